This is an optimization exercise on Yosys and OpenROAD, whose aim is small area, a short achievable clock period and few clock cycles per item, not a production implementation.
The RTL was checked by simulation tests, not by an equivalence proof against the original design.
Order is by start time. A run may have started before the one above it ended, and the first run may already hold edits.
The series may have gaps, and a smaller design here may also do less where the tests do not look.
Power and IR drop assume default switching activity.

File: flow/config.mk
export PLATFORM = sky130hd
export DESIGN_NAME = gbq_core
export DESIGN_NICKNAME = gbq_core
export VERILOG_FILES = /design/flow/design.v
export SDC_FILE = /design/flow/constraint.sdc
export NUM_CORES = 4
export LEC_CHECK = 0
export CAP_MARGIN = 20
export CORE_MARGIN = 2
export CORE_UTILIZATION = 40
export SLEW_MARGIN = 20
File: flow/constraint.sdc
create_clock -name core_clock -period 22.0 [get_ports {clk}]
set_input_delay 4.4000 -clock core_clock [delete_from_list [all_inputs] [get_ports {clk}]]
set_output_delay 4.4000 -clock core_clock [all_outputs]
set_load 0.01 [all_outputs]
File: flow/design.v
module gbq_fmul (
    input  wire [31:0] a,
    input  wire [31:0] b,
    output reg  [31:0] y
);
    wire       sa = a[31];
    wire       sb = b[31];
    wire [7:0] ea = a[30:23];
    wire [7:0] eb = b[30:23];
    wire [22:0] fa = a[22:0];
    wire [22:0] fb = b[22:0];
    wire a_nan  = (ea == 8'hFF) && (fa != 0);
    wire b_nan  = (eb == 8'hFF) && (fb != 0);
    wire a_inf  = (ea == 8'hFF) && (fa == 0);
    wire b_inf  = (eb == 8'hFF) && (fb == 0);
    wire a_zero = (ea == 8'h00) && (fa == 0);
    wire b_zero = (eb == 8'h00) && (fb == 0);
    wire        sy = sa ^ sb;
    wire [23:0] ma = {(ea != 0), fa};
    wire [23:0] mb = {(eb != 0), fb};
    wire [9:0]  eau = (ea == 0) ? 10'd1 : {2'b00, ea};
    wire [9:0]  ebu = (eb == 0) ? 10'd1 : {2'b00, eb};
    wire [47:0] p = ma * mb;
    reg [5:0] lz;
    integer i;
    always @(*) begin
        lz = 6'd48;
        for (i = 0; i < 48; i = i + 1)
            if (p[i]) lz = 6'd47 - i[5:0];
    end
    reg signed [11:0] e;         
    reg [47:0]        pn;        
    reg [47:0]        ps;        
    reg               sticky_sh;
    reg [11:0]        sh;
    reg [7:0]         e_enc;
    reg [22:0]        frac;
    reg               guard, sticky, inc;
    reg [30:0]        mag;
    always @(*) begin
        pn = p << lz;
        e  = $signed({2'b00, eau}) + $signed({2'b00, ebu}) - 12'sd126 - $signed({6'b0, lz});
        ps = pn;
        sticky_sh = 1'b0;
        sh = 12'd0;
        if (e <= 0) begin
            sh = 12'd1 - e;
            if (sh > 12'd48) begin
                ps = 48'd0;
                sticky_sh = |pn;
            end else begin
                ps = pn >> sh;
                sticky_sh = |(pn & ~({48{1'b1}} << sh));
            end
            e_enc = 8'd0;
        end else begin
            e_enc = e[7:0];
        end
        frac   = ps[46:24];
        guard  = ps[23];
        sticky = (|ps[22:0]) | sticky_sh;
        inc    = guard & (sticky | frac[0]);
        mag    = {e_enc, frac} + {30'd0, inc};
        if (a_nan || b_nan || (a_inf && b_zero) || (a_zero && b_inf))
            y = 32'h7FC00000;
        else if (a_inf || b_inf)
            y = {sy, 8'hFF, 23'd0};
        else if (a_zero || b_zero)
            y = {sy, 31'd0};
        else if (e >= 255)
            y = {sy, 8'hFF, 23'd0};
        else
            y = {sy, mag};
    end
endmodule
module gbq_fadd (
    input  wire [31:0] a,
    input  wire [31:0] b,
    input  wire        sub,
    output reg  [31:0] y
);
    wire        sa = a[31];
    wire        sb = b[31] ^ sub;
    wire [7:0]  ea = a[30:23];
    wire [7:0]  eb = b[30:23];
    wire [22:0] fa = a[22:0];
    wire [22:0] fb = b[22:0];
    wire a_nan = (ea == 8'hFF) && (fa != 0);
    wire b_nan = (eb == 8'hFF) && (fb != 0);
    wire a_inf = (ea == 8'hFF) && (fa == 0);
    wire b_inf = (eb == 8'hFF) && (fb == 0);
    wire        swap = b[30:0] > a[30:0];
    wire        sx   = swap ? sb : sa;
    wire        sy_  = swap ? sa : sb;
    wire [7:0]  ex   = swap ? eb : ea;
    wire [7:0]  ey   = swap ? ea : eb;
    wire [22:0] fx   = swap ? fb : fa;
    wire [22:0] fy   = swap ? fa : fb;
    wire [7:0]  exu = (ex == 0) ? 8'd1 : ex;
    wire [7:0]  eyu = (ey == 0) ? 8'd1 : ey;
    wire [7:0]  d   = exu - eyu;
    wire [26:0] mx = {(ex != 0), fx, 3'b000};
    wire [26:0] my = {(ey != 0), fy, 3'b000};
    reg  [26:0] my_sh;
    reg         st;
    reg  [27:0] s;
    reg  [26:0] m;
    reg  [9:0]  e;
    reg  [4:0]  lz;
    reg  [4:0]  shl;
    reg  [7:0]  e_enc;
    reg         inc;
    reg  [30:0] mag;
    integer i;
    always @(*) begin
        if (d > 8'd26) begin
            my_sh = 27'd0;
            st    = |my;
        end else begin
            my_sh = my >> d;
            st    = |(my & ~({27{1'b1}} << d));
        end
        my_sh[0] = my_sh[0] | st;
        if (sx == sy_) s = {1'b0, mx} + {1'b0, my_sh};
        else           s = {1'b0, mx} - {1'b0, my_sh};
        e = {2'b00, exu};
        if (s[27]) begin
            m = s[27:1];
            m[0] = m[0] | s[0];
            e = e + 10'd1;
        end else begin
            m = s[26:0];
        end
        lz = 5'd27;
        for (i = 0; i < 27; i = i + 1)
            if (m[i]) lz = 5'd26 - i[4:0];
        if (e - 10'd1 < {5'd0, lz}) shl = e[4:0] - 5'd1;
        else                        shl = lz;
        m = m << shl;
        e = e - {5'd0, shl};
        e_enc = m[26] ? e[7:0] : 8'd0;
        inc   = m[2] & ((m[1] | m[0]) | m[3]);
        mag   = {e_enc, m[25:3]} + {30'd0, inc};
        if (a_nan || b_nan || (a_inf && b_inf && (sa != sb)))
            y = 32'h7FC00000;
        else if (a_inf)
            y = {sa, 8'hFF, 23'd0};
        else if (b_inf)
            y = {sb, 8'hFF, 23'd0};
        else if (s == 28'd0)
            y = {sa & sb, 31'd0};
        else if (e >= 10'd255)
            y = {sx, 8'hFF, 23'd0};
        else
            y = {sx, mag};
    end
endmodule
module gbq_core (
    input  wire        clk,
    input  wire        rst,
    input  wire        cmd_valid,
    output wire        cmd_ready,
    input  wire [2:0]  cmd_op,
    input  wire [3:0]  cmd_addr,
    input  wire [31:0] cmd_data,
    output reg         res_valid,
    output reg  [31:0] res_data
);
    localparam OP_PROCESS = 3'd0;
    localparam OP_BQAPPLY = 3'd1;
    localparam OP_SAHSTEP = 3'd2;
    localparam OP_WRITE   = 3'd3;
    localparam OP_PREPARE = 3'd4;
    localparam OP_REBUILD = 3'd5;
    localparam [31:0] ONE   = 32'h3F800000;
    localparam [31:0] HALF  = 32'h3F000000;
    localparam [31:0] ATTEN = 32'h3F333333;
    reg [31:0] divider;
    reg [31:0] in_gain;
    reg [31:0] out_level;
    reg [31:0] dry_abs;
    reg        dry_neg;
    reg [31:0] fblend;
    reg [31:0] c0, c1, c2, c3, c4;
    reg        bq_valid;
    reg [31:0] x1   [0:3];
    reg [31:0] x2   [0:3];
    reg [31:0] y1   [0:3];
    reg [31:0] y2   [0:3];
    reg [31:0] hold [0:3];
    reg [31:0] cnt  [0:3];
    reg        busy;
    reg        is_process;
    reg [1:0]  ch;
    reg [4:0]  step;
    reg [31:0] xo;     
    reg [31:0] u;      
    reg [31:0] f;      
    reg [31:0] acc;
    reg [31:0] t1;
    assign cmd_ready = !busy;
    wire accept = cmd_valid && cmd_ready;
    wire [1:0] cmd_ch = cmd_addr[1:0];
    wire [31:0] cnt_inc  = cnt[cmd_ch] + 32'd1;
    wire        sah_latch = cnt_inc >= divider;
    wire [31:0] sah_out  = sah_latch ? cmd_data : hold[cmd_ch];
    reg  [31:0] opa, opb;
    reg         sub;
    wire [31:0] mul_y, add_y;
    gbq_fmul u_mul (.a(opa), .b(opb), .y(mul_y));
    gbq_fadd u_add (.a(opa), .b(opb), .sub(sub), .y(add_y));
    always @(*) begin
        opa = 32'd0;
        opb = 32'd0;
        sub = 1'b0;
        case (step)
            5'd1:  begin opa = u;    opb = in_gain;  end
            5'd2:  begin opa = c0;   opb = u;        end
            5'd3:  begin opa = c1;   opb = x1[ch];   end
            5'd4:  begin opa = acc;  opb = t1;       end
            5'd5:  begin opa = c2;   opb = x2[ch];   end
            5'd6:  begin opa = acc;  opb = t1;       end
            5'd7:  begin opa = c3;   opb = y1[ch];   end
            5'd8:  begin opa = acc;  opb = t1; sub = 1'b1; end
            5'd9:  begin opa = c4;   opb = y2[ch];   end
            5'd10: begin opa = acc;  opb = t1; sub = 1'b1; end
            5'd11: begin opa = f;    opb = fblend;   end
            5'd12: begin opa = ONE;  opb = fblend; sub = 1'b1; end
            5'd13: begin opa = u;    opb = t1;       end
            5'd14: begin opa = acc;  opb = t1;       end
            5'd15: begin opa = acc;  opb = HALF;     end
            5'd16: begin opa = {xo[31] ^ dry_neg, xo[30:0]}; opb = dry_abs; end
            5'd17: begin opa = ONE;  opb = dry_abs; sub = 1'b1; end
            5'd18: begin opa = u;    opb = t1;       end
            5'd19: begin opa = acc;  opb = t1;       end
            5'd20: begin opa = acc;  opb = HALF;     end
            5'd21: begin opa = acc;  opb = out_level; end
            5'd22: begin opa = acc;  opb = ATTEN;    end
            default: ;
        endcase
    end
    wire [31:0] o = mul_y;
    wire        o_big = (o[30:0] > ONE[30:0]) && (o[30:0] <= 31'h7F800000);
    wire [31:0] clamped = o_big ? {o[31], ONE[30:0]} : o;
    wire [31:0] filt = bq_valid ? add_y : u;
    integer k;
    always @(posedge clk) begin
        if (rst) begin
            divider   <= 32'd0;
            in_gain   <= 32'd0;
            out_level <= 32'd0;
            dry_abs   <= 32'd0;
            dry_neg   <= 1'b0;
            fblend    <= 32'd0;
            c0 <= 32'd0; c1 <= 32'd0; c2 <= 32'd0; c3 <= 32'd0; c4 <= 32'd0;
            bq_valid  <= 1'b0;
            for (k = 0; k < 4; k = k + 1) begin
                x1[k] <= 32'd0; x2[k] <= 32'd0; y1[k] <= 32'd0; y2[k] <= 32'd0;
                hold[k] <= 32'd0; cnt[k] <= 32'd0;
            end
            busy       <= 1'b0;
            is_process <= 1'b0;
            ch         <= 2'd0;
            step       <= 5'd0;
            xo  <= 32'd0; u <= 32'd0; f <= 32'd0; acc <= 32'd0; t1 <= 32'd0;
            res_valid  <= 1'b0;
            res_data   <= 32'd0;
        end else begin
            res_valid <= 1'b0;
            if (accept) begin
                case (cmd_op)
                    OP_PROCESS, OP_SAHSTEP: begin
                        if (sah_latch) begin
                            cnt[cmd_ch]  <= 32'd0;
                            hold[cmd_ch] <= cmd_data;
                        end else begin
                            cnt[cmd_ch]  <= cnt_inc;
                        end
                        if (cmd_op == OP_PROCESS) begin
                            busy       <= 1'b1;
                            is_process <= 1'b1;
                            ch         <= cmd_ch;
                            step       <= 5'd1;
                            xo         <= cmd_data;
                            u          <= sah_out;
                        end else begin
                            res_valid <= 1'b1;
                            res_data  <= sah_out;
                        end
                    end
                    OP_BQAPPLY: begin
                        busy       <= 1'b1;
                        is_process <= 1'b0;
                        ch         <= cmd_ch;
                        step       <= 5'd2;
                        xo         <= cmd_data;
                        u          <= cmd_data;
                    end
                    OP_WRITE: begin
                        case (cmd_addr)
                            4'd0:  divider   <= cmd_data;
                            4'd1:  in_gain   <= cmd_data;
                            4'd2:  out_level <= cmd_data;
                            4'd3:  dry_abs   <= cmd_data;
                            4'd4:  dry_neg   <= cmd_data[31];
                            4'd5:  fblend    <= cmd_data;
                            4'd6:  c0 <= cmd_data;
                            4'd7:  c1 <= cmd_data;
                            4'd8:  c2 <= cmd_data;
                            4'd9:  c3 <= cmd_data;
                            4'd10: c4 <= cmd_data;
                            default: ;
                        endcase
                    end
                    OP_PREPARE: begin
                        bq_valid <= 1'b0;
                        for (k = 0; k < 4; k = k + 1) begin
                            x1[k] <= 32'd0; x2[k] <= 32'd0; y1[k] <= 32'd0; y2[k] <= 32'd0;
                            hold[k] <= 32'd0; cnt[k] <= 32'd0;
                        end
                    end
                    OP_REBUILD: bq_valid <= 1'b1;
                    default: ;
                endcase
            end else if (busy) begin
                step <= step + 5'd1;
                case (step)
                    5'd1, 5'd15: u <= mul_y;
                    5'd2, 5'd11, 5'd16, 5'd20, 5'd21: acc <= mul_y;
                    5'd3, 5'd5, 5'd7, 5'd9, 5'd13, 5'd18: t1 <= mul_y;
                    5'd4, 5'd6, 5'd8, 5'd14, 5'd19: acc <= add_y;
                    5'd12, 5'd17: t1 <= add_y;
                    5'd10: begin
                        f <= filt;
                        if (bq_valid) begin
                            x2[ch] <= x1[ch];
                            x1[ch] <= u;
                            y2[ch] <= y1[ch];
                            y1[ch] <= add_y;
                        end
                        if (!is_process) begin
                            busy      <= 1'b0;
                            res_valid <= 1'b1;
                            res_data  <= filt;
                        end
                    end
                    5'd22: begin
                        busy      <= 1'b0;
                        res_valid <= 1'b1;
                        res_data  <= clamped;
                    end
                    default: ;
                endcase
            end
        end
    end
endmodule
File: flow/run.sh
#!/bin/bash
# synth_recipe.tcl (not shown) runs the flow's synth.tcl, then flattens the netlist and writes it again
# the make line also repeats each setting of config.mk as NAME=value (left out here)
make -C /OpenROAD-flow-scripts/flow DESIGN_CONFIG=/design/flow/config.mk WORK_HOME=/design/flow/orfs CLKGATE_MAP_FILE= SYNTH_SCRIPT=/design/flow/synth_recipe.tcl finish
==> results of run 1 <==
cell usage after synthesis, drive strengths merged (29+ instances only):
cell type	n	area share [%]
a2111oi	50	0.54
a211o	51	0.43
a211oi	166	1.2
a21o	97	0.72
a21oi	872	4.3
a221o	44	0.43
a221oi	96	0.83
a22o	43	0.37
a22oi	153	1.1
a311oi	30	0.26
a31oi	100	0.63
and2	527	3.2
and3	171	1.0
buf	167	0.84
clkbuf	735	2.7
dfxtp	526	10
edfxtp	768	22
fa	487	9.5
ha	358	4.4
inv	631	2.3
mux2	64	0.70
mux2i	135	1.3
mux4	210	4.6
nand2	1907	7.0
nand2b	56	0.34
nand3	247	1.2
nand4	76	0.47
nor2	981	3.6
nor2b	41	0.25
nor3	241	1.2
nor4	86	0.59
o2111ai	33	0.28
o211a	29	0.28
o211ai	119	0.87
o21a	40	0.29
o21ai	476	2.3
o21bai	32	0.23
o221ai	40	0.35
o22ai	64	0.39
o31ai	47	0.36
or2	47	0.29
or3	61	0.38
xnor2	99	0.85
xor2	60	0.52
layout make-up:
class / count / area (sq um)
Timing Repair inverter: 1 / 7.51
Antenna cell: 17 / 42.5
Timing Repair Buffer: 742 / 5900
Tap cell: 3384 / 4230
Clock buffer: 148 / 3180
Multi-Input combinational cell: 8866 / 63900
Sequential cell: 1294 / 33600
Clock inverter: 71 / 714
Inverter: 641 / 2410
Fill cell: 24932 / 142000
how the worst max path moves through the flow:
stage            start            to  slack (ns)  cells past startpoint
3_3_place_gp   step[0]  res_data[24]       -0.83                     66
4_1_cts        step[0]  res_data[24]        0.16                     67
3_5_place_dp   step[0]  res_data[24]        0.03                     67
5_1_grt        step[0]  res_data[24]       -0.02                     68
6_report       step[0]  res_data[24]        0.60                     64
2_1_floorplan  step[3]        t1[15]        0.35                    100
tightest hold or removal path, cell delays in order (launching register included):
cell and delay, ns:
dfxtp_1 0.31, nand2_1 0.05, a21oi_1 0.05
sequential cells by signal, indices dropped and copies added (netlist names), 128 cells and up, named ones only:
signal,cells
cnt,128
hold,128
x1,128
x2,128
y1,128
y2,128
cells in the final DEF, fill, tap and decap left out, drive strengths merged, types with 76 or more instances in the layout:
| cell | synthesis | final |
|---|---|---|
| a211oi | 166 | 166 |
| a21o | 97 | 97 |
| a21oi | 872 | 872 |
| a221oi | 96 | 96 |
| a22oi | 153 | 153 |
| a31oi | 100 | 100 |
| and2 | 527 | 527 |
| and3 | 171 | 171 |
| buf | 167 | 672 |
| clkbuf | 735 | 148 |
| dfxtp | 526 | 526 |
| edfxtp | 768 | 768 |
| fa | 487 | 487 |
| ha | 358 | 358 |
| inv | 631 | 636 |
| mux2i | 135 | 135 |
| mux4 | 210 | 210 |
| nand2 | 1907 | 1907 |
| nand3 | 247 | 247 |
| nand4 | 76 | 76 |
| nor2 | 981 | 981 |
| nor3 | 241 | 241 |
| nor4 | 86 | 86 |
| o211ai | 119 | 119 |
| o21ai | 476 | 476 |
| xnor2 | 99 | 99 |
cells by family after synthesis:
group | after synthesis | synth area share [%]
AO/OA/AOI/OAI | 2866 | 18.8
XOR/XNOR | 161 | 1.41
adder cells (fa/ha/maj) | 845 | 13.8
buffers and inverters | 1543 | 5.88
flip-flops | 1294 | 32.7
multiplexers | 409 | 6.64
AND/OR/NAND/NOR | 4585 | 20.8
metrics by stage:
| stage | total power [mW] | instances | hold slack (ns) | setup slack [ns] |
|---|---|---|---|---|
| 2_1_floorplan | 8.89 | 11703 | 0.416 | 0.350 |
| 5_1_grt | 17.1 | 15148 | 0.471 | -0.0164 |
| 3_5_place_dp | 14.0 | 14921 | 0.444 | 0.0326 |
| 4_1_cts | 16.2 | 15140 | 0.453 | 0.160 |
| 3_3_place_gp | 14.2 | 14917 | 0.438 | -0.831 |
| 6_report | 16.8 | 15164 | 0.454 | 0.603 |
what timing repair did:
| item | CTS | global route |
|---|---|---|
| endpoints found under the setup margin | 19 | 139 |
| gates resized for setup | 2 | 27 |
| setup buffers | 0 | 4 |
| hold endpoints to repair | 0 | 0 |
| cloned | 0 | 1 |
| pin swaps | 0 | 3 |
power breakdown:
part           switching, mW  internal [mW]
Combinational           8.72           3.25
Sequential            0.0371           2.63
Clock                  0.987           1.15
metal layers:
metal	track usage [%]	vias to the layer above
met5	0	-
met4	30.2	6
met3	7.24	1581
met2	62.3	6185
met1	47.6	49541
li1	-	41782
==> notes.md, run 1 <==
* Syn-to-layout area delta at 10.9%
* Crit-path max FO at 18
* Critical path class: flop to flop
* Syn. warnings at 3
* Worst-case clock buffer depth at 3
* Rel. slew slack at 14.1%
* Maximum single-stage delay on the critical path at 0.69 ns
* First drt pass iteration count at 8
* Seq/Total Area, Yosys at 32.7%
* Min-delay src: in_gain[28]
* Initial DRC Count at 13.1k
* Met2 WL at 239000 um
* #FFs+latches synth at 1294
* Startpoint types: flop
* Fraction of registers with async set or reset after synthesis at 0%
* Worst reg2reg path startpoint: step[0]
* Drt total wl at 532000 um
* Skew final at 0.0776 ns
* Fin nets at 12.5k
* Metal3 WL at 47900 um
* Die height at 511 um
* Placed inst area at 0.110 sq mm
* Post-route DRC violation count at 0
* Cell mode on critical path: fa_1
* Worst Hold Path Cells at 2
* Final min period at 21.40 ns
* Number of global-route vias before repair at 96.2k
* Max Used Layer: met5
* Cell area after layout at 0.114 sq mm
* Worst R2R Setup Slack at 0.60 ns
* Syn Std Cell Area at 0.103 sq mm
* Tcrit/Tclk final at 97.3%
* M1 wire length at 195000 um
* Pins over their slew limit at 0
* Initial antenna violation count at 16
* First-pass GRT wire length at 744000 um
* Pwr dens at 147 mW/mm^2
* Largest net degree at the start of global routing at 100
* H-tree Lvls at 3
* Via count at 99.1k
* Grt ovf at 0
* Final number of setup-violating endpoints at 0
* WL/cell at 35.1 um
* Peak supply drop at 0.212 mV
* Core ar. at 0.256 sq mm
* Syn Inst Count at 11.7k
* Initial Util at 40.1%
* Total Neg Setup Slack at 0 ns
* CP required at 22.64 ns
* Final hold vios at 0
* Die ar. at 0.261 sq mm
* CTS sink cnt at 1294
* Crit. End Element: flop
* Max-cap violation count at 0
* Clock-pin slew on the worst setup and hold paths at 0.08 ns
* CTS tree: done
* Clock latency (worst-skew pair) at 0.81 ns
* Via/cell ratio at 6.53
* Die span in x at 511 um
* Root buffer cell: clkbuf_16
* Synth unique cells at 133
* Main synth FF type: edfxtp_1
* CTS Buf Count at 115
* Status: complete, no violations
* Worst Tran Pin Value at 1.28 ns
* Post-detail-place hpwl at 394000 um
* Type of the worst min-delay path: flop to flop
* I/O Buffers at 75
* Buf/Inv on CP at 8
* Reg2Reg Depth at 64
* Share of layout cells above drive strength 1 at 12.0%
* Crit path max-delay family: simple AND/OR/NAND/NOR gates
* ANT nets after route at 0
* Fmax at 0.0467 GHz
* Worst EP arrival at 22.04 ns
* Global placement routability congestion at 1.05
* Hold buffer count at CTS at 0
* Post-synth EDFFs at 768
* Total Routing Usage GR at 39.4%
* Row cnt at 186
* Leakage at 42.1 nW
* Mean post-synth cell area at 8.79 sq um
* IO Pins at 76
* WHS Endpoint: in_gain[28]
* Slowest cell on crit path: a2111o_1
* Syn_nets at 12.6k
* FF-to-FF End: res_data[24]
* Post-layout util at 44.5%
Testbench counts, summed over its fixed seeds: cycles 198,309, items 9,600.
==> run 2: changes to the inputs <==
==> flow/design.v (replaced) <==
module gbq_fmul_a (
    input  wire [31:0] a,
    input  wire [31:0] b,
    output wire [69:0] m
);
    wire       sa = a[31];
    wire       sb = b[31];
    wire [7:0] ea = a[30:23];
    wire [7:0] eb = b[30:23];
    wire [22:0] fa = a[22:0];
    wire [22:0] fb = b[22:0];
    wire a_nan  = (ea == 8'hFF) && (fa != 0);
    wire b_nan  = (eb == 8'hFF) && (fb != 0);
    wire a_inf  = (ea == 8'hFF) && (fa == 0);
    wire b_inf  = (eb == 8'hFF) && (fb == 0);
    wire a_zero = (ea == 8'h00) && (fa == 0);
    wire b_zero = (eb == 8'h00) && (fb == 0);
    wire [1:0] cls = (a_nan || b_nan || (a_inf && b_zero) || (a_zero && b_inf)) ? 2'd1
                   : (a_inf || b_inf) ? 2'd2
                   : (a_zero || b_zero) ? 2'd3 : 2'd0;
    wire [23:0] ma = {(ea != 0), fa};
    wire [23:0] mb = {(eb != 0), fb};
    function automatic [4:0] lzc24(input [23:0] v);
        integer i;
        begin
            lzc24 = 5'd24;
            for (i = 0; i < 24; i = i + 1)
                if (v[i]) lzc24 = 5'd23 - i[4:0];
        end
    endfunction
    function automatic [4:0] tzc24(input [23:0] v);
        integer i;
        begin
            tzc24 = 5'd24;
            for (i = 23; i >= 0; i = i - 1)
                if (v[i]) tzc24 = i[4:0];
        end
    endfunction
    wire [5:0] lz  = {1'b0, lzc24(ma)} + {1'b0, lzc24(mb)};
    wire [5:0] tzp = {1'b0, tzc24(ma)} + {1'b0, tzc24(mb)};
    wire [47:0] p;
    gbq_mul24 u_m (.a(ma), .b(mb), .p(p));
    wire [8:0]         eab = {1'b0, (ea == 0) ? 8'd1 : ea} + {1'b0, (eb == 0) ? 8'd1 : eb};
    wire signed [10:0] e47 = $signed({2'b00, eab}) - $signed({5'b0, lz}) - 11'sd126;
    wire               sub = e47 <= 11'sd1;
    wire signed [10:0] ssub = 11'sd151 - $signed({2'b00, eab});
    wire [5:0]         a0  = sub ? ((ssub > 11'sd50) ? 6'd50 : ssub[5:0]) : (6'd23 - lz);
    wire               ovf_t = e47 >= 11'sd255;
    wire               ovf_n = e47 >= 11'sd256;
    wire               st_t = tzp < a0;
    wire               st_n = {1'b0, tzp} < ({1'b0, a0} - 7'd1) && a0 != 6'd0;
    assign m = {sa ^ sb, cls, sub, ovf_t, ovf_n, st_t, st_n, e47[7:0], a0, p};
endmodule
module gbq_fmul_b (
    input  wire [69:0] m,
    output reg  [31:0] y
);
    wire        sy    = m[69];
    wire [1:0]  cls   = m[68:67];
    wire        sub   = m[66];
    wire        ovf_t = m[65];
    wire        ovf_n = m[64];
    wire        st_t  = m[63];
    wire        st_n  = m[62];
    wire [7:0]  e_t   = m[61:54];
    wire [5:0]  a0    = m[53:48];
    wire [47:0] p     = m[47:0];
    wire [48:0] t = {p, 1'b0} >> a0;
    wire        top = t[25];
    wire [7:0]  e_n = e_t - 8'd1;
    reg [23:0] r;
    reg        guard, sticky, inc, ovf;
    reg [30:0] mag0;
    wire [30:0] mag;
    gbq_padd #(31) u_inc (.a(mag0), .b(31'd0), .cin(inc), .s(mag));
    always @(*) begin
        if (top) begin
            r = t[25:2]; guard = t[1]; sticky = st_t; ovf = ovf_t;
        end else begin
            r = t[24:1]; guard = t[0]; sticky = st_n; ovf = ovf_n;
        end
        inc = guard & (sticky | r[0]);
        if (sub) mag0 = {7'd0, r};
        else     mag0 = {(top ? e_t : e_n), r[22:0]};
        case (cls)
            2'd1: y = 32'h7FC00000;
            2'd2: y = {sy, 8'hFF, 23'd0};
            2'd3: y = {sy, 31'd0};
            default: y = (!sub && ovf) ? {sy, 8'hFF, 23'd0} : {sy, mag};
        endcase
    end
endmodule
module gbq_fmul (
    input  wire [31:0] a,
    input  wire [31:0] b,
    output wire [31:0] y
);
    wire [69:0] m;
    gbq_fmul_a u_a (.a(a), .b(b), .m(m));
    gbq_fmul_b u_b (.m(m), .y(y));
endmodule
module gbq_mul24cs (
    input  wire [23:0] a,
    input  wire [23:0] b,
    output wire [47:0] s,
    output wire [47:0] c
);
    wire [26:0] bx = {2'b00, b, 1'b0};
    wire [25:0] row [0:12];
    wire [12:0] neg;
    genvar i;
    generate
        for (i = 0; i < 13; i = i + 1) begin : g_row
            wire b2 = bx[2*i+2];
            wire b1 = bx[2*i+1];
            wire b0 = bx[2*i];
            wire one = b1 ^ b0;
            wire two = (b2 & ~b1 & ~b0) | (~b2 & b1 & b0);
            wire [24:0] mag = ({25{one}} & {1'b0, a}) | ({25{two}} & {a, 1'b0});
            assign neg[i] = b2;
            assign row[i] = {~b2, mag ^ {25{b2}}};
        end
    endgenerate
    wire [47:0] r [0:13];
    assign r[0] = {22'd0, row[0]};
    generate
        for (i = 1; i < 13; i = i + 1) begin : g_pos
            wire [49:0] w = {row[i], 1'b0, neg[i-1]} << (2*i - 2);
            assign r[i] = w[47:0];
        end
    endgenerate
    assign r[13] = 48'h555556000000 | ({47'd0, neg[12]} << 24);
    function automatic [95:0] csa(input [47:0] x, input [47:0] y, input [47:0] z);
        csa = {x ^ y ^ z, ((x & y) | (x & z) | (y & z)) << 1};
    endfunction
    wire [47:0] l1 [0:9];
    assign {l1[0], l1[1]} = csa(r[0], r[1], r[2]);
    assign {l1[2], l1[3]} = csa(r[3], r[4], r[5]);
    assign {l1[4], l1[5]} = csa(r[6], r[7], r[8]);
    assign {l1[6], l1[7]} = csa(r[9], r[10], r[11]);
    assign l1[8] = r[12];
    assign l1[9] = r[13];
    wire [47:0] l2 [0:6];
    assign {l2[0], l2[1]} = csa(l1[0], l1[1], l1[2]);
    assign {l2[2], l2[3]} = csa(l1[3], l1[4], l1[5]);
    assign {l2[4], l2[5]} = csa(l1[6], l1[7], l1[8]);
    assign l2[6] = l1[9];
    wire [47:0] l3 [0:4];
    assign {l3[0], l3[1]} = csa(l2[0], l2[1], l2[2]);
    assign {l3[2], l3[3]} = csa(l2[3], l2[4], l2[5]);
    assign l3[4] = l2[6];
    wire [47:0] l4 [0:3];
    assign {l4[0], l4[1]} = csa(l3[0], l3[1], l3[2]);
    assign l4[2] = l3[3];
    assign l4[3] = l3[4];
    wire [47:0] l5 [0:2];
    assign {l5[0], l5[1]} = csa(l4[0], l4[1], l4[2]);
    assign l5[2] = l4[3];
    assign {s, c} = csa(l5[0], l5[1], l5[2]);
endmodule
module gbq_mul24 (
    input  wire [23:0] a,
    input  wire [23:0] b,
    output wire [47:0] p
);
    wire [47:0] s, c;
    gbq_mul24cs u_cs (.a(a), .b(b), .s(s), .c(c));
    gbq_padd #(48) u_cpa (.a(s), .b(c), .cin(1'b0), .s(p));
endmodule
module gbq_fadd (
    input  wire [31:0] a,
    input  wire [31:0] b,
    input  wire        sub,
    output reg  [31:0] y
);
    wire        sa = a[31];
    wire        sb = b[31] ^ sub;
    wire [7:0]  ea = a[30:23];
    wire [7:0]  eb = b[30:23];
    wire [22:0] fa = a[22:0];
    wire [22:0] fb = b[22:0];
    wire a_nan = (ea == 8'hFF) && (fa != 0);
    wire b_nan = (eb == 8'hFF) && (fb != 0);
    wire a_inf = (ea == 8'hFF) && (fa == 0);
    wire b_inf = (eb == 8'hFF) && (fb == 0);
    wire esub  = sa ^ sb;
    wire same  = a[30:0] == b[30:0];
    wire zero2 = (a[30:0] == 31'd0) && (b[30:0] == 31'd0);
    wire [7:0]  eau = (ea == 0) ? 8'd1 : ea;
    wire [7:0]  ebu = (eb == 0) ? 8'd1 : eb;
    wire [23:0] ma  = {(ea != 0), fa};
    wire [23:0] mb  = {(eb != 0), fb};
    wire [8:0]  dab, dba;
    gbq_padd #(9) u_dab (.a({1'b0, eau}), .b(~{1'b0, ebu}), .cin(1'b1), .s(dab));
    gbq_padd #(9) u_dba (.a({1'b0, ebu}), .b(~{1'b0, eau}), .cin(1'b1), .s(dba));
    wire        age = ~dab[8];                        
    function automatic [4:0] tzc24(input [23:0] v);
        integer i;
        begin
            tzc24 = 5'd24;
            for (i = 23; i >= 0; i = i - 1)
                if (v[i]) tzc24 = i[4:0];
        end
    endfunction
    function automatic [4:0] lzc25(input [24:0] v);
        integer i;
        begin
            lzc25 = 5'd25;
            for (i = 0; i < 25; i = i + 1)
                if (v[i]) lzc25 = 5'd24 - i[4:0];
        end
    endfunction
    wire        sx  = age ? sa : sb;
    wire [7:0]  exu = age ? eau : ebu;
    wire [23:0] mx  = age ? ma : mb;
    wire [23:0] my  = age ? mb : ma;
    wire [7:0]  d   = age ? dab[7:0] : dba[7:0];
    wire [4:0]  tza = tzc24(ma);
    wire [4:0]  tzb = tzc24(mb);
    wire [4:0]  tzy = age ? tzb : tza;
    wire        yz  = age ? (mb == 24'd0) : (ma == 24'd0);
    wire        big = d > 8'd26;
    wire [26:0] my_al = big ? 27'd0 : ({my, 3'b000} >> d[4:0]);
    wire        st  = big ? ~yz : ({1'b0, d[4:0]} > ({1'b0, tzy} + 6'd3));
    wire [26:0] my_sh = {my_al[26:1], my_al[0] | st};
    wire [27:0] s;
    gbq_padd #(28) u_s (.a({1'b0, mx, 3'b000}), .b({1'b0, my_sh} ^ {28{esub}}), .cin(esub), .s(s));
    reg  [26:0] m;
    reg  [8:0]  e;
    reg         inc;
    always @(*) begin
        if (s[27]) begin
            m = {s[27:2], s[1] | s[0]};
            e = {1'b0, exu} + 9'd1;
        end else if (s[26] || exu == 8'd1) begin
            m = s[26:0];
            e = {1'b0, exu};
        end else begin
            m = {s[25:0], 1'b0};
            e = {1'b0, exu} - 9'd1;
        end
        inc     = m[2] & ((m[1] | m[0]) | m[3]);
    end
    wire [30:0] far_mag;
    gbq_padd #(31) u_r (.a({(m[26] ? e[7:0] : 8'd0), m[25:3]}), .b(31'd0), .cin(inc), .s(far_mag));
    wire far_ovf = e[8] | (e[7:0] == 8'hFF);
    wire        d0  = dab == 9'd0;
    wire [24:0] da, db;
    gbq_padd #(25) u_da (.a({ma, 1'b0}), .b(~(d0 ? {mb, 1'b0} : {1'b0, mb})), .cin(1'b1), .s(da));
    gbq_padd #(25) u_db (.a({mb, 1'b0}), .b(~(d0 ? {ma, 1'b0} : {1'b0, ma})), .cin(1'b1), .s(db));
    wire        bna = d0 ? (mb > ma) : ~age;          
    wire [24:0] df  = bna ? db : da;
    wire        sn  = bna ? sb : sa;
    wire [4:0]  lz  = lzc25(df);
    wire [7:0]  lim = exu - 8'd1;                     
    wire [4:0]  shn = ({3'b000, lz} > lim) ? lim[4:0] : lz;
    wire [24:0] nn  = df << shn;
    wire [7:0]  en  = exu - {3'b000, shn};
    wire [30:0] near_mag = {(nn[24] ? en : 8'd0), nn[23:1]};
    wire near_ok = (dab == 9'd0) || (dab == 9'd1) || (dba == 9'd1);
    wire use_near = esub && near_ok && (d0 || !df[24]);
    always @(*) begin
        if (a_nan || b_nan || (a_inf && b_inf && (sa != sb)))
            y = 32'h7FC00000;
        else if (a_inf)
            y = {sa, 8'hFF, 23'd0};
        else if (b_inf)
            y = {sb, 8'hFF, 23'd0};
        else if ((same && esub) || zero2)
            y = {sa & sb, 31'd0};
        else if (use_near)
            y = {sn, near_mag};
        else if (far_ovf)
            y = {sx, 8'hFF, 23'd0};
        else
            y = {sx, far_mag};
    end
endmodule
module gbq_padd #(parameter W = 8) (
    input  wire [W-1:0] a,
    input  wire [W-1:0] b,
    input  wire         cin,
    output wire [W-1:0] s
);
    function integer levels(input integer n);
        integer k;
        begin
            levels = 0;
            for (k = 1; k < n; k = k * 2) levels = levels + 1;
        end
    endfunction
    localparam L = levels(W + 1);
    wire [W:0] g [0:L];
    wire [W:0] p [0:L];
    assign g[0] = {a & b, cin};
    assign p[0] = {a ^ b, 1'b0};
    genvar l, i;
    generate
        for (l = 0; l < L; l = l + 1) begin : g_lvl
            for (i = 0; i <= W; i = i + 1) begin : g_bit
                if (i >= (1 << l)) begin : g_op
                    assign g[l+1][i] = g[l][i] | (p[l][i] & g[l][i - (1 << l)]);
                    assign p[l+1][i] = p[l][i] & p[l][i - (1 << l)];
                end else begin : g_cp
                    assign g[l+1][i] = g[l][i];
                    assign p[l+1][i] = p[l][i];
                end
            end
        end
    endgenerate
    assign s = p[0][W:1] ^ g[L][W-1:0];
endmodule
module gbq_core (
    input  wire        clk,
    input  wire        rst,
    input  wire        cmd_valid,
    output wire        cmd_ready,
    input  wire [2:0]  cmd_op,
    input  wire [3:0]  cmd_addr,
    input  wire [31:0] cmd_data,
    output reg         res_valid,
    output reg  [31:0] res_data
);
    localparam OP_PROCESS = 3'd0;
    localparam OP_BQAPPLY = 3'd1;
    localparam OP_SAHSTEP = 3'd2;
    localparam OP_WRITE   = 3'd3;
    localparam OP_PREPARE = 3'd4;
    localparam OP_REBUILD = 3'd5;
    localparam [31:0] ONE   = 32'h3F800000;
    localparam [31:0] NZERO = 32'h80000000;
    localparam [31:0] ATTEN = 32'h3F333333;
    integer k;
    reg        rdy;
    reg        v0;
    reg [2:0]  op0;
    reg [3:0]  a0;
    reg [31:0] d0;
    assign cmd_ready = rdy;
    wire take = cmd_valid & rdy;
    function automatic is_filt(input [2:0] op);
        is_filt = (op == OP_PROCESS) || (op == OP_BQAPPLY);
    endfunction
    reg [21:1] sv;      
    reg [21:1] sp;      
    reg [21:1] sr;      
    reg [18:1] sw;      
    reg [9:1]  sf;      
    reg [9:1]  spr;     
    reg [3:1]  sfc;     
    reg [5:4]  sng;     
    reg [3:0]  si [1:18];
    function automatic hz(input vv, input fc, input pr, input [1:0] c, input [1:0] c0);
        hz = vv & ((fc & (c == c0)) | pr);
    endfunction
    wire blocked = v0 & is_filt(op0) &
                   (hz(sv[1], sfc[1], spr[1], si[1][1:0], a0[1:0]) |
                    hz(sv[2], sfc[2], spr[2], si[2][1:0], a0[1:0]) |
                    hz(sv[3], sfc[3], spr[3], si[3][1:0], a0[1:0]));
    wire adv = v0 & ~blocked;
    wire        v0n  = take | (v0 & blocked);
    wire [2:0]  op0n = take ? cmd_op : op0;
    wire [1:0]  c0n  = take ? cmd_addr[1:0] : a0[1:0];
    wire        blocked_n = v0n & is_filt(op0n) &
                   (hz(adv, is_filt(op0), op0 == OP_PREPARE, a0[1:0], c0n) |
                    hz(sv[1], sfc[1], spr[1], si[1][1:0], c0n) |
                    hz(sv[2], sfc[2], spr[2], si[2][1:0], c0n));
    always @(posedge clk) begin
        if (rst) begin
            rdy <= 1'b1;
            v0  <= 1'b0;
        end else begin
            rdy <= ~blocked_n;
            v0  <= v0n;
        end
        if (take) begin
            op0 <= cmd_op;
            a0  <= cmd_addr;
            d0  <= cmd_data;
        end
    end
    reg [31:0] divider;
    reg        bq_valid;
    reg [31:0] in_gain, dry_abs;
    reg        dry_neg;
    reg [31:0] c0r, c1r, c2r, c3r, c4r;
    reg [31:0] fblend, nfb;    
    reg [31:0] nda;            
    reg [31:0] out_level;
    reg [31:0] x1 [0:3];
    reg [31:0] x2 [0:3];
    reg [31:0] y1 [0:3];
    reg [31:0] y2 [0:3];
    reg [31:0] hold [0:3];
    reg [31:0] cnt  [0:3];
    always @(posedge clk) begin
        if (rst) sv <= 21'd0;
        else     sv <= {sv[20:1], adv & (op0 <= OP_REBUILD)};
        sp  <= {sp[20:1], op0 == OP_PROCESS};
        sr  <= {sr[20:1], op0 <= OP_SAHSTEP};
        sw  <= {sw[17:1], op0 == OP_WRITE};
        sf  <= {sf[8:1], is_filt(op0) & bq_valid};
        spr <= {spr[8:1], op0 == OP_PREPARE};
        sfc <= {sfc[2:1], is_filt(op0)};
        sng <= {sng[4], sw[3] & ((si[3] == 4'd3) | (si[3] == 4'd5))};
        si[1] <= a0;
        for (k = 2; k <= 18; k = k + 1) si[k] <= si[k-1];
    end
    wire        s0_sah   = (op0 == OP_PROCESS) || (op0 == OP_SAHSTEP);
    wire [1:0]  ch0      = a0[1:0];
    wire [31:0] cnt_inc  = cnt[ch0] + 32'd1;
    wire        sah_latch = cnt_inc >= divider;
    wire [31:0] s_val    = (s0_sah & ~sah_latch) ? hold[ch0] : d0;
    reg [31:0] s1, xd1;    
    reg [31:0] gb1, da1, db1;
    always @(posedge clk) begin
        if (rst) begin
            divider  <= 32'd0;
            bq_valid <= 1'b0;
            in_gain  <= 32'd0;
            dry_abs  <= 32'd0;
            dry_neg  <= 1'b0;
            for (k = 0; k < 4; k = k + 1) begin
                hold[k] <= 32'd0;
                cnt[k]  <= 32'd0;
            end
        end else if (adv) begin
            if (s0_sah) begin
                cnt[ch0] <= sah_latch ? 32'd0 : cnt_inc;
                if (sah_latch) hold[ch0] <= d0;
            end
            if (op0 == OP_WRITE && a0 == 4'd0) divider <= d0;
            if (op0 == OP_WRITE && a0 == 4'd1) in_gain <= d0;
            if (op0 == OP_WRITE && a0 == 4'd3) dry_abs <= d0;
            if (op0 == OP_WRITE && a0 == 4'd4) dry_neg <= d0[31];
            if (op0 == OP_PREPARE) begin
                bq_valid <= 1'b0;
                for (k = 0; k < 4; k = k + 1) begin
                    hold[k] <= 32'd0;
                    cnt[k]  <= 32'd0;
                end
            end
            if (op0 == OP_REBUILD) bq_valid <= 1'b1;
        end
        s1  <= s_val;
        xd1 <= d0;
        gb1 <= (op0 == OP_PROCESS) ? in_gain : ONE;
        da1 <= (op0 == OP_PROCESS) ? {d0[31] ^ dry_neg, d0[30:0]} : NZERO;
        db1 <= (op0 == OP_PROCESS) ? dry_abs : 32'd0;
    end
    wire [69:0] m_g, m_dp;
    gbq_fmul_a u_g  (.a(s1), .b(gb1), .m(m_g));
    gbq_fmul_a u_dp (.a(da1), .b(db1), .m(m_dp));
    reg [69:0] g2, dp2;
    reg [31:0] xd2;
    always @(posedge clk) begin
        g2  <= m_g;
        dp2 <= m_dp;
        xd2 <= xd1;
    end
    wire [31:0] b_g, b_dp;
    gbq_fmul_b u_gb  (.m(g2),  .y(b_g));
    gbq_fmul_b u_dpb (.m(dp2), .y(b_dp));
    wire [1:0]  ch2 = si[2][1:0];
    wire        f2  = sf[2];
    wire        ng2 = sw[2] & ((si[2] == 4'd3) | (si[2] == 4'd5));
    reg [31:0] g3, dp3;
    reg [31:0] p0a3, p1a3, p1b3, p2a3, p2b3;
    always @(posedge clk) begin
        if (rst) begin
            c0r <= 32'd0; c1r <= 32'd0; c2r <= 32'd0;
        end else if (sv[2] & sw[2]) begin
            if (si[2] == 4'd6) c0r <= xd2;
            if (si[2] == 4'd7) c1r <= xd2;
            if (si[2] == 4'd8) c2r <= xd2;
        end
        g3  <= b_g;
        dp3 <= b_dp;
        p0a3 <= f2 ? c0r : ONE;
        p1a3 <= f2 ? c1r : (ng2 ? ONE : NZERO);
        p1b3 <= f2 ? x1[ch2] : (ng2 ? ONE : 32'd0);
        p2a3 <= f2 ? c2r : NZERO;
        p2b3 <= f2 ? x2[ch2] : 32'd0;
    end
    wire [1:0]  ch3 = si[3][1:0];
    wire        f3  = sf[3];
    wire [69:0] m_p0, m_p1, m_p2;
    gbq_fmul_a u_p0 (.a(p0a3), .b(g3), .m(m_p0));
    gbq_fmul_a u_p1 (.a(p1a3), .b(p1b3), .m(m_p1));
    gbq_fmul_a u_p2 (.a(p2a3), .b(p2b3), .m(m_p2));
    reg [69:0] p0_4, p1_4, p2_4;
    reg [31:0] g4, dp4;
    always @(posedge clk) begin
        if (rst) begin
            for (k = 0; k < 4; k = k + 1) begin
                x1[k] <= 32'd0;
                x2[k] <= 32'd0;
            end
        end else if (sv[3]) begin
            if (f3) begin
                x1[ch3] <= g3;
                x2[ch3] <= x1[ch3];
            end
            if (spr[3]) begin
                for (k = 0; k < 4; k = k + 1) begin
                    x1[k] <= 32'd0;
                    x2[k] <= 32'd0;
                end
            end
        end
        p0_4 <= m_p0; p1_4 <= m_p1; p2_4 <= m_p2;
        g4 <= g3; dp4 <= dp3;
    end
    wire [31:0] b_p0, b_p1, b_p2;
    gbq_fmul_b u_p0b (.m(p0_4), .y(b_p0));
    gbq_fmul_b u_p1b (.m(p1_4), .y(b_p1));
    gbq_fmul_b u_p2b (.m(p2_4), .y(b_p2));
    reg [31:0] p0_5, p1_5, p2_5, g5, dp5;
    always @(posedge clk) begin
        p0_5 <= {b_p0[31] ^ sng[4], b_p0[30:0]};
        p1_5 <= b_p1; p2_5 <= b_p2;
        g5 <= g4; dp5 <= dp4;
    end
    wire [31:0] s_a1;
    gbq_fadd u_a1 (.a(p0_5), .b(p1_5), .sub(1'b0), .y(s_a1));
    wire [1:0]  ch5 = si[5][1:0];
    wire [1:0]  ch9 = si[9][1:0];
    wire [31:0] s_y;
    wire        fw_y  = sv[9] & sf[9] & (ch9 == ch5);
    wire        fw_pr = sv[9] & spr[9];
    reg [31:0] a1_6, p2_6, g6, dp6, p3a6, p3b6;
    always @(posedge clk) begin
        if (rst) c3r <= 32'd0;
        else if (sv[5] & sw[5] & (si[5] == 4'd9)) c3r <= p0_5;
        a1_6 <= s_a1; p2_6 <= p2_5; g6 <= g5; dp6 <= dp5;
        p3a6 <= sf[5] ? c3r : 32'd0;
        p3b6 <= (sf[5] & ~fw_pr) ? (fw_y ? s_y : y1[ch5]) : 32'd0;
    end
    wire [1:0]  ch6 = si[6][1:0];
    wire        f6  = sf[6];
    wire [31:0] s_a2;
    wire [69:0] m_p3;
    gbq_fadd   u_a2 (.a(a1_6), .b(p2_6), .sub(1'b0), .y(s_a2));
    gbq_fmul_a u_p3 (.a(p3a6), .b(p3b6), .m(m_p3));
    reg [31:0] a2_7, g7, dp7, p4a7, p4b7;
    reg [69:0] p3_7;
    always @(posedge clk) begin
        if (rst) c4r <= 32'd0;
        else if (sv[6] & sw[6] & (si[6] == 4'd10)) c4r <= a1_6;
        a2_7 <= s_a2; p3_7 <= m_p3; g7 <= g6; dp7 <= dp6;
        p4a7 <= f6 ? c4r : 32'd0;
        p4b7 <= f6 ? y2[ch6] : 32'd0;
    end
    wire [31:0] b_p3;
    wire [69:0] m_p4;
    gbq_fmul_b u_p3b (.m(p3_7), .y(b_p3));
    gbq_fmul_a u_p4  (.a(p4a7), .b(p4b7), .m(m_p4));
    reg [31:0] a2_8, p3_8, g8, dp8;
    reg [69:0] p4_8;
    always @(posedge clk) begin
        a2_8 <= a2_7; p3_8 <= b_p3; p4_8 <= m_p4; g8 <= g7; dp8 <= dp7;
    end
    wire [31:0] s_a3, b_p4;
    gbq_fadd   u_a3  (.a(a2_8), .b(p3_8), .sub(1'b1), .y(s_a3));
    gbq_fmul_b u_p4b (.m(p4_8), .y(b_p4));
    reg [31:0] a3_9, p4_9, g9, dp9;
    always @(posedge clk) begin
        a3_9 <= s_a3; p4_9 <= b_p4; g9 <= g8; dp9 <= dp8;
    end
    gbq_fadd u_y (.a(a3_9), .b(p4_9), .sub(1'b1), .y(s_y));
    reg [31:0] f10, dp10, fbb10, gna10, gnb10;
    always @(posedge clk) begin
        if (rst) begin
            fblend <= 32'd0;
            nfb    <= ONE;
        end else if (sv[9] & sw[9] & (si[9] == 4'd5)) begin
            fblend <= g9;
            nfb    <= a3_9;
        end
        fbb10 <= sp[9] ? fblend : ONE;
        gna10 <= sp[9] ? g9 : NZERO;
        gnb10 <= sp[9] ? nfb : 32'd0;
        if (rst) begin
            for (k = 0; k < 4; k = k + 1) begin
                y1[k] <= 32'd0;
                y2[k] <= 32'd0;
            end
        end else if (sv[9]) begin
            if (sf[9]) begin
                y1[ch9] <= s_y;
                y2[ch9] <= y1[ch9];
            end
            if (spr[9]) begin
                for (k = 0; k < 4; k = k + 1) begin
                    y1[k] <= 32'd0;
                    y2[k] <= 32'd0;
                end
            end
        end
        f10 <= s_y; dp10 <= dp9;
    end
    wire [69:0] m_fb, m_gn;
    gbq_fmul_a u_fb (.a(f10), .b(fbb10), .m(m_fb));
    gbq_fmul_a u_gn (.a(gna10), .b(gnb10), .m(m_gn));
    reg [69:0] fb11, gn11;
    reg [31:0] dp11;
    always @(posedge clk) begin
        fb11 <= m_fb; gn11 <= m_gn; dp11 <= dp10;
    end
    wire [31:0] b_fb, b_gn;
    gbq_fmul_b u_fbb (.m(fb11), .y(b_fb));
    gbq_fmul_b u_gnb (.m(gn11), .y(b_gn));
    reg [31:0] fb12, gn12, dp12;
    always @(posedge clk) begin
        fb12 <= b_fb; gn12 <= b_gn; dp12 <= dp11;
    end
    wire [31:0] s_v0, h_v;
    gbq_fadd u_v  (.a(fb12), .b(gn12), .sub(1'b0), .y(s_v0));
    reg [31:0] v13, dp13;
    always @(posedge clk) begin
        v13 <= s_v0; dp13 <= dp12;
    end
    gbq_half u_hv (.a(v13), .y(h_v));
    reg [31:0] v14, dp14, vnb14;
    always @(posedge clk) begin
        if (rst) nda <= ONE;
        else if (sv[13] & sw[13] & (si[13] == 4'd3)) nda <= v13;
        v14 <= sp[13] ? h_v : v13; dp14 <= dp13;
        vnb14 <= sp[13] ? nda : ONE;
    end
    wire [69:0] m_vn;
    gbq_fmul_a u_vn (.a(v14), .b(vnb14), .m(m_vn));
    reg [69:0] vn15;
    reg [31:0] dp15;
    always @(posedge clk) begin
        vn15 <= m_vn; dp15 <= dp14;
    end
    wire [31:0] b_vn;
    gbq_fmul_b u_vnb (.m(vn15), .y(b_vn));
    reg [31:0] vn16, dp16;
    always @(posedge clk) begin
        vn16 <= b_vn; dp16 <= dp15;
    end
    wire [31:0] s_d0, h_d;
    gbq_fadd u_d (.a(dp16), .b(vn16), .sub(1'b0), .y(s_d0));
    reg [31:0] d17;
    always @(posedge clk) d17 <= s_d0;
    gbq_half u_hd (.a(d17), .y(h_d));
    reg [31:0] d18, o1b18;
    always @(posedge clk) begin
        if (rst) out_level <= 32'd0;
        else if (sv[17] & sw[17] & (si[17] == 4'd2)) out_level <= d17;
        d18 <= sp[17] ? h_d : d17;
        o1b18 <= sp[17] ? out_level : ONE;
    end
    wire [69:0] m_o1;
    gbq_fmul_a u_o1 (.a(d18), .b(o1b18), .m(m_o1));
    reg [69:0] o1_19;
    always @(posedge clk) o1_19 <= m_o1;
    wire [31:0] b_o1;
    gbq_fmul_b u_o1b (.m(o1_19), .y(b_o1));
    reg [31:0] o1_20;
    always @(posedge clk) o1_20 <= b_o1;
    wire [69:0] m_o;
    gbq_fmul_a u_o (.a(o1_20), .b(ATTEN), .m(m_o));
    reg [69:0] o21;
    reg [31:0] o1_21;
    always @(posedge clk) begin
        o21 <= m_o;
        o1_21 <= o1_20;
    end
    wire [31:0] b_o;
    gbq_fmul_b u_ob (.m(o21), .y(b_o));
    wire        o_big   = (b_o[30:0] > ONE[30:0]) && (b_o[30:0] <= 31'h7F800000);
    wire [31:0] clamped = o_big ? {b_o[31], ONE[30:0]} : b_o;
    always @(posedge clk) begin
        res_valid <= rst ? 1'b0 : (sv[21] & sr[21]);
        res_data  <= sp[21] ? clamped : o1_21;
    end
endmodule
module gbq_half (
    input  wire [31:0] a,
    output wire [31:0] y
);
    wire [7:0]  e = a[30:23];
    wire [23:0] m = {(e != 8'd0), a[22:0]};
    wire        lo = (e == 8'd0) || (e == 8'd1);
    wire [30:0] mag_lo = {8'd0, m[23:1]} + {30'd0, m[0] & m[1]};
    assign y = (e == 8'hFF) ? ((a[22:0] != 23'd0) ? 32'h7FC00000 : a)
             : lo ? {a[31], mag_lo}
             : {a[31], e - 8'd1, a[22:0]};
endmodule
==> flow/flow/run.sh (new file) <==
#!/bin/bash
set -uo pipefail
export SETUP_SLACK_MARGIN=14.5
bash standard.sh > standard.log 2>&1
==> flow/standard.sh (new file) <==
#!/bin/bash
# synth_recipe.tcl (not shown) runs the flow's synth.tcl, then flattens the netlist and writes it again
# the make line also repeats each setting of config.mk as NAME=value (left out here)
make -C /OpenROAD-flow-scripts/flow DESIGN_CONFIG=/design/flow/config.mk WORK_HOME=/design/flow/orfs CLKGATE_MAP_FILE= SYNTH_SCRIPT=/design/flow/synth_recipe.tcl "${@:-finish}"
--- a/flow/config.mk
+++ b/flow/config.mk
@@ -5,7 +5,10 @@
 export SDC_FILE = /design/flow/constraint.sdc
 export NUM_CORES = 4
 export LEC_CHECK = 0
+export ABC_AREA = 1
 export CAP_MARGIN = 20
+export CELL_PAD_IN_SITES_DETAIL_PLACEMENT = 1
 export CORE_MARGIN = 2
-export CORE_UTILIZATION = 40
+export CORE_UTILIZATION = 30
+export PLACE_DENSITY = 0.4
 export SLEW_MARGIN = 20
removed: flow/run.sh
==> run 2 against run 1 <==
Against the previous run: still clean on timing, DRC and antenna; worst setup slack improved by 13 ns; via count increased to 4.4 times the previous value; worst hold slack got worse by 0.19 ns.
==> notes.md, run 2 <==
* Sequential cell area at 0.0928 sq mm (+180%)
* Leading area contributor after synthesis: dfxtp_1
* CTS sink cnt at 4190 (+220%)
* Multi-input logic area at 0.339 sq mm (+430%)
* Syn_nets at 67.7k (+440%)
* Pins over their slew limit at 0 (unchanged)
* Initial antenna violation count at 143 (+127)
* Final number of setup-violating endpoints at 0 (unchanged)
* Most instantiated library cell after synthesis: nand2_1
* Fin nets at 69.8k (+460%)
* Startpoint types: flop
* Synth unique cells at 99 (-26%)
* Syn. warnings at 11 (+8)
* Type of the worst min-delay path: flop to flop
* ANT nets after route at 0 (unchanged)
* Worst Tran Pin Value at 1.27 ns (-0.00574 ns)
* Cell mode on critical path: nand2_1
* Core ar. at 1.48 sq mm (+480%)
* Clock-pin slew on the worst setup and hold paths at 0.06 ns (-0.02 ns)
* Fmax at 0.115 GHz (+150%)
* Total Routing Usage GR at 25.8% (-14 points)
* Rel. slew slack at 15.1% (+1.0 points)
* Mean post-synth cell area at 7.26 sq um (-17%)
* Worst-case clock buffer depth at 5 (+2)
* Global placement routability congestion at 0.896 (-15%)
* Worst EP arrival at 9.64 ns (-12.40 ns)
* Total Neg Setup Slack at 0 ns (unchanged)
* Maximum single-stage delay on the critical path at 0.38 ns (-0.31 ns)
* Fraction of registers with async set or reset after synthesis at 0% (unchanged)
* Hold buffer count at CTS at 0 (unchanged)
* Top cells by area, synth: dfxtp_1 (15%), fa_1 (14%), ha_1 (9.5%)
* H-tree Lvls at 6 (+3)
* Max-cap violation count at 0 (unchanged)
* Status: complete, no violations
* Cell area after layout at 0.562 sq mm (+390%)
* Die height at 1220 um (+140%)
* Clock latency (worst-skew pair) at 1.23 ns (+0.42 ns)
* Setup ws final at 13.31 ns (+12.71 ns)
* Crit-path max FO at 6 (-12)
* Commonest non-fill, non-tap cell in the layout: nand2_1
* Tcrit/Tclk final at 39.5% (-58 points)
* Critical path class: flop to flop
* Initial DRC Count at 33.2k (+150%)
* CP required at 22.95 ns (+0.31 ns)
* Drt total wl at 2040000 um (+280%)
* I/O Buffers at 75 (unchanged)
* Post-detail-place hpwl at 1430000 um (+260%)
* First drt pass iteration count at 8 (unchanged)
* Initial Util at 30.1% (-10 points)
* Root buffer cell: clkbuf_16
* Seq/Total Area, Yosys at 20.7% (-12 points)
* Worst Hold Path Cells at 0 (-2)
* Most frequent cells in the layout: nand2_1 (9668), inv_1 (8457), nor2_1 (4368), xor2_1 (4112), o21ai_0 (3909)
* Main synth FF type: dfxtp_1
* Largest net degree at the start of global routing at 77 (-23%)
* Post-synth EDFFs at 804 (+4.7%)
* CTS Buf Count at 549 (+380%)
* Placed inst area at 0.467 sq mm (+330%)
* Syn Inst Count at 61.3k (+420%)
* Slowest cell on crit path: ha_1
* Die span in x at 1220 um (+140%)
* IO Pins at 76 (unchanged)
* Via/cell ratio at 5.26 (-20%)
* Grt ovf at 0 (unchanged)
* Fillers at 178k (+610%)
* Crit. End Element: flop
* #FFs+latches synth at 4190 (+220%)
* Final hold vios at 0 (unchanged)
* Share of layout cells above drive strength 1 at 19.1% (+7.1 points)
* Setup WS pre-CTS at 9.95 ns (+9.91 ns)
* Row cnt at 447 (+140%)
* Syn Std Cell Area at 0.445 sq mm (+330%)
* Via count at 440k (+340%)
* Post-synth top cells: nand2_1 (10.6k), inv_1 (8986), nor2_1 (5006)
* Share of the synthesized area in the top cell type at 15.2% (-7.2 points)
* Number of global-route vias before repair at 444k (+360%)
* First-pass GRT wire length at 2960000 um (+300%)
* Skew final at 0.118 ns (+0.0402 ns)
* CTS tree: done
* Syn-to-layout area delta at 26.3%
* Post-route DRC violation count at 0 (unchanged)
* WL/cell at 24.4 um (-31%)
* Reg2Reg Depth at 69 (+7.8%)
* RSZ-0062 raised after global routing: yes
* Die ar. at 1.49 sq mm (+470%)
* Final min period at 8.69 ns (-12.71 ns)
==> run 2: cell type report <==
type | instances | share of cell area, %
multi-input combinational | 44424 | 60.4
clock buffer | 730 | 2.75
timing repair inverter | 72 | 0.0871
antenna | 115 | 0.0512
sequential | 4190 | 16.5
timing repair buffer | 4656 | 8.60
inverter | 9506 | 6.59
clock inverter | 267 | 0.614
tap | 19756 | 4.40
==> run 2: kinds of logic after synthesis <==
kind of cell | share of synthesized area [%]
flip-flops | 20.7
other | 0.000843
XOR/XNOR | 9.46
AO/OA/AOI/OAI | 16.7
buffers and inverters | 11.0
AND/OR/NAND/NOR | 18.1
multiplexers | 1.11
adder cells (fa/ha/maj) | 23.0
==> run 2: per-layer routing <==
layer	share of wire, %	vias to the layer above	wire length, um	global-route usage, %
met2	44	12682	901000	40.5
met3	6.0	3323	123000	3.44
li1	-	204468	-	-
met4	4.1	58	82700	8.80
met5	0.019	-	393	0
met1	46	219664	933000	36.3
==> run 2: worst paths after layout <==
path,start,endpoint,slack (ns)
worst max-delay path,dp16[30],d17[20],13.31
worst max register to register,dp16[30],d17[20],13.31
worst min register to register,dp5[29],dp6[29],0.26
worst min-delay path,dp5[29],dp6[29],0.26
==> run 2: per-stage QoR <==
| stage | utilization (%) | cells | hold WS, ns |
|---|---|---|---|
| floorplan | - | 61284 | 0.310 |
| global placement | 31.6 | 78855 | 0.310 |
| detailed placement | 31.6 | 78858 | 0.313 |
| CTS | 36.2 | 82496 | 0.258 |
| global route | 38.0 | 83667 | 0.268 |
| finish | 38.0 | 83716 | 0.262 |
==> run 2: critical path: cells and delay by family, from the launching register on <==
kind,cells,cell delay [ns]
buf+inv,16,1.99
simple gates,37,3.47
xor+xnor,1,0.26
compound gates,12,1.65
flops,1,0.36
fa+ha+maj,3,0.73
==> run 2: repair_timing <==
action	CTS	global route
endpoints found under the setup margin	828	1028
cloned	357	52
pin swaps	1921	2248
resized for setup	6145	3792
setup buffers	2284	1051
endpoints found under the hold margin	0	0
Testbench counts for the RTL of run 2, summed over its fixed seeds: cycles 10,755, items 9,600.
Power of run 2 is not shown: default switching activity piles up to over one toggle a cycle in this logic, so the estimate is an artifact.
==> run 3: changes to the inputs <==
==> flow/design.v (replaced) <==
module gbq_fmul_a (
    input  wire [31:0] a,
    input  wire [31:0] b,
    output wire [69:0] m
);
    wire       sa = a[31];
    wire       sb = b[31];
    wire [7:0] ea = a[30:23];
    wire [7:0] eb = b[30:23];
    wire [22:0] fa = a[22:0];
    wire [22:0] fb = b[22:0];
    wire a_nan  = (ea == 8'hFF) && (fa != 0);
    wire b_nan  = (eb == 8'hFF) && (fb != 0);
    wire a_inf  = (ea == 8'hFF) && (fa == 0);
    wire b_inf  = (eb == 8'hFF) && (fb == 0);
    wire a_zero = (ea == 8'h00) && (fa == 0);
    wire b_zero = (eb == 8'h00) && (fb == 0);
    wire [1:0] cls = (a_nan || b_nan || (a_inf && b_zero) || (a_zero && b_inf)) ? 2'd1
                   : (a_inf || b_inf) ? 2'd2
                   : (a_zero || b_zero) ? 2'd3 : 2'd0;
    wire [23:0] ma = {(ea != 0), fa};
    wire [23:0] mb = {(eb != 0), fb};
    function automatic [4:0] lzc24(input [23:0] v);
        integer i;
        begin
            lzc24 = 5'd24;
            for (i = 0; i < 24; i = i + 1)
                if (v[i]) lzc24 = 5'd23 - i[4:0];
        end
    endfunction
    function automatic [4:0] tzc24(input [23:0] v);
        integer i;
        begin
            tzc24 = 5'd24;
            for (i = 23; i >= 0; i = i - 1)
                if (v[i]) tzc24 = i[4:0];
        end
    endfunction
    wire [5:0] lz  = {1'b0, lzc24(ma)} + {1'b0, lzc24(mb)};
    wire [5:0] tzp = {1'b0, tzc24(ma)} + {1'b0, tzc24(mb)};
    wire [47:0] p;
    gbq_mul24 u_m (.a(ma), .b(mb), .p(p));
    wire [8:0]         eab = {1'b0, (ea == 0) ? 8'd1 : ea} + {1'b0, (eb == 0) ? 8'd1 : eb};
    wire signed [10:0] e47 = $signed({2'b00, eab}) - $signed({5'b0, lz}) - 11'sd126;
    wire               sub = e47 <= 11'sd1;
    wire signed [10:0] ssub = 11'sd151 - $signed({2'b00, eab});
    wire [5:0]         a0  = sub ? ((ssub > 11'sd50) ? 6'd50 : ssub[5:0]) : (6'd23 - lz);
    wire               ovf_t = e47 >= 11'sd255;
    wire               ovf_n = e47 >= 11'sd256;
    wire               st_t = tzp < a0;
    wire               st_n = {1'b0, tzp} < ({1'b0, a0} - 7'd1) && a0 != 6'd0;
    assign m = {sa ^ sb, cls, sub, ovf_t, ovf_n, st_t, st_n, e47[7:0], a0, p};
endmodule
module gbq_fmul_b (
    input  wire [69:0] m,
    output reg  [31:0] y
);
    wire        sy    = m[69];
    wire [1:0]  cls   = m[68:67];
    wire        sub   = m[66];
    wire        ovf_t = m[65];
    wire        ovf_n = m[64];
    wire        st_t  = m[63];
    wire        st_n  = m[62];
    wire [7:0]  e_t   = m[61:54];
    wire [5:0]  a0    = m[53:48];
    wire [47:0] p     = m[47:0];
    wire [48:0] t = {p, 1'b0} >> a0;
    wire        top = t[25];
    wire [7:0]  e_n = e_t - 8'd1;
    reg [23:0] r;
    reg        guard, sticky, inc, ovf;
    reg [30:0] mag0;
    wire [30:0] mag;
    gbq_padd #(31) u_inc (.a(mag0), .b(31'd0), .cin(inc), .s(mag));
    always @(*) begin
        if (top) begin
            r = t[25:2]; guard = t[1]; sticky = st_t; ovf = ovf_t;
        end else begin
            r = t[24:1]; guard = t[0]; sticky = st_n; ovf = ovf_n;
        end
        inc = guard & (sticky | r[0]);
        if (sub) mag0 = {7'd0, r};
        else     mag0 = {(top ? e_t : e_n), r[22:0]};
        case (cls)
            2'd1: y = 32'h7FC00000;
            2'd2: y = {sy, 8'hFF, 23'd0};
            2'd3: y = {sy, 31'd0};
            default: y = (!sub && ovf) ? {sy, 8'hFF, 23'd0} : {sy, mag};
        endcase
    end
endmodule
module gbq_fmul (
    input  wire [31:0] a,
    input  wire [31:0] b,
    output wire [31:0] y
);
    wire [69:0] m;
    gbq_fmul_a u_a (.a(a), .b(b), .m(m));
    gbq_fmul_b u_b (.m(m), .y(y));
endmodule
module gbq_mul24cs (
    input  wire [23:0] a,
    input  wire [23:0] b,
    output wire [47:0] s,
    output wire [47:0] c
);
    wire [26:0] bx = {2'b00, b, 1'b0};
    wire [25:0] row [0:12];
    wire [12:0] neg;
    genvar i;
    generate
        for (i = 0; i < 13; i = i + 1) begin : g_row
            wire b2 = bx[2*i+2];
            wire b1 = bx[2*i+1];
            wire b0 = bx[2*i];
            wire one = b1 ^ b0;
            wire two = (b2 & ~b1 & ~b0) | (~b2 & b1 & b0);
            wire [24:0] mag = ({25{one}} & {1'b0, a}) | ({25{two}} & {a, 1'b0});
            assign neg[i] = b2;
            assign row[i] = {~b2, mag ^ {25{b2}}};
        end
    endgenerate
    wire [47:0] r [0:13];
    assign r[0] = {22'd0, row[0]};
    generate
        for (i = 1; i < 13; i = i + 1) begin : g_pos
            wire [49:0] w = {row[i], 1'b0, neg[i-1]} << (2*i - 2);
            assign r[i] = w[47:0];
        end
    endgenerate
    assign r[13] = 48'h555556000000 | ({47'd0, neg[12]} << 24);
    function automatic [95:0] csa(input [47:0] x, input [47:0] y, input [47:0] z);
        csa = {x ^ y ^ z, ((x & y) | (x & z) | (y & z)) << 1};
    endfunction
    wire [47:0] l1 [0:9];
    assign {l1[0], l1[1]} = csa(r[0], r[1], r[2]);
    assign {l1[2], l1[3]} = csa(r[3], r[4], r[5]);
    assign {l1[4], l1[5]} = csa(r[6], r[7], r[8]);
    assign {l1[6], l1[7]} = csa(r[9], r[10], r[11]);
    assign l1[8] = r[12];
    assign l1[9] = r[13];
    wire [47:0] l2 [0:6];
    assign {l2[0], l2[1]} = csa(l1[0], l1[1], l1[2]);
    assign {l2[2], l2[3]} = csa(l1[3], l1[4], l1[5]);
    assign {l2[4], l2[5]} = csa(l1[6], l1[7], l1[8]);
    assign l2[6] = l1[9];
    wire [47:0] l3 [0:4];
    assign {l3[0], l3[1]} = csa(l2[0], l2[1], l2[2]);
    assign {l3[2], l3[3]} = csa(l2[3], l2[4], l2[5]);
    assign l3[4] = l2[6];
    wire [47:0] l4 [0:3];
    assign {l4[0], l4[1]} = csa(l3[0], l3[1], l3[2]);
    assign l4[2] = l3[3];
    assign l4[3] = l3[4];
    wire [47:0] l5 [0:2];
    assign {l5[0], l5[1]} = csa(l4[0], l4[1], l4[2]);
    assign l5[2] = l4[3];
    assign {s, c} = csa(l5[0], l5[1], l5[2]);
endmodule
module gbq_mul24 (
    input  wire [23:0] a,
    input  wire [23:0] b,
    output wire [47:0] p
);
    wire [47:0] s, c;
    gbq_mul24cs u_cs (.a(a), .b(b), .s(s), .c(c));
    gbq_padd #(48) u_cpa (.a(s), .b(c), .cin(1'b0), .s(p));
endmodule
module gbq_fadd (
    input  wire [31:0] a,
    input  wire [31:0] b,
    input  wire        sub,
    output reg  [31:0] y
);
    wire        sa = a[31];
    wire        sb = b[31] ^ sub;
    wire [7:0]  ea = a[30:23];
    wire [7:0]  eb = b[30:23];
    wire [22:0] fa = a[22:0];
    wire [22:0] fb = b[22:0];
    wire a_nan = (ea == 8'hFF) && (fa != 0);
    wire b_nan = (eb == 8'hFF) && (fb != 0);
    wire a_inf = (ea == 8'hFF) && (fa == 0);
    wire b_inf = (eb == 8'hFF) && (fb == 0);
    wire esub  = sa ^ sb;
    wire same  = a[30:0] == b[30:0];
    wire zero2 = (a[30:0] == 31'd0) && (b[30:0] == 31'd0);
    wire [7:0]  eau = (ea == 0) ? 8'd1 : ea;
    wire [7:0]  ebu = (eb == 0) ? 8'd1 : eb;
    wire [23:0] ma  = {(ea != 0), fa};
    wire [23:0] mb  = {(eb != 0), fb};
    wire [8:0]  dab, dba;
    gbq_padd #(9) u_dab (.a({1'b0, eau}), .b(~{1'b0, ebu}), .cin(1'b1), .s(dab));
    gbq_padd #(9) u_dba (.a({1'b0, ebu}), .b(~{1'b0, eau}), .cin(1'b1), .s(dba));
    wire        age = ~dab[8];                        
    function automatic [4:0] tzc24(input [23:0] v);
        integer i;
        begin
            tzc24 = 5'd24;
            for (i = 23; i >= 0; i = i - 1)
                if (v[i]) tzc24 = i[4:0];
        end
    endfunction
    function automatic [4:0] lzc25(input [24:0] v);
        integer i;
        begin
            lzc25 = 5'd25;
            for (i = 0; i < 25; i = i + 1)
                if (v[i]) lzc25 = 5'd24 - i[4:0];
        end
    endfunction
    wire        sx  = age ? sa : sb;
    wire [7:0]  exu = age ? eau : ebu;
    wire [23:0] mx  = age ? ma : mb;
    wire [23:0] my  = age ? mb : ma;
    wire [7:0]  d   = age ? dab[7:0] : dba[7:0];
    wire [4:0]  tza = tzc24(ma);
    wire [4:0]  tzb = tzc24(mb);
    wire [4:0]  tzy = age ? tzb : tza;
    wire        yz  = age ? (mb == 24'd0) : (ma == 24'd0);
    wire        big = d > 8'd26;
    wire [26:0] my_al = big ? 27'd0 : ({my, 3'b000} >> d[4:0]);
    wire        st  = big ? ~yz : ({1'b0, d[4:0]} > ({1'b0, tzy} + 6'd3));
    wire [26:0] my_sh = {my_al[26:1], my_al[0] | st};
    wire [27:0] s;
    gbq_padd #(28) u_s (.a({1'b0, mx, 3'b000}), .b({1'b0, my_sh} ^ {28{esub}}), .cin(esub), .s(s));
    reg  [26:0] m;
    reg  [8:0]  e;
    reg         inc;
    always @(*) begin
        if (s[27]) begin
            m = {s[27:2], s[1] | s[0]};
            e = {1'b0, exu} + 9'd1;
        end else if (s[26] || exu == 8'd1) begin
            m = s[26:0];
            e = {1'b0, exu};
        end else begin
            m = {s[25:0], 1'b0};
            e = {1'b0, exu} - 9'd1;
        end
        inc     = m[2] & ((m[1] | m[0]) | m[3]);
    end
    wire [30:0] far_mag;
    gbq_padd #(31) u_r (.a({(m[26] ? e[7:0] : 8'd0), m[25:3]}), .b(31'd0), .cin(inc), .s(far_mag));
    wire far_ovf = e[8] | (e[7:0] == 8'hFF);
    wire        d0  = dab == 9'd0;
    wire [24:0] da, db;
    gbq_padd #(25) u_da (.a({ma, 1'b0}), .b(~(d0 ? {mb, 1'b0} : {1'b0, mb})), .cin(1'b1), .s(da));
    gbq_padd #(25) u_db (.a({mb, 1'b0}), .b(~(d0 ? {ma, 1'b0} : {1'b0, ma})), .cin(1'b1), .s(db));
    wire        bna = d0 ? (mb > ma) : ~age;          
    wire [24:0] df  = bna ? db : da;
    wire        sn  = bna ? sb : sa;
    wire [4:0]  lz  = lzc25(df);
    wire [7:0]  lim = exu - 8'd1;                     
    wire [4:0]  shn = ({3'b000, lz} > lim) ? lim[4:0] : lz;
    wire [24:0] nn  = df << shn;
    wire [7:0]  en  = exu - {3'b000, shn};
    wire [30:0] near_mag = {(nn[24] ? en : 8'd0), nn[23:1]};
    wire near_ok = (dab == 9'd0) || (dab == 9'd1) || (dba == 9'd1);
    wire use_near = esub && near_ok && (d0 || !df[24]);
    always @(*) begin
        if (a_nan || b_nan || (a_inf && b_inf && (sa != sb)))
            y = 32'h7FC00000;
        else if (a_inf)
            y = {sa, 8'hFF, 23'd0};
        else if (b_inf)
            y = {sb, 8'hFF, 23'd0};
        else if ((same && esub) || zero2)
            y = {sa & sb, 31'd0};
        else if (use_near)
            y = {sn, near_mag};
        else if (far_ovf)
            y = {sx, 8'hFF, 23'd0};
        else
            y = {sx, far_mag};
    end
endmodule
module gbq_padd #(parameter W = 8) (
    input  wire [W-1:0] a,
    input  wire [W-1:0] b,
    input  wire         cin,
    output wire [W-1:0] s
);
    function integer levels(input integer n);
        integer k;
        begin
            levels = 0;
            for (k = 1; k < n; k = k * 2) levels = levels + 1;
        end
    endfunction
    localparam L = levels(W + 1);
    wire [W:0] g [0:L];
    wire [W:0] p [0:L];
    assign g[0] = {a & b, cin};
    assign p[0] = {a ^ b, 1'b0};
    genvar l, i;
    generate
        for (l = 0; l < L; l = l + 1) begin : g_lvl
            for (i = 0; i <= W; i = i + 1) begin : g_bit
                if (i >= (1 << l)) begin : g_op
                    assign g[l+1][i] = g[l][i] | (p[l][i] & g[l][i - (1 << l)]);
                    assign p[l+1][i] = p[l][i] & p[l][i - (1 << l)];
                end else begin : g_cp
                    assign g[l+1][i] = g[l][i];
                    assign p[l+1][i] = p[l][i];
                end
            end
        end
    endgenerate
    assign s = p[0][W:1] ^ g[L][W-1:0];
endmodule
module gbq_core (
    input  wire        clk,
    input  wire        rst,
    input  wire        cmd_valid,
    output wire        cmd_ready,
    input  wire [2:0]  cmd_op,
    input  wire [3:0]  cmd_addr,
    input  wire [31:0] cmd_data,
    output reg         res_valid,
    output reg  [31:0] res_data
);
    localparam OP_PROCESS = 3'd0;
    localparam OP_BQAPPLY = 3'd1;
    localparam OP_SAHSTEP = 3'd2;
    localparam OP_WRITE   = 3'd3;
    localparam OP_PREPARE = 3'd4;
    localparam OP_REBUILD = 3'd5;
    localparam [31:0] ONE   = 32'h3F800000;
    localparam [31:0] HALF  = 32'h3F000000;
    localparam [31:0] ATTEN = 32'h3F333333;
    reg [31:0] divider;
    reg [31:0] in_gain;
    reg [31:0] out_level;
    reg [31:0] dry_abs;
    reg        dry_neg;
    reg [31:0] fblend;
    reg [31:0] c0, c1, c2, c3, c4;
    reg        bq_valid;
    reg [31:0] x1   [0:3];
    reg [31:0] x2   [0:3];
    reg [31:0] y1   [0:3];
    reg [31:0] y2   [0:3];
    reg [31:0] hold [0:3];
    reg [31:0] cnt  [0:3];
    reg        busy;
    reg        is_process;
    reg [1:0]  ch;
    reg [4:0]  step;
    reg [31:0] xo;     
    reg [31:0] u;      
    reg [31:0] f;      
    reg [31:0] acc;
    reg [31:0] t1;
    assign cmd_ready = !busy;
    wire accept = cmd_valid && cmd_ready;
    wire [1:0] cmd_ch = cmd_addr[1:0];
    wire [31:0] cnt_inc  = cnt[cmd_ch] + 32'd1;
    wire        sah_latch = cnt_inc >= divider;
    wire [31:0] sah_out  = sah_latch ? cmd_data : hold[cmd_ch];
    reg  [31:0] opa, opb;
    reg         sub;
    wire [31:0] mul_y, add_y;
    gbq_fmul u_mul (.a(opa), .b(opb), .y(mul_y));
    gbq_fadd u_add (.a(opa), .b(opb), .sub(sub), .y(add_y));
    always @(*) begin
        opa = 32'd0;
        opb = 32'd0;
        sub = 1'b0;
        case (step)
            5'd1:  begin opa = u;    opb = in_gain;  end
            5'd2:  begin opa = c0;   opb = u;        end
            5'd3:  begin opa = c1;   opb = x1[ch];   end
            5'd4:  begin opa = acc;  opb = t1;       end
            5'd5:  begin opa = c2;   opb = x2[ch];   end
            5'd6:  begin opa = acc;  opb = t1;       end
            5'd7:  begin opa = c3;   opb = y1[ch];   end
            5'd8:  begin opa = acc;  opb = t1; sub = 1'b1; end
            5'd9:  begin opa = c4;   opb = y2[ch];   end
            5'd10: begin opa = acc;  opb = t1; sub = 1'b1; end
            5'd11: begin opa = f;    opb = fblend;   end
            5'd12: begin opa = ONE;  opb = fblend; sub = 1'b1; end
            5'd13: begin opa = u;    opb = t1;       end
            5'd14: begin opa = acc;  opb = t1;       end
            5'd15: begin opa = acc;  opb = HALF;     end
            5'd16: begin opa = {xo[31] ^ dry_neg, xo[30:0]}; opb = dry_abs; end
            5'd17: begin opa = ONE;  opb = dry_abs; sub = 1'b1; end
            5'd18: begin opa = u;    opb = t1;       end
            5'd19: begin opa = acc;  opb = t1;       end
            5'd20: begin opa = acc;  opb = HALF;     end
            5'd21: begin opa = acc;  opb = out_level; end
            5'd22: begin opa = acc;  opb = ATTEN;    end
            default: ;
        endcase
    end
    wire [31:0] o = mul_y;
    wire        o_big = (o[30:0] > ONE[30:0]) && (o[30:0] <= 31'h7F800000);
    wire [31:0] clamped = o_big ? {o[31], ONE[30:0]} : o;
    wire [31:0] filt = bq_valid ? add_y : u;
    integer k;
    always @(posedge clk) begin
        if (rst) begin
            divider   <= 32'd0;
            in_gain   <= 32'd0;
            out_level <= 32'd0;
            dry_abs   <= 32'd0;
            dry_neg   <= 1'b0;
            fblend    <= 32'd0;
            c0 <= 32'd0; c1 <= 32'd0; c2 <= 32'd0; c3 <= 32'd0; c4 <= 32'd0;
            bq_valid  <= 1'b0;
            for (k = 0; k < 4; k = k + 1) begin
                x1[k] <= 32'd0; x2[k] <= 32'd0; y1[k] <= 32'd0; y2[k] <= 32'd0;
                hold[k] <= 32'd0; cnt[k] <= 32'd0;
            end
            busy       <= 1'b0;
            is_process <= 1'b0;
            ch         <= 2'd0;
            step       <= 5'd0;
            xo  <= 32'd0; u <= 32'd0; f <= 32'd0; acc <= 32'd0; t1 <= 32'd0;
            res_valid  <= 1'b0;
            res_data   <= 32'd0;
        end else begin
            res_valid <= 1'b0;
            if (accept) begin
                case (cmd_op)
                    OP_PROCESS, OP_SAHSTEP: begin
                        if (sah_latch) begin
                            cnt[cmd_ch]  <= 32'd0;
                            hold[cmd_ch] <= cmd_data;
                        end else begin
                            cnt[cmd_ch]  <= cnt_inc;
                        end
                        if (cmd_op == OP_PROCESS) begin
                            busy       <= 1'b1;
                            is_process <= 1'b1;
                            ch         <= cmd_ch;
                            step       <= 5'd1;
                            xo         <= cmd_data;
                            u          <= sah_out;
                        end else begin
                            res_valid <= 1'b1;
                            res_data  <= sah_out;
                        end
                    end
                    OP_BQAPPLY: begin
                        busy       <= 1'b1;
                        is_process <= 1'b0;
                        ch         <= cmd_ch;
                        step       <= 5'd2;
                        xo         <= cmd_data;
                        u          <= cmd_data;
                    end
                    OP_WRITE: begin
                        case (cmd_addr)
                            4'd0:  divider   <= cmd_data;
                            4'd1:  in_gain   <= cmd_data;
                            4'd2:  out_level <= cmd_data;
                            4'd3:  dry_abs   <= cmd_data;
                            4'd4:  dry_neg   <= cmd_data[31];
                            4'd5:  fblend    <= cmd_data;
                            4'd6:  c0 <= cmd_data;
                            4'd7:  c1 <= cmd_data;
                            4'd8:  c2 <= cmd_data;
                            4'd9:  c3 <= cmd_data;
                            4'd10: c4 <= cmd_data;
                            default: ;
                        endcase
                    end
                    OP_PREPARE: begin
                        bq_valid <= 1'b0;
                        for (k = 0; k < 4; k = k + 1) begin
                            x1[k] <= 32'd0; x2[k] <= 32'd0; y1[k] <= 32'd0; y2[k] <= 32'd0;
                            hold[k] <= 32'd0; cnt[k] <= 32'd0;
                        end
                    end
                    OP_REBUILD: bq_valid <= 1'b1;
                    default: ;
                endcase
            end else if (busy) begin
                step <= step + 5'd1;
                case (step)
                    5'd1, 5'd15: u <= mul_y;
                    5'd2, 5'd11, 5'd16, 5'd20, 5'd21: acc <= mul_y;
                    5'd3, 5'd5, 5'd7, 5'd9, 5'd13, 5'd18: t1 <= mul_y;
                    5'd4, 5'd6, 5'd8, 5'd14, 5'd19: acc <= add_y;
                    5'd12, 5'd17: t1 <= add_y;
                    5'd10: begin
                        f <= filt;
                        if (bq_valid) begin
                            x2[ch] <= x1[ch];
                            x1[ch] <= u;
                            y2[ch] <= y1[ch];
                            y1[ch] <= add_y;
                        end
                        if (!is_process) begin
                            busy      <= 1'b0;
                            res_valid <= 1'b1;
                            res_data  <= filt;
                        end
                    end
                    5'd22: begin
                        busy      <= 1'b0;
                        res_valid <= 1'b1;
                        res_data  <= clamped;
                    end
                    default: ;
                endcase
            end
        end
    end
endmodule
==> flow/run.sh (new file) <==
#!/bin/bash
# synth_recipe.tcl (not shown) runs the flow's synth.tcl, then flattens the netlist and writes it again
# the make line also repeats each setting of config.mk as NAME=value (left out here)
make -C /OpenROAD-flow-scripts/flow DESIGN_CONFIG=/design/flow/config.mk WORK_HOME=/design/flow/orfs CLKGATE_MAP_FILE= SYNTH_SCRIPT=/design/flow/synth_recipe.tcl finish
--- a/flow/config.mk
+++ b/flow/config.mk
@@ -7,8 +7,6 @@
 export LEC_CHECK = 0
 export ABC_AREA = 1
 export CAP_MARGIN = 20
-export CELL_PAD_IN_SITES_DETAIL_PLACEMENT = 1
 export CORE_MARGIN = 2
-export CORE_UTILIZATION = 30
-export PLACE_DENSITY = 0.4
+export CORE_UTILIZATION = 40
 export SLEW_MARGIN = 20
removed: flow/flow/run.sh
removed: flow/standard.sh
==> run 3 against run 2 <==
Against the previous run: clock skew shrank 0.0066 ns; first-iteration DRC count shrank 67%; critical path type unchanged; cell count shrank 81%; worst setup slack lost 7.5 ns; non-clock buffer count shrank 4389.
==> notes.md, run 3 <==
* Status: complete, no violations
* Number of global-route vias before repair at 83.8k (-81%)
* Placed inst area at 0.0991 sq mm (-79%)
* Die span in x at 494 um (-60%)
* Non-Filler Instances at 15.9k (-81%)
* Startpoint types: flop
* Final total power at 10.6 mW
* Fin nets at 13.3k (-81%)
* Crit-path max FO at 52 (+46)
* Via count at 91.0k (-79%)
* CP required at 22.61 ns (-0.34 ns)
* Clock-pin slew on the worst setup and hold paths at 0.07 ns (about the same)
* Initial DRC Count at 11.1k (-67%)
* Post-layout util at 43.0% (+5.0 points)
* Worst R2R Setup Slack at 5.85 ns (-7.46 ns)
* Rel. slew slack at 20.7% (+5.6 points)
* Final min period at 16.15 ns (+7.46 ns)
* Crit. End Element: flop
* Leading area contributor after synthesis: edfxtp_1
* Hold WS at 0.446 ns (+0.184 ns)
* Main synth FF type: edfxtp_1
* Skew final at 0.111 ns (-0.00655 ns)
* H-tree Lvls at 3 (-3)
* Cts repair resizes at 0 (-100%)
* Seq/Total Area, Yosys at 34.9% (+14 points)
* WL/cell at 24.1 um (-1.0%)
* Syn_nets at 13.7k (-80%)
* Final hold vios at 0 (unchanged)
* Post-synth EDFFs at 768 (-4.5%)
* Syn-to-layout area delta at 7.12%
* Slowest cell on crit path: nor3_1
* CTS sink cnt at 1294 (-69%)
* Post-route DRC violation count at 0 (unchanged)
* Placed insts at 15.7k (-80%)
* ANT nets after route at 0 (unchanged)
* Top cells by area, synth: edfxtp_1 (24%), dfxtp_1 (11%), nand2_1 (10%)
* Fmax at 0.0619 GHz (-46%)
* I/O Buffers at 75 (unchanged)
* Initial Util at 40.1% (+10 points)
* Cell mode on critical path: nand2_1
* Row cnt at 180 (-60%)
* Setup ws final at 5.85 ns (-7.46 ns)
* Largest net degree at the start of global routing at 224 (+190%)
* Maximum single-stage delay on the critical path at 0.78 ns (+0.40 ns)
* Syn. warnings at 10 (-1)
* Worst Tran Pin Value at 1.18 ns (-0.0908 ns)
* Global placement routability congestion at 0.996 (+11%)
* Total Routing Usage GR at 30.4% (+4.6 points)
* Commonest non-fill, non-tap cell in the layout: nand2_1
* Setup WS pre-CTS at 6.19 ns (-3.76 ns)
* First-pass GRT wire length at 564000 um (-81%)
* Pwr dens at 103 mW/mm^2
* IO Pins at 76 (unchanged)
* Final number of setup-violating endpoints at 0 (unchanged)
* Core ar. at 0.240 sq mm (-84%)
* CTS tree: done
* #FFs+latches synth at 1294 (-69%)
* First drt pass iteration count at 7 (-1)
* Initial antenna violation count at 5 (-97%)
* Critical path class: flop to flop
* Worst EP arrival at 16.76 ns (+7.12 ns)
* Tcrit/Tclk final at 73.4% (+34 points)
* Post-synth top cells: nand2_1 (2664), nor2_1 (1506), inv_1 (1280)
* Share of layout cells above drive strength 1 at 5.69% (-13 points)
* Most instantiated library cell after synthesis: nand2_1
* Max-cap violation count at 0 (unchanged)
* Worst-case clock buffer depth at 3 (-2)
* Leakage at 43.1 nW
* Total Neg Setup Slack at 0 ns (unchanged)
* Most frequent cells in the layout: nand2_1 (2660), nor2_1 (1499), inv_1 (1275), nand3_1 (1106), a21oi_1 (927)
* Fraction of registers with async set or reset after synthesis at 0% (unchanged)
* Grt ovf at 0 (unchanged)
* Post-CTS Setup Bufs at 0 (-100%)
* Die ar. at 0.244 sq mm (-84%)
* Share of the synthesized area in the top cell type at 24.0% (+8.7 points)
* CTS Buf Count at 117 (-79%)
* Clock latency (worst-skew pair) at 0.81 ns (-0.42 ns)
* Type of the worst min-delay path: flop to flop
* Cell area after layout at 0.103 sq mm (-82%)
* Post-detail-place hpwl at 275000 um (-81%)
* Syn Std Cell Area at 0.0962 sq mm (-78%)
* Mean post-synth cell area at 7.41 sq um (+2.1%)
* Syn Inst Count at 13.0k (-79%)
* Pins over their slew limit at 0 (unchanged)
* Root buffer cell: clkbuf_16
* Die height at 494 um (-60%)
* RSZ-0062 raised after global routing: no
* Via/cell ratio at 5.73 (+9.0%)
* Drt total wl at 383000 um (-81%)
* Hold buffer count at CTS at 0 (unchanged)
* Synth unique cells at 85 (-14%)
* Peak supply drop at 0.127 mV
==> run 3: power breakdown <==
| part | internal, mW | total, mW | switching, mW |
|---|---|---|---|
| logic | 1.66 | 5.86 | 4.20 |
| registers | 2.63 | 2.66 | 0.0294 |
| clock network | 1.11 | 2.10 | 0.996 |
| total | 5.40 | 10.6 | 5.22 |
==> run 3: path summary, 6_finish.rpt <==
kind | end | depth (start not counted) | startpoint
max | res_data[26] | 59 | flop
min | c2[3] | 2 | c2[3]
max reg2reg | res_data[26] | 59 | flop
min reg2reg | c2[3] | 2 | c2[3]
==> run 3: layout make-up <==
cell class	instances	area [sq um]
fillers	24854	137000
multi-input cells	9503	54000
flip-flops and latches	1294	33600
inverters	1401	5310
well taps	3185	3990
clock buffers	152	3270
repair buffers	267	2210
clock inverters	71	622
diodes	4	10.0
==> run 3: critical path: cells and delay by family, from the launching register on <==
| kind | cells | cell delay, ns |
|---|---|---|
| DFF | 1 | 0.33 |
| adders and majority gates | 7 | 3.34 |
| buffers and inverters | 11 | 2.95 |
| AOI/OAI and AO/OA | 5 | 1.35 |
| xor gates and xnor gates | 2 | 0.68 |
| and+or+nand+nor | 34 | 7.23 |
==> run 3: routing by layer <==
layer,wire length (um),GRT usage [%]
met4,24900,16.8
met1,154000,40.7
met3,33100,3.88
met2,170000,47.5
met5,0,0
==> run 3: kinds of logic after synthesis <==
logic type / Yosys count / share of synthesized area (%)
adder cells (fa/ha/maj): 650 / 10.5
flip-flops: 1294 / 34.9
buffers and inverters: 2177 / 9.14
AND/OR/NAND/NOR: 5719 / 25.2
AO/OA/AOI/OAI: 2665 / 16.0
XOR/XNOR: 469 / 4.29
Testbench counts for the RTL of run 3, summed over its fixed seeds: cycles 198,309, items 9,600.

==> afterwards: timing with drivers on the ports <==
The flow's constraints put no driver on any port. The routed layouts listed below were extracted and timed again, unchanged, in two steps. Step 1 assumes that a clkbuf_16 drives the clock port and a buf_2 every other input. Step 2, shift: input delay + t, output delay - t, t = (earliest + latest rising clock arrival at the registers) / 2. This alone moves slack from input paths to output paths. a / b / c = ideal ports / drivers / drivers and shift; a / b = the first two.
| run | t, ns | setup slack, ns | hold slack, ns | worst setup path at the end | slew at the worst register clock pin (ns) |
|---|---|---|---|---|---|
| run 1 | 0.834 | 0.603 / 0.603 / 0.603 | 0.454 / 0.454 / 0.454 | register to register | 0.08 / 0.08 |
| run 2 | 1.330 | 13.308 / 13.308 / 13.308 | 0.262 / 0.262 / 0.262 | register to register | 0.08 / 0.08 |
| run 3 | 0.847 | 5.850 / 5.850 / 5.850 | 0.446 / 0.446 / 0.446 | register to register | 0.08 / 0.08 |
After both steps setup and hold are still met in every run listed.
